Background: an optimization exercise with open tools, aiming at small area, a short achievable clock period and few clock cycles. Do not read the settings as production practice.
RTL that was checked went through simulation tests only; none was proved equivalent to the original.
Runs are listed by start time; runs that overlapped did not see each other's results, and the first one shown may already differ from the original design.
The series may have gaps, and a smaller design here may also do less where the tests do not look.
For runs 1, 3, 4, 7 and 8, only the layout was checked, not whether the RTL still works.
No activity file was given, so power comes from the tool's default toggle rates.

==> flow/design.v <==
module sampa_elink_step (
    input  wire [1:0]  st,
    input  wire [5:0]  cnt,
    input  wire [9:0]  nw,
    input  wire [49:0] win,
    output reg  [1:0]  st_n,
    output reg  [5:0]  cnt_n,
    output reg  [9:0]  nw_n,
    output reg         emit,
    output reg  [1:0]  kind
);
    localparam [49:0] SYNC = 50'h1555540F00113;
    localparam [1:0] S_HUNT   = 2'd0;
    localparam [1:0] S_HEADER = 2'd1;
    localparam [1:0] S_DATA   = 2'd2;
    localparam [1:0] K_HEADER  = 2'd0;
    localparam [1:0] K_WORD    = 2'd1;
    localparam [1:0] K_SYNCERR = 2'd2;
    wire       is_sync = (win == SYNC);
    wire [2:0] pkt     = win[9:7];
    wire [9:0] numw    = win[19:10];
    wire [5:0] cnt_inc = cnt + 6'd1;
    wire pkt_sync  = (pkt == 3'd2);
    wire pkt_quiet = (pkt == 3'd0) || (pkt == 3'd5);    
    always @* begin
        st_n  = st;
        cnt_n = cnt_inc;
        nw_n  = nw;
        emit  = 1'b0;
        kind  = K_HEADER;
        if (st == S_HUNT) begin
            if (cnt == 6'd50)
                cnt_n = cnt;
            if (cnt_inc >= 6'd50 && is_sync) begin
                st_n  = S_HEADER;
                cnt_n = 6'd0;
            end
        end else if (st == S_HEADER) begin
            if (cnt_inc == 6'd50) begin
                cnt_n = 6'd0;
                if (pkt_sync) begin
                    if (!is_sync) begin
                        emit = 1'b1;
                        kind = K_SYNCERR;
                    end
                end else if (!pkt_quiet) begin
                    emit = 1'b1;
                    kind = K_HEADER;
                    if (numw != 10'd0) begin
                        st_n = S_DATA;
                        nw_n = numw;
                    end
                end
            end
        end else begin  
            if (cnt_inc == 6'd10) begin
                cnt_n = 6'd0;
                emit  = 1'b1;
                kind  = K_WORD;
                nw_n  = nw - 10'd1;
                if (nw == 10'd1)
                    st_n = S_HEADER;
            end
        end
    end
endmodule
module sampa_elink (
    input  wire        clk,
    input  wire        rst,
    input  wire        clr,         
    input  wire        take,        
    input  wire        b0,
    input  wire        b1,
    input  wire        pop,         
    output reg         slot_valid,
    output reg  [1:0]  slot_kind,
    output reg  [49:0] slot_data
);
    localparam [1:0] S_HUNT = 2'd0;
    localparam [1:0] K_WORD = 2'd1;
    reg [1:0]  st;
    reg [49:0] sr;     
    reg [5:0]  cnt;    
    reg [9:0]  nw;     
    wire [49:0] win0 = {b0, sr[49:1]};
    wire [49:0] win1 = {b1, win0[49:1]};
    wire [1:0] st0, st1, kind0, kind1;
    wire [5:0] cnt0, cnt1;
    wire [9:0] nw0, nw1;
    wire       emit0, emit1;
    sampa_elink_step u_step0 (
        .st(st),  .cnt(cnt),  .nw(nw),  .win(win0),
        .st_n(st0), .cnt_n(cnt0), .nw_n(nw0), .emit(emit0), .kind(kind0)
    );
    sampa_elink_step u_step1 (
        .st(st0), .cnt(cnt0), .nw(nw0), .win(win1),
        .st_n(st1), .cnt_n(cnt1), .nw_n(nw1), .emit(emit1), .kind(kind1)
    );
    wire        emit  = take & (emit0 | emit1);
    wire [1:0]  ekind = emit0 ? kind0 : kind1;
    wire [49:0] ewin  = emit0 ? win0 : win1;
    wire [49:0] edata = (ekind == K_WORD) ? {40'd0, ewin[49:40]} : ewin;
    always @(posedge clk) begin
        if (rst) begin
            st         <= S_HUNT;
            cnt        <= 6'd0;
            slot_valid <= 1'b0;
        end else begin
            if (take) begin
                sr <= win1;
                nw <= nw1;
            end
            if (clr) begin
                st  <= S_HUNT;
                cnt <= 6'd0;
            end else if (take) begin
                st  <= st1;
                cnt <= cnt1;
            end
            if (emit)
                slot_valid <= 1'b1;
            else if (pop)
                slot_valid <= 1'b0;
        end
        if (emit) begin
            slot_kind <= ekind;
            slot_data <= edata;
        end
    end
endmodule
module sampa_decoder (
    input  wire        clk,
    input  wire        rst,
    input  wire        in_valid,
    output wire        in_ready,
    input  wire [31:0] in_word,
    input  wire [15:0] in_mask,
    input  wire        clear,
    output wire        out_valid,
    input  wire        out_ready,
    output reg  [3:0]  out_elink,
    output reg  [1:0]  out_kind,
    output reg  [49:0] out_data
);
    localparam N = 16;
    wire [N-1:0]    slot_valid;
    wire [2*N-1:0]  slot_kind;
    wire [50*N-1:0] slot_data;
    reg  [N-1:0]    pop;
    assign in_ready  = ~|slot_valid;
    assign out_valid = |slot_valid;
    wire accept = in_valid & in_ready;
    genvar e;
    generate
        for (e = 0; e < N; e = e + 1) begin : g_elink
            sampa_elink u_elink (
                .clk        (clk),
                .rst        (rst),
                .clr        (clear),
                .take       (accept & ~in_mask[e]),
                .b0         (in_word[2*e+1]),
                .b1         (in_word[2*e]),
                .pop        (pop[e]),
                .slot_valid (slot_valid[e]),
                .slot_kind  (slot_kind[2*e +: 2]),
                .slot_data  (slot_data[50*e +: 50])
            );
        end
    endgenerate
    integer k;
    reg found;
    always @* begin
        found     = 1'b0;
        out_elink = 4'd0;
        out_kind  = 2'd0;
        out_data  = 50'd0;
        pop       = {N{1'b0}};
        for (k = 0; k < N; k = k + 1) begin
            if (!found && slot_valid[k]) begin
                found     = 1'b1;
                out_elink = k[3:0];
                out_kind  = slot_kind[2*k +: 2];
                out_data  = slot_data[50*k +: 50];
                pop[k]    = out_ready;
            end
        end
    end
endmodule
==> flow/run.sh <==
#!/bin/bash
# synth_recipe.tcl (not shown) runs the flow's synth.tcl, then flattens the netlist and writes it again
# the make line also repeats each setting of config.mk as NAME=value (left out here)
make -C /OpenROAD-flow-scripts/flow DESIGN_CONFIG=/design/flow/config.mk WORK_HOME=/design/flow/orfs CLKGATE_MAP_FILE= SYNTH_SCRIPT=/design/flow/synth_recipe.tcl finish
==> flow/config.mk <==
export PLATFORM = sky130hd
export DESIGN_NAME = sampa_decoder
export DESIGN_NICKNAME = sampa_decoder
export VERILOG_FILES = /design/flow/design.v
export SDC_FILE = /design/flow/constraint.sdc
export NUM_CORES = 4
export LEC_CHECK = 0
export CAP_MARGIN = 20
export CORE_MARGIN = 2
export CORE_UTILIZATION = 40
export SLEW_MARGIN = 20
==> flow/constraint.sdc <==
create_clock -name core_clock -period 10.0 [get_ports {clk}]
set_input_delay 2.0000 -clock core_clock [delete_from_list [all_inputs] [get_ports {clk}]]
set_output_delay 2.0000 -clock core_clock [all_outputs]
set_load 0.01 [all_outputs]
==> flow_metrics.py, run 1 <==
metrics = {
    "routing": {
        "antenna_left": 0,
        "vias": 91200,
        "routedWlPerCell_um": 25.8,
        "drcViolationCount": 0,
        "wirelength_um": 377000,
        "drt_iter0_drc": 12000,
        "vias_per_cell": 6.24,
        "first_pass_iters": 10,
    },
    "placement": {
        "portBuffers": 110,
        "place_congestion": 0.964,
        "dp.final_hpwl_um": 273000,
        "dpl_cell_area_um2": 115000,
    },
    "global_routing": {
        "overflow": 0,
        "grt_max_degree": 72,
        "grt_pass1_vias": 85600,
        "antenna_found_initial": 24,
        "grt_util_all_layers_pct": 25.9,
        "grt_pass1_wl_um": 560000,
    },
    "timing": {
        "fmax_mhz": 119,
        "worst-slew-pin-transition_ns": 1.20,
        "slew_viol_final": 0,
        "finalHoldViolations": 0,
        "period_needed_ns": 8.38,
        "fin_setup_tns_ns": 0,
        "rsz0062_at_grt": "no",
        "setup_viol": 0,
        "finalCritPeriodShare_pct": 83.8,
        "finClkSkew_ns": 0.0877,
        "slew_headroom_pct": 19.9,
    },
    "clock_network": {
        "cts_root_buffer": "clkbuf_16",
        "post_cts_buffers": 0,
        "ctsHoldBuffers": 0,
        "ctsResizeCount": 0,
        "cts.sinks": 1920,
        "clock_latency_ns": 0.91,
        "clk_pin_slew_ns": 0.07,
        "htreeDepth": 4,
        "numCtsBuffers": 214,
        "cts_tree": "done",
        "clockBufferDepth": 4,
    },
    "floorplan": {
        "start_util_pct": 40.3,
        "dieArea_um2": 280000,
        "die_w_um": 529,
        "coreArea_um2": 274000,
        "die_h_um": 529,
        "rows": 192,
        "pin_count": 111,
    },
    "finish": {
        "drive_gt1_share_pct": 6.87,
        "area_growth_pct": 10.7,
        "fillers": 25700,
        "final_nets": 11000,
        "fin_area_um2": 122000,
    },
    "synth": {
        "synth_cell_types": 114,
        "post_synth_instance_area_um2": 110000,
        "synth_area_per_cell_um2": 10.1,
        "synth_top_area_share_pct": 48.3,
        "async_flop_share_pct": 0,
        "yosys_register_bits": 1920,
        "synth_edf_count": 1776,
        "yosysMostFrequentCell": "nand2_1",
        "ys_warn_count": 3,
        "synth_flop_cell": "edfxtp_1",
        "synth_commonest_cells": "nand2_1, edfxtp_1, a21oi_1",
        "synthCells": 10900,
        "yosysSeqAreaShare_pct": 50.9,
        "yosys-top-cells-area": "edfxtp_1, nand2_1, mux2i_1, a21oi_1, dfxtp_1",
        "yosysTopAreaCell": "edfxtp_1",
        "synth_nets": 11100,
    },
    "critical_path": {
        "cp-end-kind": "primary output",
        "required_ns": 8.00,
        "cp.arrival_ns": 6.38,
        "path_class": "flip-flop to primary output",
        "critPathLaunchType": "flip-flop",
        "crit_fanout": 53,
    },
    "min_path": {
        "hold_class": "flip-flop to flip-flop",
    },
    "pwr": {
        "power_leakage_nw": 40.8,
        "power_density_nw_per_um2": 145,
        "ir_drop_uv": 129,
    },
    "job": {
        "cap_violations": 0,
    },
    "outcome": {
        "outcome": "no timing/DRC/antenna violations",
    },
}
[cell type report]
cell class	count	area, um2	area share (%)
sequential	1920	56200	46.0
multi-input combinational	8117	51300	41.9
clock buffer	272	5710	4.66
tap	3686	4610	3.77
timing repair buffer	256	2270	1.85
clock inverter	113	1260	1.03
inverter	246	927	0.758
antenna	10	25.0	0.0205
[path summary, 6_finish.rpt]
kind	start	to	slack (ns)	cells after the start
hold reg to reg	g_elink[10].u_elink.sr[28]	g_elink[10].u_elink.sr[26]	0.47	0
hold / removal	g_elink[10].u_elink.sr[28]	g_elink[10].u_elink.sr[26]	0.47	0
setup reg to reg	g_elink[7].u_elink.cnt[0]	g_elink[7].u_elink.slot_data[26]	2.79	17
setup / recovery	g_elink[1].u_elink.slot_valid	out_data[32]	1.62	10
[kinds of logic after synthesis]
kind of cell             count (synthesis)  synth area share, %
AO/OA/AOI/OAI                         2552                 15.8
XOR/XNOR                               329                 2.61
adder cells (fa/ha/maj)                160                 1.81
buffers and inverters                  881                 3.15
flip-flops                            1920                 50.9
multiplexers                           534                 4.89
AND/OR/NAND/NOR                       4542                 20.8
[placed cells by master (no fill, tap or decap), types with 66 or more instances in the layout]
master and n:
a21oi_1 876, a221o_1 132, a221oi_1 126, a22oi_1 90, a31oi_1 89, and2_1 76, and3_1 96, buf_4 142
clkbuf_16 216, clkdlybuf4s50_1 109, dfxtp_1 142, edfxtp_1 1776, ha_1 160, inv_1 238, mux2i_1 491, nand2_1 1839
nand2b_1 69, nand3_1 427, nand3b_1 66, nand4_1 181, nor2_1 630, nor2b_1 71, nor3_1 197, nor4_1 152
nor4bb_1 170, o21ai_0 319, o31ai_1 87, or3_1 101, xnor2_1 194, xor2_1 135
[stage by stage]
step                      utilization (%)  std cells  hold WS, ns  setup WS, ns  power (mW)
after floorplan                         -      10900        0.421         0.388        9.58
after global placement               42.0      14200        0.468          1.73        9.86
after detailed placement             42.0      14200        0.465          1.68        9.87
after CTS                            44.6      14600        0.473          1.80        17.9
after global routing                 44.6      14600        0.502          1.55        18.2
final                                44.6      14600        0.475          1.62        17.7
[flip-flops by register name, summed over array words and instances, names as in the netlist]
signal	count
g_elink.u_elink.slot_data	800
g_elink.u_elink.sr	784
g_elink.u_elink.cnt	96
g_elink.u_elink.slot_kind	32
g_elink.u_elink.nw	160
g_elink.u_elink.st	32
g_elink.u_elink.slot_valid	16
[power breakdown]
part,internal (mW),leakage [nW],switching [mW]
registers,8.84,17.2,0.171
clock network,4.65,3.39,3.38
logic,0.250,20.2,0.453
[layer usage]
layer  share of wire (%)  global-route usage (%)  wire length (um)  vias up
met1                  41                    34.7            154000    45000
met5               0.014                       0                51        -
li1                    -                       -                 -    41400
met3                 7.8                    3.40             29400      694
met2                  46                    41.7            175000     4075
met4                 4.9                    11.7             18600        8
[critical path, stage by stage (launching register included)]
cell and delay [ns]:
dfxtp_2 0.56, buf_4 0.37, nor4_1 0.86, and2_2 0.27, buf_4 0.52, nor2_1 0.26
a221oi_1 0.81, and4b_1 0.33, o31a_1 0.29, a21oi_1 0.51, clkdlybuf4s50_1 0.66
==> run 2: changes to the inputs <==
--- a/flow/design.v
+++ b/flow/design.v
@@ -74,15 +74,13 @@
     input  wire        pop,         
     output reg         slot_valid,
-    output reg  [1:0]  slot_kind,
-    output reg  [49:0] slot_data
+    output reg         slot_word,   
+    output reg         slot_pos,    
+    output reg  [50:0] sr           
 );
-    localparam [1:0] S_HUNT = 2'd0;
-    localparam [1:0] K_WORD = 2'd1;
-    reg [1:0]  st;
-    reg [49:0] sr;     
-    reg [5:0]  cnt;    
-    reg [9:0]  nw;     
-    wire [49:0] win0 = {b0, sr[49:1]};
-    wire [49:0] win1 = {b1, win0[49:1]};
+    wire [49:0] win0 = {b0, sr[50:2]};
+    wire [49:0] win1 = {b1, b0, sr[50:3]};
+    reg  [1:0] st;
+    reg  [5:0] cnt;
+    reg  [9:0] nw;
     wire [1:0] st0, st1, kind0, kind1;
     wire [5:0] cnt0, cnt1;
@@ -97,20 +95,17 @@
         .st_n(st1), .cnt_n(cnt1), .nw_n(nw1), .emit(emit1), .kind(kind1)
     );
-    wire        emit  = take & (emit0 | emit1);
-    wire [1:0]  ekind = emit0 ? kind0 : kind1;
-    wire [49:0] ewin  = emit0 ? win0 : win1;
-    wire [49:0] edata = (ekind == K_WORD) ? {40'd0, ewin[49:40]} : ewin;
+    wire emit = take & (emit0 | emit1);
     always @(posedge clk) begin
         if (rst) begin
-            st         <= S_HUNT;
+            st         <= 2'd0;
             cnt        <= 6'd0;
             slot_valid <= 1'b0;
         end else begin
             if (take) begin
-                sr <= win1;
+                sr <= {b1, b0, sr[50:2]};
                 nw <= nw1;
             end
             if (clr) begin
-                st  <= S_HUNT;
+                st  <= 2'd0;
                 cnt <= 6'd0;
             end else if (take) begin
@@ -124,6 +119,6 @@
         end
         if (emit) begin
-            slot_kind <= ekind;
-            slot_data <= edata;
+            slot_word <= emit0 ? (kind0 == 2'd1) : (kind1 == 2'd1);
+            slot_pos  <= emit0;
         end
     end
@@ -145,9 +140,12 @@
     localparam N = 16;
     wire [N-1:0]    slot_valid;
-    wire [2*N-1:0]  slot_kind;
-    wire [50*N-1:0] slot_data;
-    reg  [N-1:0]    pop;
-    assign in_ready  = ~|slot_valid;
+    wire [N-1:0]    slot_word;
+    wire [N-1:0]    slot_pos;
+    wire [51*N-1:0] slot_sr;
+    wire [N-1:0] grant = slot_valid & (~slot_valid + {{(N-1){1'b0}}, 1'b1});
+    wire [N-1:0] rest  = slot_valid & ~grant;
+    wire [N-1:0] pop   = grant & {N{out_ready}};
     assign out_valid = |slot_valid;
+    assign in_ready  = ~|rest & (out_ready | ~out_valid);
     wire accept = in_valid & in_ready;
     genvar e;
@@ -163,25 +161,32 @@
                 .pop        (pop[e]),
                 .slot_valid (slot_valid[e]),
-                .slot_kind  (slot_kind[2*e +: 2]),
-                .slot_data  (slot_data[50*e +: 50])
+                .slot_word  (slot_word[e]),
+                .slot_pos   (slot_pos[e]),
+                .sr         (slot_sr[51*e +: 51])
             );
         end
     endgenerate
     integer k;
-    reg found;
+    reg [50:0] sel_sr;
+    reg        sel_word, sel_pos;
+    reg [49:0] win;
     always @* begin
-        found     = 1'b0;
+        sel_sr    = 51'd0;
+        sel_word  = 1'b0;
+        sel_pos   = 1'b0;
         out_elink = 4'd0;
-        out_kind  = 2'd0;
-        out_data  = 50'd0;
-        pop       = {N{1'b0}};
         for (k = 0; k < N; k = k + 1) begin
-            if (!found && slot_valid[k]) begin
-                found     = 1'b1;
-                out_elink = k[3:0];
-                out_kind  = slot_kind[2*k +: 2];
-                out_data  = slot_data[50*k +: 50];
-                pop[k]    = out_ready;
-            end
+            sel_sr    = sel_sr | (slot_sr[51*k +: 51] & {51{grant[k]}});
+            sel_word  = sel_word | (slot_word[k] & grant[k]);
+            sel_pos   = sel_pos | (slot_pos[k] & grant[k]);
+            out_elink = out_elink | (k[3:0] & {4{grant[k]}});
+        end
+        win = sel_pos ? sel_sr[49:0] : sel_sr[50:1];
+        if (sel_word) begin
+            out_kind = 2'd1;
+            out_data = {40'd0, win[49:40]};
+        end else begin
+            out_kind = (win[9:7] == 3'd2) ? 2'd2 : 2'd0;
+            out_data = win;
         end
     end
==> run 2 against run 1 <==
Still clean on timing, DRC and antenna. Total power fell by 36%. Combinational power is 6.5% lower. Clock power is 36% lower. Worst hold slack worse by 0.011 ns. Non-clock buffer count shrank 50. Sequential power is 39% lower. Area after synthesis shrank 32%. Flip-flop and latch count down 768. Worst setup slack got worse by 0.33 ns. Global-route usage up 1.5 points. Highest routed layer unchanged.
==> flow_metrics.py, run 2 <==
metrics = {
    "critical_path": {
        "critical_path.slowest_cell": "nor4b_4",
        "path_class": "flip-flop to primary output",
        "required_ns": 8.00,
        "critPathLaunchType": "flip-flop",
        "crit_top_cell": "buf_4",
        "path_cells": "buf_4 -> or4_4 -> or4_1 -> nor4b_4 -> buf_4 -> a222oi_1 -> nand4_1 -> a221oi_1 -> buf_4 -> mux2i_1 -> mux2_2 -> clkdlybuf4s50_1",
        "crit_path_max_incr_delay_ns": 0.89,
        "cp.arrival_ns": 6.71,
        "crit_fanout": 62,
        "cp-end-kind": "primary output",
    },
    "global_routing": {
        "grt_pass1_vias": 62100,
        "grt_max_degree": 84,
        "antenna_found_initial": 8,
        "overflow": 0,
        "met3_usage_pct": 5.09,
        "grtUsageMet1_pct": 37.2,
        "grt_util_met2_pct": 42.1,
        "busiest_layer": "met2",
        "grt_util_all_layers_pct": 27.4,
        "grt_pass1_wl_um": 406000,
    },
    "timing": {
        "finalHoldViolations": 0,
        "finClkSkew_ns": 0.0395,
        "setup_viol": 0,
        "rsz0062_at_grt": "no",
        "fmax_mhz": 115,
        "worst-slew-pin-transition_ns": 1.19,
        "fin_setup_tns_ns": 0,
        "slew_headroom_pct": 20.7,
        "finalCritPeriodShare_pct": 87.1,
        "slew_viol_final": 0,
        "period_needed_ns": 8.71,
    },
    "clock_network": {
        "clockBufferDepth": 3,
        "ctsResizeCount": 0,
        "ctsHoldBuffers": 0,
        "htreeDepth": 4,
        "cts_root_buffer": "clkbuf_16",
        "clock_latency_ns": 0.80,
        "cts_tree": "done",
        "numCtsBuffers": 135,
        "clk_pin_slew_ns": 0.07,
        "post_cts_buffers": 0,
        "cts.sinks": 1152,
    },
    "synth": {
        "synth_area_per_cell_um2": 9.87,
        "ys_warn_count": 3,
        "yosys_register_bits": 1152,
        "synthCells": 7632,
        "yosysTopAreaCell": "edfxtp_1",
        "yosys-top-cells-area": "edfxtp_1, dfxtp_1, nand2_1, ha_1, nor4bb_1",
        "muxShareOfSynthArea_pct": 2.90,
        "synth_nets": 7845,
        "synth_flop_cell": "edfxtp_1",
        "async_flop_share_pct": 0,
        "synth_comb_area_leader": "simple AND/OR/NAND/NOR gates",
        "synth_xor_area_share_pct": 3.63,
        "post_synth_instance_area_um2": 75400,
        "synth_commonest_cells": "edfxtp_1, nand2_1, nor2_1",
        "synth_edf_count": 1008,
        "yosysMostFrequentCell": "edfxtp_1",
        "synth-compound-area-share_pct": 19.7,
        "yosysSeqAreaShare_pct": 44.0,
        "synth_top_area_share_pct": 40.2,
        "synthAdderAreaFrac_pct": 2.68,
        "synth_cell_types": 132,
        "yosys.area_share.simple_pct": 23.5,
    },
    "finish": {
        "final_cell_mix": "edfxtp_1, nand2_1, nor2_1",
        "top_register": "g_elink.u_elink.sr",
        "final_nets": 7783,
        "fillers": 17700,
        "largest_register_ffs": 816,
        "layout_commonest_cell": "edfxtp_1",
        "largest_registers": "g_elink.u_elink.sr x816, g_elink.u_elink.nw x160, g_elink.u_elink.cnt x96",
        "area_growth_pct": 10.7,
        "drive_gt1_share_pct": 7.75,
    },
    "pwr": {
        "ir_drop_uv": 165,
        "power_density_nw_per_um2": 135,
        "power_leakage_nw": 27.3,
        "finalPower_mw": 11.3,
    },
    "min_path": {
        "hold_class": "flip-flop to flip-flop",
    },
    "floorplan": {
        "die_w_um": 438,
        "pin_count": 111,
        "start_util_pct": 40.2,
        "die_h_um": 438,
        "coreArea_um2": 187000,
        "rows": 159,
        "dieArea_um2": 192000,
    },
    "routing": {
        "drcViolationCount": 0,
        "drt_iter0_drc": 10500,
        "antenna_left": 0,
        "vias": 67700,
        "first_pass_iters": 10,
        "vias_per_cell": 6.65,
        "routedWlPerCell_um": 26.9,
        "wirelength_um": 274000,
    },
    "job": {
        "cap_violations": 0,
    },
    "placement": {
        "place_congestion": 1.03,
        "portBuffers": 110,
        "dp.final_hpwl_um": 205000,
    },
    "outcome": {
        "outcome": "no timing/DRC/antenna violations",
    },
}
run 2: changes by cell type after synthesis, sizes merged, moves of 42 or more:
cell / previous run / this run
nor2: 652 / 463
edfxtp: 1776 / 1008
a22oi: 91 / 202
nand2: 1842 / 636
mux2i: 491 / 163
o21ai: 338 / 291
a21oi: 882 / 312
o211ai: 57 / 140
a222oi: 63 / 111
nand3: 431 / 310
nand4: 181 / 223
clkbuf: 506 / 341
buf: 129 / 63
a221o: 132 / 40
run 2: per-stage QoR:
step	instances	hold WS, ns	util, %	setup WS (ns)	area [um2]
floorplan	7632	0.424	-	1.75	75400
global placement	9925	0.457	42.1	2.24	78800
detailed placement	9926	0.457	42.1	2.27	78800
CTS	10200	0.468	44.5	1.58	83400
global route	10200	0.481	44.5	1.38	83400
finish	10200	0.464	44.5	1.29	83400
run 2: kinds of logic (layout without fill, tap and decap cells):
kind of cell    after synthesis  count (layout)
flops                      1152            1152
compound gates             2013            2013
xor+xnor                    312             312
fa+ha+maj                   162             162
buf+inv                     681             729
mux                         211             211
simple gates               3101            3101
other cells                   0               5
run 2: critical path, delay by kind of cell, from the launching register on:
kind                   cells  cell delay (ns)
and+or+nand+nor            4             2.46
buffers and inverters      4             1.68
AOI/OAI and AO/OA          2             0.48
muxes                      2             0.96
DFF                        1             0.32
run 2: metal layers:
metal / share of wire (%) / vias to the layer above
li1: - / 30300
met1: 41 / 33200
met2: 45 / 3575
met3: 9.2 / 541
met4: 5.2 / 4
met5: 0.0080 / -
run 2: path summary, 6_finish.rpt:
check	startpoint	to	slack (ns)	cells past startpoint
worst min register to register	g_elink[1].u_elink.sr[28]	g_elink[1].u_elink.sr[26]	0.46	0
worst max-delay path	g_elink[1].u_elink.slot_valid	out_data[1]	1.29	12
worst max register to register	g_elink[14].u_elink.sr[18]	g_elink[14].u_elink.nw[9]	3.52	17
worst min-delay path	g_elink[1].u_elink.sr[28]	g_elink[1].u_elink.sr[26]	0.46	0
run 2: layout make-up:
type | count | area (um2) | share of cell area, %
inverter | 276 | 1040 | 1.24
sequential | 1152 | 33200 | 39.8
antenna | 5 | 12.5 | 0.0150
clock inverter | 88 | 995 | 1.19
multi-input combinational | 5799 | 39700 | 47.6
clock buffer | 159 | 3510 | 4.21
timing repair buffer | 206 | 1840 | 2.20
tap | 2495 | 3120 | 3.74
run 2: power breakdown:
part	internal [mW]	switching (mW)	total (mW)	leakage (nW)
logic	0.229	0.428	0.658	14.8
registers	5.33	0.161	5.49	10.4
clock network	2.91	2.21	5.12	2.16
total	8.48	2.80	11.3	27.3
Testbench counts for the RTL of run 2, summed over its fixed seeds: cycles 21,264.
==> run 3: changes to the inputs <==
==> flow/design.v (replaced) <==
module sampa_elink_step (
    input  wire [1:0]  st,
    input  wire [5:0]  rem,
    input  wire [9:0]  nw,
    input  wire [49:0] win0,    
    input  wire [49:0] win1,    
    output reg  [1:0]  st_n,
    output reg  [5:0]  rem_n,
    output reg  [9:0]  nw_n,
    output reg         emit,
    output reg         word,    
    output wire        pos      
);
    localparam [49:0] SYNC = 50'h1555540F00113;
    localparam [1:0] S_HUNT   = 2'd0;
    localparam [1:0] S_HEADER = 2'd1;
    localparam [1:0] S_DATA   = 2'd2;
    wire sync0 = (win0 == SYNC);
    wire sync1 = (win1 == SYNC);
    wire end0 = (rem == 6'd1);
    wire end1 = (rem == 6'd2);
    assign pos = end0;
    wire [2:0] pkt    = end0 ? win0[9:7]   : win1[9:7];
    wire [9:0] numw   = end0 ? win0[19:10] : win1[19:10];
    wire       hsync  = end0 ? sync0 : sync1;
    wire       pkt_sy = (pkt == 3'd2);
    wire       pkt_dt = (pkt != 3'd0) && (pkt != 3'd2) && (pkt != 3'd5);
    wire [5:0] rem_d2 = rem - 6'd2;
    reg        next_data;
    always @* begin
        st_n      = st;
        nw_n      = nw;
        emit      = 1'b0;
        word      = 1'b0;
        next_data = 1'b0;
        rem_n     = rem_d2;
        if (st == S_HUNT) begin
            if (rem[5:1] == 5'd0)
                rem_n = 6'd0;
            if ((rem[5:1] == 5'd0) && sync0) begin
                st_n  = S_HEADER;
                rem_n = 6'd49;
            end else if ((rem[5:2] == 4'd0) && (rem[1:0] != 2'd3) && sync1) begin
                st_n  = S_HEADER;
                rem_n = 6'd50;
            end
        end else if (end0 || end1) begin
            if (st == S_HEADER) begin
                emit = pkt_dt || (pkt_sy && !hsync);
                if (pkt_dt && numw != 10'd0) begin
                    st_n      = S_DATA;
                    nw_n      = numw;
                    next_data = 1'b1;
                end
            end else begin
                emit = 1'b1;
                word = 1'b1;
                nw_n = nw - 10'd1;
                if (nw == 10'd1)
                    st_n = S_HEADER;
                else
                    next_data = 1'b1;
            end
            rem_n = next_data ? (end0 ? 6'd9 : 6'd10) : (end0 ? 6'd49 : 6'd50);
        end
    end
endmodule
module sampa_elink (
    input  wire        clk,
    input  wire        rst,
    input  wire        clr,         
    input  wire        take,        
    input  wire        b0,
    input  wire        b1,
    input  wire        pop,         
    output reg         slot_valid,
    output reg         slot_word,   
    output reg         slot_pos,    
    output wire        slot_emit,   
    output reg  [50:0] sr           
);
    reg  [1:0] st;
    reg  [5:0] rem;
    reg  [9:0] nw;
    wire [1:0] st_n;
    wire [5:0] rem_n;
    wire [9:0] nw_n;
    wire       emit_n, word_n, pos_n;
    sampa_elink_step u_step (
        .st(st), .rem(rem), .nw(nw),
        .win0({b0, sr[50:2]}), .win1({b1, b0, sr[50:3]}),
        .st_n(st_n), .rem_n(rem_n), .nw_n(nw_n),
        .emit(emit_n), .word(word_n), .pos(pos_n)
    );
    wire emit = take & emit_n;
    assign slot_emit = emit;
    always @(posedge clk) begin
        if (rst) begin
            st         <= 2'd0;
            rem        <= 6'd50;
            slot_valid <= 1'b0;
        end else begin
            if (take) begin
                sr <= {b1, b0, sr[50:2]};
                nw <= nw_n;
            end
            if (clr) begin
                st  <= 2'd0;
                rem <= 6'd50;
            end else if (take) begin
                st  <= st_n;
                rem <= rem_n;
            end
            if (emit)
                slot_valid <= 1'b1;
            else if (pop)
                slot_valid <= 1'b0;
        end
        if (emit) begin
            slot_word <= word_n;
            slot_pos  <= pos_n;
        end
    end
endmodule
module sampa_decoder (
    input  wire        clk,
    input  wire        rst,
    input  wire        in_valid,
    output wire        in_ready,
    input  wire [31:0] in_word,
    input  wire [15:0] in_mask,
    input  wire        clear,
    output wire        out_valid,
    input  wire        out_ready,
    output wire [3:0]  out_elink,
    output wire [1:0]  out_kind,
    output wire [49:0] out_data
);
    localparam N = 16;
    wire [N-1:0]    slot_valid;
    wire [N-1:0]    slot_word;
    wire [N-1:0]    slot_pos;
    wire [N-1:0]    slot_emit;
    wire [51*N-1:0] slot_sr;
    reg        a_v, b_v;
    reg [55:0] a_sym, b_sym;    
    reg        rdy;             
    wire q_pop  = a_v & out_ready;
    wire q_room = ~b_v | q_pop;
    wire [N-1:0] grant = slot_valid & (~slot_valid + {{(N-1){1'b0}}, 1'b1});
    wire         any   = |slot_valid;
    wire         push  = any & q_room;
    wire [N-1:0] pop   = grant & {N{q_room}};
    assign in_ready  = rdy;
    assign out_valid = a_v;
    assign {out_elink, out_kind, out_data} = a_sym;
    wire accept = in_valid & rdy;
    genvar e;
    generate
        for (e = 0; e < N; e = e + 1) begin : g_elink
            sampa_elink u_elink (
                .clk        (clk),
                .rst        (rst),
                .clr        (clear),
                .take       (accept & ~in_mask[e]),
                .b0         (in_word[2*e+1]),
                .b1         (in_word[2*e]),
                .pop        (pop[e]),
                .slot_valid (slot_valid[e]),
                .slot_word  (slot_word[e]),
                .slot_pos   (slot_pos[e]),
                .slot_emit  (slot_emit[e]),
                .sr         (slot_sr[51*e +: 51])
            );
        end
    endgenerate
    integer k;
    reg [50:0] sel_sr;
    reg        sel_word, sel_pos;
    reg [3:0]  sel_elink;
    reg [49:0] win;
    reg [55:0] sym;
    always @* begin
        sel_sr    = 51'd0;
        sel_word  = 1'b0;
        sel_pos   = 1'b0;
        sel_elink = 4'd0;
        for (k = 0; k < N; k = k + 1) begin
            sel_sr    = sel_sr | (slot_sr[51*k +: 51] & {51{grant[k]}});
            sel_word  = sel_word | (slot_word[k] & grant[k]);
            sel_pos   = sel_pos | (slot_pos[k] & grant[k]);
            sel_elink = sel_elink | (k[3:0] & {4{grant[k]}});
        end
        win = sel_pos ? sel_sr[49:0] : sel_sr[50:1];
        if (sel_word)
            sym = {sel_elink, 2'd1, 40'd0, win[49:40]};
        else
            sym = {sel_elink, (win[9:7] == 3'd2) ? 2'd2 : 2'd0, win};
    end
    wire [N-1:0] slots_n = (slot_valid & ~pop) | slot_emit;
    wire         none_n  = ~|slots_n;
    wire         one_n   = ~|(slots_n & (slots_n - {{(N-1){1'b0}}, 1'b1})) & ~none_n;
    wire         b_v_n   = q_pop ? (b_v & push) : (b_v | (a_v & push));
    always @(posedge clk) begin
        if (rst) begin
            a_v <= 1'b0;
            b_v <= 1'b0;
            rdy <= 1'b1;
        end else begin
            rdy <= none_n | (one_n & ~b_v_n);
            if (q_pop) begin
                a_v <= b_v | push;
                b_v <= b_v & push;
            end else begin
                a_v <= a_v | push;
                b_v <= b_v | (a_v & push);
            end
        end
        if (q_pop | ~a_v)
            a_sym <= b_v ? b_sym : sym;
        if (push & (q_pop ? b_v : a_v))
            b_sym <= sym;
    end
endmodule
==> run 3 against run 2 <==
Combinational power down 67%. Utilization grew 1.2 points. Worst hold slack gained 0.012 ns. Largest cell class is now registers. Largest power group unchanged. Count of clock-buffer cells in the layout increased by 29.
==> flow_metrics.py, run 3 <==
metrics = {
    "timing": {
        "slew_headroom_pct": 26.2,
        "setup_viol": 0,
        "worst-slew-pin-transition_ns": 1.11,
        "fin_setup_tns_ns": 0,
        "period_needed_ns": 5.03,
        "finalCritPeriodShare_pct": 50.3,
        "finalHoldViolations": 0,
        "rsz0062_at_grt": "no",
        "fmax_mhz": 199,
        "finClkSkew_ns": 0.0284,
        "slew_viol_final": 0,
    },
    "synth": {
        "synthCells": 5399,
        "synth_commonest_cells": "edfxtp_1, nand2_1, nor2_1",
        "post_synth_instance_area_um2": 61400,
        "synth_cell_types": 89,
        "yosysMostFrequentCell": "edfxtp_1",
        "synth_top_area_share_pct": 54.7,
        "yosysSeqAreaShare_pct": 59.5,
        "ys_warn_count": 3,
        "async_flop_share_pct": 0,
        "synth_nets": 5500,
        "synth_edf_count": 1120,
        "yosys_register_bits": 1267,
        "yosysTopAreaCell": "edfxtp_1",
        "synth_area_per_cell_um2": 11.4,
        "synth_flop_cell": "edfxtp_1",
        "yosys-top-cells-area": "edfxtp_1, dfxtp_1, nand2_1, nor4bb_1, nor2_1",
    },
    "min_path": {
        "hold_path_depth": 0,
        "holdPathEnd": "g_elink[0].u_elink.sr[28]",
        "hold_class": "flip-flop to flip-flop",
        "hold_start": "g_elink[0].u_elink.sr[30]",
    },
    "global_routing": {
        "grt_max_degree": 79,
        "grt_util_all_layers_pct": 25.2,
        "grt_pass1_vias": 44300,
        "overflow": 0,
        "antenna_found_initial": 9,
        "grt_pass1_wl_um": 297000,
    },
    "placement": {
        "dp.final_hpwl_um": 148000,
        "place_congestion": 0.954,
        "dpl_cell_area_um2": 64900,
        "dpl.cell_count": 7347,
        "portBuffers": 110,
    },
    "floorplan": {
        "rows": 143,
        "start_util_pct": 40.4,
        "coreArea_um2": 152000,
        "pin_count": 111,
        "die_w_um": 396,
        "dieArea_um2": 157000,
        "die_h_um": 396,
    },
    "finish": {
        "area_growth_pct": 13.2,
        "top_register": "g_elink.u_elink.sr",
        "largest_register_ffs": 816,
        "layout_commonest_cell": "edfxtp_1",
        "final_cell_mix": "edfxtp_1, nand2_1, nor2_1",
        "final_nets": 5562,
        "largest_registers": "g_elink.u_elink.sr x816, g_elink.u_elink.nw x160, g_elink.u_elink.rem x96",
        "drive_gt1_share_pct": 7.55,
        "fin_cells": 7607,
        "fin_area_um2": 69600,
    },
    "routing": {
        "antenna_left": 0,
        "vias": 47700,
        "first_pass_iters": 10,
        "drt_iter0_drc": 7310,
        "vias_per_cell": 6.27,
        "wirelength_um": 203000,
        "routedWlPerCell_um": 26.7,
        "drcViolationCount": 0,
    },
    "clock_network": {
        "clock_latency_ns": 0.81,
        "clockBufferDepth": 3,
        "cts.sinks": 1267,
        "clk_pin_slew_ns": 0.06,
        "ctsResizeCount": 0,
        "post_cts_buffers": 0,
        "htreeDepth": 4,
        "numCtsBuffers": 141,
        "cts_tree": "done",
        "ctsHoldBuffers": 0,
        "cts_root_buffer": "clkbuf_16",
    },
    "job": {
        "cap_violations": 0,
    },
    "critical_path": {
        "r2r_slack_ns": 5.00,
        "reg2regPathDepth": 12,
        "critPathLaunchType": "input pin",
        "path_class": "input pin to flip-flop",
        "crit_fanout": 12,
        "required_ns": 10.68,
        "cp-end-kind": "flip-flop",
        "critical_path.slowest_cell": "clkdlybuf4s50_1",
        "crit_path_max_incr_delay_ns": 0.78,
        "worst_r2r_startpoint": "g_elink[1].u_elink.slot_valid",
        "path_cells": "clkdlybuf4s50_1 -> nand2_2 -> buf_4 -> or2_2 -> nor3_1 -> a31oi_1 -> maj3_1 -> a32o_1 -> a21boi_0 -> a211oi_1 -> a31o_1",
        "path_buf_inv": 2,
        "cp.arrival_ns": 5.71,
        "timing.rr.end": "a_sym[3]",
        "crit_family": "simple AND/OR/NAND/NOR gates",
    },
    "pwr": {
        "ir_drop_uv": 144,
        "power_leakage_nw": 23.8,
        "finalPower_mw": 11.4,
        "power_density_nw_per_um2": 164,
    },
    "outcome": {
        "outcome": "no timing/DRC/antenna violations",
    },
}
-- run 3: changes by cell type after synthesis, moves of 81 or more --
cell      before   now
a21oi_1      311   225
a22oi_1      202   121
nand3_1      310   176
inv_1        271   125
o21ai_0      281   145
nand4_1      223    58
clkbuf_1     336   211
edfxtp_1    1008  1120
ha_1         160    48
xnor2_1      183    37
o211ai_1     139    25
mux2i_1      162    73
-- run 3: metal layers --
metal	routed length, um	GRT usage, %	vias up
li1	-	-	21300
met5	34	0	-
met1	84800	36.1	23600
met4	7520	9.00	6
met3	22500	6.04	302
met2	88200	37.0	2573
-- run 3: worst max-delay path by stage --
stage	startpoint	endpoint	slack, ns	depth (start not counted)
after global routing	g_elink[1].u_elink.slot_valid	a_sym[3]	4.82	12
final	in_valid	rdy	4.97	11
after global placement	in_valid	rdy	4.19	11
after detailed placement	in_valid	rdy	4.19	11
after CTS	in_valid	rdy	4.99	11
after floorplan	in_valid	g_elink[6].u_elink.nw[0]	3.46	6
-- run 3: per-stage QoR --
stage	hold slack [ns]	util [%]	worst slack [ns]
global route	0.489	45.7	4.82
finish	0.476	45.7	4.97
global placement	0.460	42.6	4.19
CTS	0.474	45.6	4.99
detailed placement	0.460	42.6	4.19
floorplan	0.424	-	3.46
-- run 3: logic make-up (layout without fill, tap and decap cells) --
logic type               after synthesis  in the layout  share of synthesized area [%]
AND/OR/NAND/NOR                     2269           2269                           19.8
adder cells (fa/ha/maj)               51             51                           1.03
AO/OA/AOI/OAI                       1157           1157                           13.2
XOR/XNOR                             145            145                           2.07
other                                  0              3                              0
buffers and inverters                400            575                           2.53
multiplexers                         110            110                           1.87
flip-flops                          1267           1267                           59.5
-- run 3: power by group --
part           internal, mW  total [mW]  switching, mW  leakage [nW]
clock network          3.01        5.27           2.26          2.24
logic                0.0734       0.219          0.146          9.27
registers              5.82        5.93          0.117          12.3
-- run 3: cell type report --
type                            count  area (um2)
Inverter                          127         477
Fill cell                       13800       82700
Antenna cell                        3        7.51
Sequential cell                  1267       36600
Tap cell                         2030        2540
Multi-Input combinational cell   3732       23600
Clock inverter                     68         800
Timing Repair Buffer              192        1700
Clock buffer                      188        3830
-- run 3: worst register-to-register path: cells and delay by family (launching register included) --
kind	cells	cell delay (ns)
buf+inv	3	1.33
simple gates	3	0.62
mux	2	0.67
flops	1	0.32
compound gates	4	1.81
==> run 4: changes to the inputs <==
--- a/flow/config.mk
+++ b/flow/config.mk
@@ -6,6 +6,8 @@
 export NUM_CORES = 4
 export LEC_CHECK = 0
+export ABC_CLOCK_PERIOD_IN_PS = 4000
 export CAP_MARGIN = 20
 export CORE_MARGIN = 2
 export CORE_UTILIZATION = 40
+export SETUP_SLACK_MARGIN = 5
 export SLEW_MARGIN = 20
==> run 4 against run 3 <==
Still clean. Register-to-register slack improved by 0.02 ns. Worst setup slack improved by 0.055 ns. Count of clock-buffer cells in the layout rose by 3. Combinational power barely moved. Critical endpoint is now a_sym[43]. Highest routed layer unchanged.
==> flow_metrics.py, run 4 <==
metrics = {
    "outcome": {
        "outcome": "no timing/DRC/antenna violations",
    },
    "routing": {
        "first_pass_iters": 9,
        "vias_per_cell": 6.28,
        "antenna_left": 0,
        "wirelength_um": 204000,
        "drcViolationCount": 0,
        "drt_iter0_drc": 7204,
        "vias": 47700,
        "routedWlPerCell_um": 26.8,
    },
    "timing": {
        "fin_setup_tns_ns": 0,
        "period_needed_ns": 4.98,
        "fmax_mhz": 201,
        "setup_viol": 0,
        "finClkSkew_ns": 0.0448,
        "worst-slew-pin-transition_ns": 1.31,
        "rsz0062_at_grt": "yes",
        "slew_viol_final": 0,
        "finalCritPeriodShare_pct": 49.8,
        "finalHoldViolations": 0,
        "slew_headroom_pct": 12.9,
    },
    "placement": {
        "portBuffers": 110,
        "place_congestion": 0.975,
        "dpl.cell_count": 7341,
        "dp.final_hpwl_um": 148000,
    },
    "finish": {
        "drive_gt1_share_pct": 7.71,
        "area_growth_pct": 13.2,
        "largest_register_ffs": 816,
        "fin_util_pct": 45.7,
        "largest_registers": "g_elink.u_elink.sr x816, g_elink.u_elink.nw x160, g_elink.u_elink.rem x96",
        "top_register": "g_elink.u_elink.sr",
        "final_cell_mix": "edfxtp_1, nand2_1, nor2_1",
        "final_nets": 5555,
        "layout_commonest_cell": "edfxtp_1",
        "fin_cells": 7609,
    },
    "synth": {
        "post_synth_instance_area_um2": 61400,
        "synth_flop_cell": "edfxtp_1",
        "synth_commonest_cells": "edfxtp_1, nand2_1, nor2_1",
        "yosys_register_bits": 1267,
        "yosysMostFrequentCell": "edfxtp_1",
        "synth_cell_types": 89,
        "synthCells": 5399,
        "async_flop_share_pct": 0,
        "ys_warn_count": 3,
        "synth_nets": 5500,
        "yosysTopAreaCell": "edfxtp_1",
        "synth_edf_count": 1120,
        "yosys-top-cells-area": "edfxtp_1, dfxtp_1, nand2_1, nor4bb_1, nor2_1",
        "synth_area_per_cell_um2": 11.4,
        "synth_top_area_share_pct": 54.7,
        "yosysSeqAreaShare_pct": 59.5,
    },
    "floorplan": {
        "rows": 143,
        "pin_count": 111,
        "die_w_um": 396,
        "start_util_pct": 40.4,
        "dieArea_um2": 157000,
        "coreArea_um2": 152000,
        "die_h_um": 396,
    },
    "job": {
        "cap_violations": 0,
    },
    "global_routing": {
        "grt_max_degree": 85,
        "grt_util_all_layers_pct": 25.2,
        "grt_pass1_vias": 43800,
        "antenna_found_initial": 9,
        "overflow": 0,
        "grt_pass1_wl_um": 297000,
    },
    "clock_network": {
        "htreeDepth": 4,
        "cts.sinks": 1267,
        "cts_root_buffer": "clkbuf_16",
        "clock_latency_ns": 0.81,
        "cts_tree": "done",
        "post_cts_buffers": 0,
        "ctsHoldBuffers": 0,
        "numCtsBuffers": 141,
        "clockBufferDepth": 3,
        "clk_pin_slew_ns": 0.06,
    },
    "critical_path": {
        "cp-end-kind": "flip-flop",
        "path_class": "flip-flop to flip-flop",
        "critPathLaunchType": "flip-flop",
        "critical_path.slowest_cell": "or4_1",
        "path_cells": "or4_1 -> buf_4 -> or4_1 -> nor2_4 -> buf_4 -> a221oi_1 -> nand3_2 -> buf_4 -> nor2_1 -> a21oi_1 -> nor2b_1 -> mux2_2",
        "crit_top_cell": "buf_4",
        "crit_path_max_incr_delay_ns": 0.81,
        "crit_family": "simple AND/OR/NAND/NOR gates",
        "path_buf_inv": 3,
        "required_ns": 10.66,
        "cp.arrival_ns": 5.64,
        "crit_fanout": 54,
    },
    "min_path": {
        "hold_class": "flip-flop to flip-flop",
    },
    "pwr": {
        "power_density_nw_per_um2": 164,
        "power_leakage_nw": 23.8,
        "ir_drop_uv": 145,
    },
}
## run 4: kinds of logic after synthesis
logic type	synth area share, %
AOI/OAI and AO/OA	13.2
xor gates and xnor gates	2.07
adders and majority gates	1.03
buffers and inverters	2.53
DFF	59.5
muxes	1.87
and+or+nand+nor	19.8
## run 4: final timing paths
path	from	to	slack, ns	cells after the start
max	g_elink[2].u_elink.slot_valid	a_sym[43]	5.02	12
min	g_elink[3].u_elink.sr[5]	g_elink[3].u_elink.sr[3]	0.47	0
max reg2reg	g_elink[2].u_elink.slot_valid	a_sym[43]	5.02	12
min reg2reg	g_elink[3].u_elink.sr[5]	g_elink[3].u_elink.sr[3]	0.47	0
## run 4: routing by layer
metal  track usage, %  share of wire, %
met4             8.66               3.4
met2             37.2                44
met5                0             0.018
met1             36.1                42
met3             6.25                11
## run 4: report_power, final
| part | leakage [nW] | internal [mW] | switching, mW |
|---|---|---|---|
| combinational | 9.25 | 0.0731 | 0.143 |
| clock | 2.26 | 2.98 | 2.27 |
| sequential | 12.3 | 5.82 | 0.119 |
| total | 23.8 | 8.87 | 2.53 |
## run 4: repair_timing
action | in CTS | in global routing
endpoints found under the setup margin | 10 | 17
resized for setup | 1 | 8
gates cloned | 0 | 0
## run 4: stage by stage
| step | setup slack [ns] | power (mW) | hold WS, ns | cell area [um2] |
|---|---|---|---|---|
| 6_report | 5.02 | 11.4 | 0.471 | 69600 |
| 2_1_floorplan | 5.08 | 6.12 | 0.424 | 61500 |
| 3_3_place_gp | 4.24 | 6.25 | 0.462 | 64800 |
| 3_5_place_dp | 4.13 | 6.25 | 0.464 | 64800 |
| 4_1_cts | 5.06 | 11.5 | 0.467 | 69500 |
| 5_1_grt | 4.95 | 11.7 | 0.484 | 69500 |
## run 4: final cells by class
type                            count  area [um2]
Antenna cell                        5        12.5
Clock buffer                      191        3860
Clock inverter                     72         772
Fill cell                       13800       82700
Inverter                          127         477
Multi-Input combinational cell   3732       23600
Sequential cell                  1267       36600
Tap cell                         2030        2540
Timing Repair Buffer              185        1670
==> run 5: changes to the inputs <==
--- a/flow/design.v
+++ b/flow/design.v
@@ -2,13 +2,12 @@
     input  wire [1:0]  st,
     input  wire [5:0]  rem,
-    input  wire [9:0]  nw,
-    input  wire [49:0] win0,    
-    input  wire [49:0] win1,    
+    input  wire        nw_one,   
+    input  wire [49:0] win0,     
+    input  wire [49:0] win1,     
     output reg  [1:0]  st_n,
     output reg  [5:0]  rem_n,
-    output reg  [9:0]  nw_n,
     output reg         emit,
-    output reg         word,    
-    output wire        pos      
+    output reg         word,     
+    output wire        pos       
 );
     localparam [49:0] SYNC = 50'h1555540F00113;
@@ -21,6 +20,6 @@
     wire end1 = (rem == 6'd2);
     assign pos = end0;
-    wire [2:0] pkt    = end0 ? win0[9:7]   : win1[9:7];
-    wire [9:0] numw   = end0 ? win0[19:10] : win1[19:10];
+    wire [2:0] pkt    = end0 ? win0[9:7] : win1[9:7];
+    wire       nzw    = end0 ? (|win0[19:10]) : (|win1[19:10]);
     wire       hsync  = end0 ? sync0 : sync1;
     wire       pkt_sy = (pkt == 3'd2);
@@ -30,5 +29,4 @@
     always @* begin
         st_n      = st;
-        nw_n      = nw;
         emit      = 1'b0;
         word      = 1'b0;
@@ -48,7 +46,6 @@
             if (st == S_HEADER) begin
                 emit = pkt_dt || (pkt_sy && !hsync);
-                if (pkt_dt && numw != 10'd0) begin
+                if (pkt_dt && nzw) begin
                     st_n      = S_DATA;
-                    nw_n      = numw;
                     next_data = 1'b1;
                 end
@@ -56,6 +53,5 @@
                 emit = 1'b1;
                 word = 1'b1;
-                nw_n = nw - 10'd1;
-                if (nw == 10'd1)
+                if (nw_one)
                     st_n = S_HEADER;
                 else
@@ -74,21 +70,21 @@
     input  wire        b1,
     input  wire        pop,         
+    input  wire [9:0]  nw_in,       
     output reg         slot_valid,
     output reg         slot_word,   
     output reg         slot_pos,    
     output wire        slot_emit,   
-    output reg  [50:0] sr           
+    output reg  [50:0] sr,          
+    output reg  [9:0]  nw           
 );
     reg  [1:0] st;
     reg  [5:0] rem;
-    reg  [9:0] nw;
     wire [1:0] st_n;
     wire [5:0] rem_n;
-    wire [9:0] nw_n;
     wire       emit_n, word_n, pos_n;
     sampa_elink_step u_step (
-        .st(st), .rem(rem), .nw(nw),
+        .st(st), .rem(rem), .nw_one(nw == 10'd1),
         .win0({b0, sr[50:2]}), .win1({b1, b0, sr[50:3]}),
-        .st_n(st_n), .rem_n(rem_n), .nw_n(nw_n),
+        .st_n(st_n), .rem_n(rem_n),
         .emit(emit_n), .word(word_n), .pos(pos_n)
     );
@@ -101,8 +97,4 @@
             slot_valid <= 1'b0;
         end else begin
-            if (take) begin
-                sr <= {b1, b0, sr[50:2]};
-                nw <= nw_n;
-            end
             if (clr) begin
                 st  <= 2'd0;
@@ -117,4 +109,8 @@
                 slot_valid <= 1'b0;
         end
+        if (take)
+            sr <= {b1, b0, sr[50:2]};
+        if (pop)
+            nw <= nw_in;
         if (emit) begin
             slot_word <= word_n;
@@ -143,4 +139,6 @@
     wire [N-1:0]    slot_emit;
     wire [51*N-1:0] slot_sr;
+    wire [10*N-1:0] slot_nw;
+    wire [9:0]      nw_new;
     reg        a_v, b_v;
     reg [55:0] a_sym, b_sym;    
@@ -152,8 +150,28 @@
     wire         push  = any & q_room;
     wire [N-1:0] pop   = grant & {N{q_room}};
-    assign in_ready  = rdy;
+    reg        r_v, r_clr;
+    reg [31:0] r_word;
+    reg [15:0] r_mask;
+    wire accept = r_v & rdy;                 
+    wire r_free = ~r_v | rdy;                
+    wire eclr   = r_clr & r_free;            
+    assign in_ready  = r_free;
     assign out_valid = a_v;
     assign {out_elink, out_kind, out_data} = a_sym;
-    wire accept = in_valid & rdy;
+    always @(posedge clk) begin
+        if (rst) begin
+            r_v   <= 1'b0;
+            r_clr <= 1'b0;
+        end else if (r_free) begin
+            r_v   <= in_valid;
+            r_clr <= clear;
+        end else begin
+            r_clr <= r_clr | clear;
+        end
+        if (r_free & in_valid) begin
+            r_word <= in_word;
+            r_mask <= in_mask;
+        end
+    end
     genvar e;
     generate
@@ -162,8 +180,8 @@
                 .clk        (clk),
                 .rst        (rst),
-                .clr        (clear),
-                .take       (accept & ~in_mask[e]),
-                .b0         (in_word[2*e+1]),
-                .b1         (in_word[2*e]),
+                .clr        (eclr),
+                .take       (accept & ~r_mask[e]),
+                .b0         (r_word[2*e+1]),
+                .b1         (r_word[2*e]),
                 .pop        (pop[e]),
                 .slot_valid (slot_valid[e]),
@@ -171,5 +189,7 @@
                 .slot_pos   (slot_pos[e]),
                 .slot_emit  (slot_emit[e]),
-                .sr         (slot_sr[51*e +: 51])
+                .nw_in      (nw_new),
+                .sr         (slot_sr[51*e +: 51]),
+                .nw         (slot_nw[10*e +: 10])
             );
         end
@@ -179,4 +199,5 @@
     reg        sel_word, sel_pos;
     reg [3:0]  sel_elink;
+    reg [9:0]  sel_nw;
     reg [49:0] win;
     reg [55:0] sym;
@@ -186,4 +207,5 @@
         sel_pos   = 1'b0;
         sel_elink = 4'd0;
+        sel_nw    = 10'd0;
         for (k = 0; k < N; k = k + 1) begin
             sel_sr    = sel_sr | (slot_sr[51*k +: 51] & {51{grant[k]}});
@@ -191,4 +213,5 @@
             sel_pos   = sel_pos | (slot_pos[k] & grant[k]);
             sel_elink = sel_elink | (k[3:0] & {4{grant[k]}});
+            sel_nw    = sel_nw | (slot_nw[10*k +: 10] & {10{grant[k]}});
         end
         win = sel_pos ? sel_sr[49:0] : sel_sr[50:1];
@@ -198,4 +221,5 @@
             sym = {sel_elink, (win[9:7] == 3'd2) ? 2'd2 : 2'd0, win};
     end
+    assign nw_new = sel_word ? sel_nw - 10'd1 : win[19:10];
     wire [N-1:0] slots_n = (slot_valid & ~pop) | slot_emit;
     wire         none_n  = ~|slots_n;
==> flow/flow/run.sh (new file) <==
#!/bin/bash
set -euo pipefail
bash standard.sh SETUP_SLACK_MARGIN=6.4 finish > standard_flow.log 2>&1
==> flow/standard.sh (new file) <==
#!/bin/bash
# synth_recipe.tcl (not shown) runs the flow's synth.tcl, then flattens the netlist and writes it again
# the make line also repeats each setting of config.mk as NAME=value (left out here)
make -C /OpenROAD-flow-scripts/flow DESIGN_CONFIG=/design/flow/config.mk WORK_HOME=/design/flow/orfs CLKGATE_MAP_FILE= SYNTH_SCRIPT=/design/flow/synth_recipe.tcl "${@:-finish}"
--- a/flow/config.mk
+++ b/flow/config.mk
@@ -6,8 +6,7 @@
 export NUM_CORES = 4
 export LEC_CHECK = 0
-export ABC_CLOCK_PERIOD_IN_PS = 4000
+export ABC_CLOCK_PERIOD_IN_PS = 3500
 export CAP_MARGIN = 20
 export CORE_MARGIN = 2
 export CORE_UTILIZATION = 40
-export SETUP_SLACK_MARGIN = 5
 export SLEW_MARGIN = 20
removed: flow/run.sh
==> run 5 against run 4 <==
Still clean. First-iteration DRC count fell by 18%. Sequential power rose by 4.0%. Clock power is essentially flat. Routed wire length decreased by 1.5%. Count of clock-buffer cells in the layout increased by 7. Sequential share of layout area rose by 0.33 points.
==> flow_metrics.py, run 5 <==
metrics = {
    "outcome": {
        "outcome": "no timing/DRC/antenna violations",
    },
    "timing": {
        "setup_viol": 0,
        "finalHoldViolations": 0,
        "slew_viol_final": 0,
        "layout_setup_ws_ns": 6.03,
        "worst-slew-pin-transition_ns": 1.16,
        "period_needed_ns": 3.97,
        "finClkSkew_ns": 0.0336,
        "hold_slack_ns": 0.455,
        "fmax_mhz": 252,
        "slew_headroom_pct": 22.6,
        "fin_setup_tns_ns": 0,
        "finalCritPeriodShare_pct": 39.7,
        "rsz0062_at_grt": "yes",
    },
    "routing": {
        "drt_iter0_drc": 5873,
        "first_pass_iters": 6,
        "wirelength_um": 201000,
        "drcViolationCount": 0,
        "antenna_left": 0,
        "routedWlPerCell_um": 28.5,
        "vias_per_cell": 6.32,
        "vias": 44500,
    },
    "finish": {
        "largest_registers": "g_elink.u_elink.sr x816, g_elink.u_elink.nw x160, g_elink.u_elink.rem x96",
        "top_register": "g_elink.u_elink.sr",
        "fillers": 12700,
        "final_cell_mix": "edfxtp_1, nand2_1, nor2_1",
        "area_growth_pct": 21.5,
        "drive_gt1_share_pct": 17.5,
        "final_nets": 5057,
        "largest_register_ffs": 816,
        "layout_commonest_cell": "edfxtp_1",
    },
    "placement": {
        "dp.final_hpwl_um": 134000,
        "pre_cts_slack_ns": 4.27,
        "portBuffers": 110,
        "place_congestion": 0.962,
    },
    "synth": {
        "synth_top_area_share_pct": 59.2,
        "yosys_register_bits": 1317,
        "yosys-top-cells-area": "edfxtp_1, dfxtp_1, nor4bb_1, nand2_1, nor2_1",
        "synth_area_per_cell_um2": 12.6,
        "synth_edf_count": 1168,
        "yosysTopAreaCell": "edfxtp_1",
        "synth_commonest_cells": "edfxtp_1, nand2_1, nor2_1",
        "yosysSeqAreaShare_pct": 64.2,
        "synth_flop_cell": "edfxtp_1",
        "ys_warn_count": 3,
        "async_flop_share_pct": 0,
        "synth_cell_types": 94,
        "synthCells": 4696,
        "yosysMostFrequentCell": "edfxtp_1",
        "synth_nets": 4767,
        "post_synth_instance_area_um2": 59200,
    },
    "critical_path": {
        "crit_start": "g_elink[6].u_elink.slot_valid",
        "r2r_slack_ns": 6.03,
        "worst_r2r_startpoint": "g_elink[6].u_elink.slot_valid",
        "critPathLaunchType": "flip-flop",
        "crit_fanout": 5,
        "path_class": "flip-flop to flip-flop",
        "cp-end-kind": "flip-flop",
        "path_cells": "nor4_4 -> buf_4 -> and4_4 -> buf_12 -> a222oi_1 -> nand4_1 -> a221oi_4 -> and3_4 -> buf_6 -> buf_12 -> mux2_4 -> mux2_4",
        "required_ns": 10.53,
        "crit_path_max_incr_delay_ns": 0.87,
        "path_buf_inv": 4,
        "critical_path.slowest_cell": "a222oi_1",
        "crit_family": "compound AO/OA/AOI/OAI gates",
        "cp.arrival_ns": 4.50,
    },
    "job": {
        "cap_violations": 0,
    },
    "min_path": {
        "hold_start": "r_word[4]",
        "hold_class": "flip-flop to flip-flop",
    },
    "global_routing": {
        "grt_util_all_layers_pct": 25.3,
        "grt_pass1_vias": 41700,
        "grt_pass1_wl_um": 285000,
        "overflow": 0,
        "antenna_found_initial": 1,
        "grt_max_degree": 67,
    },
    "pwr": {
        "sw_frac_of_total_pct": 21.6,
        "power_density_nw_per_um2": 162,
        "power_leakage_nw": 24.2,
        "seq_power_share_pct": 53.1,
        "internal-power_mw": 9.12,
        "ir_drop_uv": 177,
        "p_comb_share_pct": 1.8,
        "clkPwrFrac_pct": 45.1,
        "p_switching_mw": 2.52,
    },
    "floorplan": {
        "pin_count": 111,
        "rows": 141,
        "die_h_um": 389,
        "dieArea_um2": 151000,
        "start_util_pct": 40.2,
        "coreArea_um2": 147000,
        "die_w_um": 389,
    },
    "clock_network": {
        "cts_root_buffer": "clkbuf_16",
        "numCtsBuffers": 147,
        "clockBufferDepth": 3,
        "cts.sinks": 1317,
        "htreeDepth": 4,
        "cts_tree": "done",
        "clk_pin_slew_ns": 0.06,
        "clock_latency_ns": 0.79,
    },
}
-- run 5: cell families after synthesis --
family	after synthesis	synth area share [%]
xor+xnor	38	0.562
flops	1317	64.2
compound gates	1006	12.3
buf+inv	326	2.18
simple gates	1882	18.4
mux	108	1.97
fa+ha+maj	19	0.397
-- run 5: worst register-to-register path, delay by kind of cell (launching register included) --
kind	cells	cell delay [ns]
buffers and inverters	4	0.52
flip-flops	1	0.38
AND/OR/NAND/NOR	4	0.99
multiplexers	2	0.58
AO/OA/AOI/OAI	2	1.23
-- run 5: stage by stage --
step | std cells | util, % | instance area (um2) | power [mW]
after global routing | 7035 | 48.9 | 72000 | 11.9
after detailed placement | 6578 | 42.4 | 62500 | 6.49
final | 7039 | 48.9 | 72000 | 11.6
after global placement | 6578 | 42.4 | 62500 | 6.49
after floorplan | 4696 | - | 59300 | 6.36
after CTS | 6964 | 47.9 | 70500 | 11.7
-- run 5: path summary, 6_finish.rpt --
| kind | endpoint | cells past startpoint |
|---|---|---|
| min reg2reg | g_elink[2].u_elink.sr[50] | 0 |
| max reg2reg | a_sym[9] | 12 |
| min | g_elink[2].u_elink.sr[50] | 0 |
| max | a_sym[9] | 12 |
-- run 5: power groups by stage --
stage | clock network, mW | registers [mW] | logic, mW
final | 5.25 | 6.18 | 0.207
after global routing | 5.52 | 6.19 | 0.224
after CTS | 5.31 | 6.17 | 0.206
after detailed placement | 0 | 6.29 | 0.201
after global placement | 0 | 6.29 | 0.198
after floorplan | 0 | 6.23 | 0.126
-- run 5: area by class of cell --
class	count	area [um2]	area share [%]
repair buffers	354	4240	5.89
multi-input cells	3062	22200	30.9
diodes	4	10.0	0.0139
flip-flops and latches	1317	38100	52.9
clock buffers	198	3980	5.53
clock inverters	70	609	0.846
well taps	1930	2410	3.35
inverters	104	410	0.570
-- run 5: per-layer routing --
metal	track usage, %	wire (um)	vias up
met1	34.0	79800	22200
met3	4.33	17300	432
met4	13.4	12100	0
li1	-	-	19500
met5	0	0	-
met2	39.5	91600	2426
-- run 5: timing repair --
item / CTS / global route
gates cloned: 34 / 9
gates resized for setup: 449 / 147
setup buffers: 84 / 62
hold buffers: 0 / 0
endpoints found under the hold margin: 0 / 0
pin swaps: 46 / 81
setup endpoints to repair: 430 / 280
Testbench counts for the RTL of run 5, summed over its fixed seeds: cycles 21,280.
==> run 6: changes to the inputs <==
==> flow/run.sh (new file) <==
#!/bin/bash
# synth_recipe.tcl (not shown) runs the flow's synth.tcl, then flattens the netlist and writes it again
# the make line also repeats each setting of config.mk as NAME=value (left out here)
make -C /OpenROAD-flow-scripts/flow DESIGN_CONFIG=/design/flow/config.mk WORK_HOME=/design/flow/orfs CLKGATE_MAP_FILE= SYNTH_SCRIPT=/design/flow/synth_recipe.tcl finish
--- a/flow/config.mk
+++ b/flow/config.mk
@@ -10,3 +10,4 @@
 export CORE_MARGIN = 2
 export CORE_UTILIZATION = 40
+export SETUP_SLACK_MARGIN = 5
 export SLEW_MARGIN = 20
removed: flow/flow/run.sh
removed: flow/standard.sh
==> run 6 against run 5 <==
Fmax decreased by 19%. Largest cell class unchanged. Clock power is essentially flat. Non-clock buffer count down 175. Final area is 6.5% lower. Die area unchanged. Global-route usage shrank 1.5 points. Critical endpoint is now a_sym[3]. Count of clock-buffer cells in the layout decreased by 16. Clock skew is 0.0021 ns higher. Combinational power is 4% lower. Total power about the same.
==> flow_metrics.py, run 6 <==
metrics = {
    "finish": {
        "largest_register_ffs": 816,
        "final_nets": 4871,
        "fin_util_pct": 45.7,
        "top_register": "g_elink.u_elink.sr",
        "drive_gt1_share_pct": 9.55,
        "fillers": 13200,
        "final_cell_mix": "edfxtp_1, nand2_1, nor2_1",
        "layout_commonest_cell": "edfxtp_1",
        "largest_registers": "g_elink.u_elink.sr x816, g_elink.u_elink.nw x160, g_elink.u_elink.rem x96",
        "area_growth_pct": 13.6,
    },
    "global_routing": {
        "grt_pass1_vias": 40200,
        "grt_max_degree": 84,
        "overflow": 0,
        "grt_util_all_layers_pct": 23.8,
        "grt_pass1_wl_um": 270000,
        "antenna_found_initial": 3,
    },
    "timing": {
        "rsz0062_at_grt": "yes",
        "worst-slew-pin-transition_ns": 1.17,
        "setup_viol": 0,
        "fin_setup_tns_ns": 0,
        "finalCritPeriodShare_pct": 49.1,
        "finalHoldViolations": 0,
        "period_needed_ns": 4.91,
        "finClkSkew_ns": 0.0357,
        "slew_headroom_pct": 21.2,
        "slew_viol_final": 0,
        "fmax_mhz": 204,
        "layout_setup_ws_ns": 5.09,
    },
    "synth": {
        "synth-compound-area-share_pct": 12.3,
        "synth_nets": 4767,
        "post_synth_instance_area_um2": 59200,
        "synth_edf_count": 1168,
        "yosysTopAreaCell": "edfxtp_1",
        "ys_warn_count": 3,
        "muxShareOfSynthArea_pct": 1.97,
        "yosys-top-cells-area": "edfxtp_1, dfxtp_1, nor4bb_1, nand2_1, nor2_1",
        "synth_commonest_cells": "edfxtp_1, nand2_1, nor2_1",
        "yosysMostFrequentCell": "edfxtp_1",
        "yosys_register_bits": 1317,
        "synth_top_area_share_pct": 59.2,
        "yosys.area_share.simple_pct": 18.4,
        "synthCells": 4696,
        "synth_flop_cell": "edfxtp_1",
        "synth_comb_area_leader": "simple AND/OR/NAND/NOR gates",
        "synth_xor_area_share_pct": 0.562,
        "synth_cell_types": 94,
        "synthAdderAreaFrac_pct": 0.397,
        "async_flop_share_pct": 0,
        "synth_area_per_cell_um2": 12.6,
        "yosysSeqAreaShare_pct": 64.2,
    },
    "routing": {
        "first_pass_iters": 8,
        "vias_per_cell": 6.19,
        "antenna_left": 0,
        "wirelength_um": 184000,
        "drcViolationCount": 0,
        "routed-wl-met2_um": 84900,
        "top_layer": "met5",
        "routedWlPerCell_um": 26.9,
        "vias": 42400,
        "wl_met1_um": 76200,
        "drt_iter0_drc": 5713,
        "wl_met3_um": 14800,
    },
    "critical_path": {
        "timing.rr.end": "a_sym[3]",
        "r2r_slack_ns": 5.09,
        "critPathLaunchType": "flip-flop",
        "cp-end-kind": "flip-flop",
        "crit_family": "simple AND/OR/NAND/NOR gates",
        "critical_path.slowest_cell": "a222oi_1",
        "path_cells": "buf_12 -> nor4_2 -> buf_4 -> and4_2 -> buf_6 -> a222oi_1 -> nand4_1 -> a221oi_4 -> and3_4 -> buf_6 -> mux2_2 -> mux2_2",
        "path_class": "flip-flop to flip-flop",
        "worst_r2r_startpoint": "g_elink[1].u_elink.slot_valid",
        "path_buf_inv": 4,
        "crit_fanout": 53,
        "required_ns": 10.53,
        "reg2regPathDepth": 12,
        "cp.arrival_ns": 5.44,
        "crit_path_max_incr_delay_ns": 0.82,
    },
    "floorplan": {
        "dieArea_um2": 151000,
        "pin_count": 111,
        "die_w_um": 389,
        "start_util_pct": 40.2,
        "coreArea_um2": 147000,
        "rows": 141,
        "die_h_um": 389,
    },
    "job": {
        "cap_violations": 0,
    },
    "min_path": {
        "hold_start": "r_word[4]",
        "holdPathEnd": "g_elink[2].u_elink.sr[50]",
        "hold_class": "flip-flop to flip-flop",
        "hold_path_depth": 0,
    },
    "clock_network": {
        "clock_latency_ns": 0.79,
        "cts_root_buffer": "clkbuf_16",
        "clk_pin_slew_ns": 0.06,
        "cts.sinks": 1317,
        "ctsHoldBuffers": 0,
        "numCtsBuffers": 144,
        "clockBufferDepth": 3,
        "cts_tree": "done",
        "htreeDepth": 4,
    },
    "pwr": {
        "ir_drop_uv": 158,
        "power_density_nw_per_um2": 173,
        "power_leakage_nw": 21.8,
    },
    "placement": {
        "place_congestion": 0.980,
        "pre_cts_slack_ns": 4.22,
        "dp.final_hpwl_um": 133000,
        "portBuffers": 110,
    },
    "outcome": {
        "outcome": "no timing/DRC/antenna violations",
    },
}
[run 6: cell counts after synthesis]
No cell type changed its count.
[run 6: routing by layer]
| metal | global-route usage [%] | up-vias |
|---|---|---|
| met5 | 0 | - |
| met2 | 37.7 | 1933 |
| met1 | 32.3 | 21100 |
| met3 | 4.45 | 329 |
| met4 | 9.98 | 4 |
| li1 | - | 19000 |
[run 6: layout make-up]
type | count | area (um2) | area share, %
diodes | 2 | 5.00 | 0.00743
clock buffers | 182 | 3880 | 5.76
well taps | 1930 | 2410 | 3.59
repair buffers | 179 | 1680 | 2.49
clock inverters | 77 | 733 | 1.09
inverters | 104 | 390 | 0.580
multi-input cells | 3054 | 20100 | 29.9
flip-flops and latches | 1317 | 38100 | 56.6
[run 6: kinds of logic (layout without fill, tap and decap cells)]
group                    count (synthesis)  count (layout)
flip-flops                            1317            1317
AND/OR/NAND/NOR                       1882            1883
other                                    0               2
AO/OA/AOI/OAI                         1006            1006
XOR/XNOR                                38              38
adder cells (fa/ha/maj)                 19              19
multiplexers                           108             108
buffers and inverters                  326             542
[run 6: through the flow]
step | hold WS [ns] | power (mW) | std cells | instance area (um2)
3_5_place_dp | 0.445 | 6.49 | 6581 | 62500
4_1_cts | 0.459 | 11.7 | 6843 | 67300
6_report | 0.454 | 11.6 | 6845 | 67300
5_1_grt | 0.484 | 12.0 | 6843 | 67300
3_3_place_gp | 0.443 | 6.49 | 6580 | 62500
2_1_floorplan | 0.419 | 6.36 | 4696 | 59200
[run 6: worst max-delay path by stage]
stage	from	end	slack, ns	cells past startpoint
CTS	g_elink[0].u_elink.slot_valid	a_sym[8]	5.03	10
global route	g_elink[0].u_elink.slot_valid	a_sym[8]	5.00	10
global placement	g_elink[1].u_elink.slot_valid	g_elink[2].u_elink.nw[1]	4.27	11
detailed placement	g_elink[1].u_elink.slot_valid	g_elink[0].u_elink.nw[0]	4.22	11
floorplan	out_ready	b_sym[0]	5.01	3
finish	g_elink[1].u_elink.slot_valid	a_sym[3]	5.09	12
[run 6: timing repair]
item | in CTS | in global routing
resized for setup | 19 | 3
pin swaps | 3 | 2
setup endpoints to repair | 251 | 49
setup buffers | 1 | 0
cloned | 2 | 0
[run 6: where the power goes]
group	switching [mW]	leakage, nW	total [mW]	internal, mW
logic	0.128	7.46	0.199	0.0706
registers	0.116	12.1	6.18	6.06
clock network	2.25	2.24	5.27	3.02
total	2.50	21.8	11.6	9.15
==> run 7: changes to the inputs <==
--- a/flow/design.v
+++ b/flow/design.v
@@ -70,4 +70,5 @@
     input  wire        b1,
     input  wire        pop,         
+    input  wire        nw_we,       
     input  wire [9:0]  nw_in,       
     output reg         slot_valid,
@@ -75,4 +76,6 @@
     output reg         slot_pos,    
     output wire        slot_emit,   
+    output wire        slot_word_n, 
+    output wire        slot_pos_n,  
     output reg  [50:0] sr,          
     output reg  [9:0]  nw           
@@ -90,5 +93,7 @@
     );
     wire emit = take & emit_n;
-    assign slot_emit = emit;
+    assign slot_emit   = emit;
+    assign slot_word_n = emit ? word_n : slot_word;
+    assign slot_pos_n  = emit ? pos_n : slot_pos;
     always @(posedge clk) begin
         if (rst) begin
@@ -111,10 +116,8 @@
         if (take)
             sr <= {b1, b0, sr[50:2]};
-        if (pop)
+        if (nw_we)
             nw <= nw_in;
-        if (emit) begin
-            slot_word <= word_n;
-            slot_pos  <= pos_n;
-        end
+        slot_word <= slot_word_n;
+        slot_pos  <= slot_pos_n;
     end
 endmodule
@@ -141,4 +144,6 @@
     wire [10*N-1:0] slot_nw;
     wire [9:0]      nw_new;
+    reg  [9:0]      nw_wb;      
+    reg  [N-1:0]    nw_sel;     
     reg        a_v, b_v;
     reg [55:0] a_sym, b_sym;    
@@ -146,6 +151,8 @@
     wire q_pop  = a_v & out_ready;
     wire q_room = ~b_v | q_pop;
-    wire [N-1:0] grant = slot_valid & (~slot_valid + {{(N-1){1'b0}}, 1'b1});
-    wire         any   = |slot_valid;
+    reg  [N-1:0] grant;
+    reg          g_word, g_pos;
+    wire [N-1:0] slot_word_n, slot_pos_n;
+    wire         any   = |grant;
     wire         push  = any & q_room;
     wire [N-1:0] pop   = grant & {N{q_room}};
@@ -189,5 +196,8 @@
                 .slot_pos   (slot_pos[e]),
                 .slot_emit  (slot_emit[e]),
-                .nw_in      (nw_new),
+                .slot_word_n(slot_word_n[e]),
+                .slot_pos_n (slot_pos_n[e]),
+                .nw_we      (nw_sel[e]),
+                .nw_in      (nw_wb),
                 .sr         (slot_sr[51*e +: 51]),
                 .nw         (slot_nw[10*e +: 10])
@@ -197,5 +207,4 @@
     integer k;
     reg [50:0] sel_sr;
-    reg        sel_word, sel_pos;
     reg [3:0]  sel_elink;
     reg [9:0]  sel_nw;
@@ -204,26 +213,23 @@
     always @* begin
         sel_sr    = 51'd0;
-        sel_word  = 1'b0;
-        sel_pos   = 1'b0;
         sel_elink = 4'd0;
         sel_nw    = 10'd0;
         for (k = 0; k < N; k = k + 1) begin
             sel_sr    = sel_sr | (slot_sr[51*k +: 51] & {51{grant[k]}});
-            sel_word  = sel_word | (slot_word[k] & grant[k]);
-            sel_pos   = sel_pos | (slot_pos[k] & grant[k]);
             sel_elink = sel_elink | (k[3:0] & {4{grant[k]}});
             sel_nw    = sel_nw | (slot_nw[10*k +: 10] & {10{grant[k]}});
         end
-        win = sel_pos ? sel_sr[49:0] : sel_sr[50:1];
-        if (sel_word)
+        win = g_pos ? sel_sr[49:0] : sel_sr[50:1];
+        if (g_word)
             sym = {sel_elink, 2'd1, 40'd0, win[49:40]};
         else
             sym = {sel_elink, (win[9:7] == 3'd2) ? 2'd2 : 2'd0, win};
     end
-    assign nw_new = sel_word ? sel_nw - 10'd1 : win[19:10];
+    assign nw_new = g_word ? sel_nw - 10'd1 : win[19:10];
     wire [N-1:0] slots_n = (slot_valid & ~pop) | slot_emit;
     wire         none_n  = ~|slots_n;
     wire         one_n   = ~|(slots_n & (slots_n - {{(N-1){1'b0}}, 1'b1})) & ~none_n;
     wire         b_v_n   = q_pop ? (b_v & push) : (b_v | (a_v & push));
+    wire [N-1:0] grant_n = slots_n & (~slots_n + {{(N-1){1'b0}}, 1'b1});
     always @(posedge clk) begin
         if (rst) begin
@@ -231,5 +237,9 @@
             b_v <= 1'b0;
             rdy <= 1'b1;
+            grant <= {N{1'b0}};
+            nw_sel <= {N{1'b0}};
         end else begin
+            grant <= grant_n;
+            nw_sel <= pop;
             rdy <= none_n | (one_n & ~b_v_n);
             if (q_pop) begin
@@ -241,4 +251,7 @@
             end
         end
+        nw_wb  <= nw_new;
+        g_word <= |(grant_n & slot_word_n);
+        g_pos  <= |(grant_n & slot_pos_n);
         if (q_pop | ~a_v)
             a_sym <= b_v ? b_sym : sym;
==> flow/flow/run.sh (new file) <==
#!/bin/bash
set -euo pipefail
bash standard.sh SETUP_SLACK_MARGIN=6.6 finish > standard_flow.log 2>&1
==> flow/standard.sh (new file) <==
#!/bin/bash
# synth_recipe.tcl (not shown) runs the flow's synth.tcl, then flattens the netlist and writes it again
# the make line also repeats each setting of config.mk as NAME=value (left out here)
make -C /OpenROAD-flow-scripts/flow DESIGN_CONFIG=/design/flow/config.mk WORK_HOME=/design/flow/orfs CLKGATE_MAP_FILE= SYNTH_SCRIPT=/design/flow/synth_recipe.tcl "${@:-finish}"
--- a/flow/config.mk
+++ b/flow/config.mk
@@ -10,4 +10,3 @@
 export CORE_MARGIN = 2
 export CORE_UTILIZATION = 40
-export SETUP_SLACK_MARGIN = 5
 export SLEW_MARGIN = 20
removed: flow/run.sh
==> run 7 against run 6 <==
Fmax is 32% higher. Clock skew is 0.022 ns higher. Critical endpoint is now g_word. Final cell count is 1.2% higher. Worst setup slack better by 1.2 ns. Worst hold slack better by 0.0044 ns. Register-to-register slack better by 1.2 ns. Still clean. Die area hardly changed. Critical path depth is 2 lower. Area after synthesis hardly changed.
==> flow_metrics.py, run 7 <==
metrics = {
    "outcome": {
        "outcome": "no timing/DRC/antenna violations",
    },
    "pwr": {
        "ir_drop_uv": 133,
        "power_leakage_nw": 23.5,
        "power_density_nw_per_um2": 176,
    },
    "routing": {
        "vias_per_cell": 6.76,
        "wirelength_um": 254000,
        "routedWlPerCell_um": 36.7,
        "vias": 46800,
        "first_pass_iters": 14,
        "drt_iter0_drc": 8355,
        "drcViolationCount": 0,
        "antenna_left": 0,
    },
    "synth": {
        "yosys-top-cells-area": "edfxtp_1, dfxtp_1, a22oi_1, nor4bb_1, nor2_1",
        "synth_area_per_cell_um2": 13.0,
        "synth_flop_cell": "edfxtp_1",
        "ys_warn_count": 3,
        "yosysSeqAreaShare_pct": 65.2,
        "yosysMostFrequentCell": "edfxtp_1",
        "post_synth_instance_area_um2": 59200,
        "yosys_register_bits": 1361,
        "synth_top_area_share_pct": 57.6,
        "async_flop_share_pct": 0,
        "synth_nets": 4636,
        "synth_commonest_cells": "edfxtp_1, nor2_1, a22oi_1",
        "synthCells": 4564,
        "synth_edf_count": 1136,
        "yosysTopAreaCell": "edfxtp_1",
        "synth_cell_types": 97,
    },
    "finish": {
        "area_growth_pct": 18.4,
        "largest_registers": "g_elink.u_elink.sr x816, g_elink.u_elink.nw x160, g_elink.u_elink.rem x96",
        "final_cell_mix": "edfxtp_1, nor2_1, a22oi_1",
        "multi_input_area_um2": 20700,
        "layout_commonest_cell": "edfxtp_1",
        "layout.area.seq_um2": 38700,
        "top_register": "g_elink.u_elink.sr",
        "largest_register_ffs": 816,
        "drive_gt1_share_pct": 17.5,
        "final_nets": 4936,
        "fillers": 12900,
    },
    "clock_network": {
        "ctsHoldBuffers": 0,
        "cts_root_buffer": "clkbuf_16",
        "cts.sinks": 1361,
        "numCtsBuffers": 150,
        "cts_tree": "done",
        "clk_pin_slew_ns": 0.06,
        "htreeDepth": 4,
        "clock_latency_ns": 0.84,
        "clockBufferDepth": 3,
    },
    "timing": {
        "hold_slack_ns": 0.459,
        "fmax_mhz": 268,
        "finalCritPeriodShare_pct": 37.3,
        "fin_setup_tns_ns": 0,
        "finalHoldViolations": 0,
        "period_needed_ns": 3.73,
        "layout_setup_ws_ns": 6.27,
        "slew_viol_final": 0,
        "setup_viol": 0,
        "finClkSkew_ns": 0.0580,
        "worst-slew-pin-transition_ns": 1.16,
        "slew_headroom_pct": 22.6,
        "rsz0062_at_grt": "yes",
    },
    "critical_path": {
        "cp-end-kind": "flip-flop",
        "path_cells": "buf_4 -> buf_6 -> nand2_2 -> a221o_2 -> or4b_4 -> nor4_4 -> buf_6 -> and3_1 -> a221oi_1 -> nand3_1",
        "crit_top_cell": "buf_6",
        "crit_fanout": 31,
        "required_ns": 10.72,
        "critical_path.slowest_cell": "dfxtp_2",
        "path_class": "flip-flop to flip-flop",
        "crit_path_max_incr_delay_ns": 0.69,
        "cp.arrival_ns": 4.45,
        "critPathLaunchType": "flip-flop",
    },
    "floorplan": {
        "coreArea_um2": 147000,
        "dieArea_um2": 151000,
        "die_h_um": 389,
        "pin_count": 111,
        "start_util_pct": 40.2,
        "rows": 141,
        "die_w_um": 389,
    },
    "min_path": {
        "hold_class": "flip-flop to flip-flop",
    },
    "global_routing": {
        "grt_util_all_layers_pct": 32.7,
        "antenna_found_initial": 18,
        "overflow": 0,
        "grt_max_degree": 66,
        "grt_pass1_wl_um": 345000,
        "grt_pass1_vias": 42500,
    },
    "placement": {
        "portBuffers": 110,
        "place_congestion": 1.06,
        "dp.final_hpwl_um": 182000,
        "pre_cts_slack_ns": 4.69,
    },
    "job": {
        "cap_violations": 0,
    },
}
## run 7: cell count changes after synthesis, sizes merged, moves of 34 or more
cell    previous run  this run
a221o             41         7
a222oi            46         0
a22o              20       105
a22oi            111       291
a32oi             45         0
and3              70        20
dfxtp            149       225
nand2            474       234
nor2             264       323
o211ai            71        23
## run 7: repair_timing
action                                 in CTS  in global routing
cloned                                      1                  3
setup buffers                              98                 46
setup endpoints to repair                 193                103
endpoints found under the hold margin       0                  0
pin swaps                                  53                 19
resized for setup                         419                 66
## run 7: where the power goes
group          internal [mW]  switching [mW]  total (mW)
registers               6.22           0.153        6.37
logic                 0.0896           0.177       0.266
clock network           3.23            2.45        5.68
total                   9.54            2.78        12.3
## run 7: path summary, 6_finish.rpt
path | startpoint | end | slack [ns] | cells past startpoint
worst max register to register | grant[0] | g_word | 6.27 | 10
worst min-delay path | r_word[30] | g_elink[15].u_elink.sr[50] | 0.46 | 0
worst min register to register | r_word[30] | g_elink[15].u_elink.sr[50] | 0.46 | 0
worst max-delay path | grant[0] | g_word | 6.27 | 10
## run 7: routing by layer
metal  up-vias  wire [um]  GRT usage (%)
met5         -        189              0
met4        10      18100           18.4
met3       720      37200           12.2
met2      3705     104000           46.2
met1     23300      94300           43.1
li1      19100          -              -
## run 7: critical path, delay by kind of cell (launching register included)
kind	cells	cell delay, ns
flip-flops	1	0.69
AND/OR/NAND/NOR	5	1.27
AO/OA/AOI/OAI	2	0.45
buffers and inverters	3	1.11
## run 7: cells by family after synthesis
group	Yosys count	synth area share (%)
compound gates	1093	13.2
xor+xnor	34	0.503
fa+ha+maj	20	0.419
buf+inv	281	1.83
flops	1361	65.2
mux	109	2.00
simple gates	1666	16.8
## run 7: cell type report
| type | instances | share of cell area (%) |
|---|---|---|
| Tap cell | 1930 | 3.45 |
| Timing Repair Buffer | 349 | 4.21 |
| Multi-Input combinational cell | 2922 | 29.6 |
| Sequential cell | 1361 | 55.2 |
| Clock buffer | 190 | 5.72 |
| Inverter | 80 | 0.450 |
| Antenna cell | 12 | 0.0429 |
| Clock inverter | 86 | 1.35 |
## run 7: through the flow
stage               cell area [um2]  std cells  util [%]  total power, mW
finish                        70100       6930      47.6             12.3
floorplan                     59200       4564         -             6.52
detailed placement            62800       6494      42.6             6.71
global route                  70000       6919      47.5             12.6
CTS                           69300       6869      47.0             12.3
global placement              62700       6493      42.6             6.71
==> run 8: changes to the inputs <==
--- a/flow/design.v
+++ b/flow/design.v
@@ -150,5 +150,5 @@
     reg        rdy;             
     wire q_pop  = a_v & out_ready;
-    wire q_room = ~b_v | q_pop;
+    wire q_room = ~b_v;
     reg  [N-1:0] grant;
     reg          g_word, g_pos;
@@ -176,5 +176,5 @@
             r_clr <= r_clr | clear;
         end
-        if (r_free & in_valid) begin
+        if (r_free) begin
             r_word <= in_word;
             r_mask <= in_mask;
==> flow/flow/run.sh (replaced) <==
#!/bin/bash
set -euo pipefail
bash standard.sh SETUP_SLACK_MARGIN=6.8 finish > standard_flow.log 2>&1
--- a/flow/config.mk
+++ b/flow/config.mk
@@ -6,7 +6,6 @@
 export NUM_CORES = 4
 export LEC_CHECK = 0
-export ABC_CLOCK_PERIOD_IN_PS = 3500
 export CAP_MARGIN = 20
 export CORE_MARGIN = 2
-export CORE_UTILIZATION = 40
+export CORE_UTILIZATION = 60
 export SLEW_MARGIN = 20
==> run 8 against run 7 <==
Still clean. Register-to-register slack lost 0.04 ns. Final cell count shrank 9.7%. Critical path depth is the same. Synthesized cell count shrank 0.11%. Flip-flop and latch count is the same. Clock power shrank 5.1%. First-iteration DRC count grew 17%. Routed wire length shrank 2.8%. Fmax shrank 1.1%. Total power shrank 2.5%. Count of clock-buffer cells in the layout shrank 2. Worst hold slack lost 0.0033 ns. Highest routed layer unchanged.
==> flow_metrics.py, run 8 <==
metrics = {
    "clock_network": {
        "clk_pin_slew_ns": 0.06,
        "ctsHoldBuffers": 0,
        "cts_tree": "done",
        "clock_latency_ns": 0.79,
        "numCtsBuffers": 144,
        "cts.sinks": 1361,
        "clockBufferDepth": 3,
        "cts_root_buffer": "clkbuf_16",
        "htreeDepth": 4,
    },
    "floorplan": {
        "pin_count": 111,
        "start_util_pct": 60.3,
        "dieArea_um2": 101000,
        "rows": 115,
        "die_h_um": 318,
        "die_w_um": 318,
        "coreArea_um2": 97800,
    },
    "critical_path": {
        "cp-end-kind": "flip-flop",
        "crit_fanout": 7,
        "path_cells": "nor4bb_1 -> nand4_1 -> nor4_4 -> o22ai_1 -> a21oi_2 -> nand2_1 -> or3_1 -> o21bai_1 -> a22oi_2 -> o41ai_2",
        "reg2regPathDepth": 10,
        "critPathLaunchType": "flip-flop",
        "crit_start": "g_elink[12].u_elink.sr[40]",
        "critical_path.slowest_cell": "edfxtp_1",
        "crit_path_max_incr_delay_ns": 0.65,
        "critPathCapture": "rdy",
        "worst_r2r_startpoint": "g_elink[12].u_elink.sr[40]",
        "r2r_slack_ns": 6.23,
        "timing.rr.end": "rdy",
        "required_ns": 10.64,
        "path_class": "flip-flop to flip-flop",
        "cp.arrival_ns": 4.41,
    },
    "finish": {
        "fin_area_um2": 69200,
        "fin_util_pct": 70.7,
        "drive_gt1_share_pct": 17.9,
        "largest_registers": "g_elink.u_elink.sr x816, g_elink.u_elink.nw x160, g_elink.u_elink.rem x96",
        "multi_input_area_um2": 20900,
        "layout_commonest_cell": "edfxtp_1",
        "fillers": 6799,
        "final_nets": 4919,
        "top_register": "g_elink.u_elink.sr",
        "largest_register_ffs": 816,
        "area_growth_pct": 17.3,
        "final_cell_mix": "edfxtp_1, a22oi_1, nor2_1",
        "layout.area.seq_um2": 38700,
        "fin_cells": 6256,
    },
    "global_routing": {
        "overflow": 0,
        "grt_pass1_wl_um": 338000,
        "grt_util_all_layers_pct": 48.2,
        "antenna_found_initial": 19,
        "grt_max_degree": 70,
        "grt_pass1_vias": 43400,
    },
    "timing": {
        "slew_headroom_pct": 18.6,
        "worst-slew-pin-transition_ns": 1.22,
        "layout_setup_ws_ns": 6.23,
        "finClkSkew_ns": 0.0348,
        "finalCritPeriodShare_pct": 37.7,
        "fin_setup_tns_ns": 0,
        "finalHoldViolations": 0,
        "slew_viol_final": 0,
        "fmax_mhz": 265,
        "setup_viol": 0,
        "hold_slack_ns": 0.456,
        "period_needed_ns": 3.77,
        "rsz0062_at_grt": "yes",
    },
    "synth": {
        "ys_warn_count": 3,
        "synth_flop_cell": "edfxtp_1",
        "post_synth_instance_area_um2": 59000,
        "yosysMostFrequentCell": "edfxtp_1",
        "yosysSeqAreaShare_pct": 65.5,
        "synth_area_per_cell_um2": 12.9,
        "synth_cell_types": 94,
        "muxShareOfSynthArea_pct": 2.05,
        "synth_edf_count": 1136,
        "yosysTopAreaCell": "edfxtp_1",
        "synth_nets": 4631,
        "synth_top_area_share_pct": 57.8,
        "synth_comb_area_leader": "simple AND/OR/NAND/NOR gates",
        "yosys.area_share.simple_pct": 16.2,
        "yosys-top-cells-area": "edfxtp_1, dfxtp_1, a22oi_1, nor4bb_1, nor2_1",
        "synth_xor_area_share_pct": 0.564,
        "synth_commonest_cells": "edfxtp_1, nor2_1, a22oi_1",
        "async_flop_share_pct": 0,
        "synthAdderAreaFrac_pct": 0.456,
        "synth-compound-area-share_pct": 13.3,
        "synthCells": 4559,
        "yosys_register_bits": 1361,
    },
    "routing": {
        "routedWlPerCell_um": 39.5,
        "drt_iter0_drc": 9734,
        "vias": 48100,
        "vias_per_cell": 7.68,
        "antenna_left": 0,
        "wirelength_um": 247000,
        "first_pass_iters": 14,
        "drcViolationCount": 0,
    },
    "placement": {
        "dpl_cell_area_um2": 61700,
        "dpl.cell_count": 5824,
        "place_congestion": 1.14,
        "pre_cts_slack_ns": 5.26,
        "portBuffers": 110,
        "dp.final_hpwl_um": 176000,
    },
    "min_path": {
        "hold_start": "g_elink[14].u_elink.slot_pos",
        "hold_class": "flip-flop to flip-flop",
        "hold_path_depth": 1,
    },
    "pwr": {
        "power_leakage_nw": 23.6,
        "power_density_nw_per_um2": 174,
        "finalPower_mw": 12.0,
        "ir_drop_uv": 166,
    },
    "outcome": {
        "outcome": "no timing/DRC/antenna violations",
    },
    "job": {
        "cap_violations": 0,
    },
}
==> run 8: worst min path at each step <==
stage	to	slack (ns)
detailed placement	g_elink[14].u_elink.slot_pos	0.43
floorplan	b_sym[50]	0.41
finish	g_elink[14].u_elink.slot_pos	0.46
global placement	g_elink[14].u_elink.slot_pos	0.43
CTS	g_elink[14].u_elink.slot_pos	0.45
global route	g_elink[11].u_elink.sr[50]	0.47
==> run 8: cell type report <==
type                       count  share of cell area, %
inverter                      94                  0.541
timing repair inverter         1                 0.0127
antenna                        7                 0.0253
clock buffer                 188                   5.63
clock inverter                73                   1.11
tap                         1287                   2.33
timing repair buffer         347                   4.22
multi-input combinational   2898                   30.2
sequential                  1361                   55.9
==> run 8: what timing repair did <==
| item | CTS | global route |
|---|---|---|
| cloned | 4 | 0 |
| gates resized for setup | 463 | 112 |
| endpoints found under the setup margin | 305 | 147 |
| pin swaps | 48 | 53 |
| setup buffers | 104 | 56 |
==> run 8: power by group <==
group / total (mW) / leakage, nW / internal [mW] / switching, mW
Sequential: 6.37 / 12.5 / 6.21 / 0.152
Clock: 5.39 / 2.26 / 3.07 / 2.32
Combinational: 0.258 / 8.79 / 0.0878 / 0.170
Total: 12.0 / 23.6 / 9.37 / 2.64
==> run 8: cell families (layout without fill, tap and decap cells) <==
kind of cell	after synthesis	in the layout
other	0	7
and+or+nand+nor	1625	1625
adders and majority gates	22	22
DFF	1361	1361
buffers and inverters	301	703
muxes	112	112
xor gates and xnor gates	38	38
AOI/OAI and AO/OA	1100	1101
==> run 8: worst max-delay path: cells and delay by family (launching register included) <==
kind            cells  cell delay, ns
simple gates        5            1.85
compound gates      5            1.13
flops               1            0.65
==> run 8: metal layers <==
| metal | vias to the layer above | GRT usage (%) | share of wire [%] |
|---|---|---|---|
| met2 | 4948 | 63.6 | 39 |
| met4 | 12 | 33.7 | 9.5 |
| met3 | 1098 | 21.0 | 18 |
| met1 | 23000 | 63.8 | 34 |
| met5 | - | 0 | 0.032 |
| li1 | 19000 | - | - |
==> run 9: changes to the inputs <==
--- a/flow/design.v
+++ b/flow/design.v
@@ -70,5 +70,4 @@
     input  wire        b1,
     input  wire        pop,         
-    input  wire        nw_we,       
     input  wire [9:0]  nw_in,       
     output reg         slot_valid,
@@ -116,5 +115,5 @@
         if (take)
             sr <= {b1, b0, sr[50:2]};
-        if (nw_we)
+        if (pop)
             nw <= nw_in;
         slot_word <= slot_word_n;
@@ -144,11 +143,9 @@
     wire [10*N-1:0] slot_nw;
     wire [9:0]      nw_new;
-    reg  [9:0]      nw_wb;      
-    reg  [N-1:0]    nw_sel;     
     reg        a_v, b_v;
     reg [55:0] a_sym, b_sym;    
     reg        rdy;             
     wire q_pop  = a_v & out_ready;
-    wire q_room = ~b_v;
+    wire q_room = ~b_v | q_pop;
     reg  [N-1:0] grant;
     reg          g_word, g_pos;
@@ -176,5 +173,5 @@
             r_clr <= r_clr | clear;
         end
-        if (r_free) begin
+        if (r_free & in_valid) begin
             r_word <= in_word;
             r_mask <= in_mask;
@@ -198,6 +195,5 @@
                 .slot_word_n(slot_word_n[e]),
                 .slot_pos_n (slot_pos_n[e]),
-                .nw_we      (nw_sel[e]),
-                .nw_in      (nw_wb),
+                .nw_in      (nw_new),
                 .sr         (slot_sr[51*e +: 51]),
                 .nw         (slot_nw[10*e +: 10])
@@ -238,8 +234,6 @@
             rdy <= 1'b1;
             grant <= {N{1'b0}};
-            nw_sel <= {N{1'b0}};
         end else begin
             grant <= grant_n;
-            nw_sel <= pop;
             rdy <= none_n | (one_n & ~b_v_n);
             if (q_pop) begin
@@ -251,5 +245,4 @@
             end
         end
-        nw_wb  <= nw_new;
         g_word <= |(grant_n & slot_word_n);
         g_pos  <= |(grant_n & slot_pos_n);
==> flow/flow/run.sh (replaced) <==
#!/bin/bash
set -euo pipefail
bash standard.sh SETUP_SLACK_MARGIN=6.6 finish > standard_flow.log 2>&1
--- a/flow/config.mk
+++ b/flow/config.mk
@@ -6,6 +6,7 @@
 export NUM_CORES = 4
 export LEC_CHECK = 0
+export ABC_CLOCK_PERIOD_IN_PS = 3500
 export CAP_MARGIN = 20
 export CORE_MARGIN = 2
-export CORE_UTILIZATION = 60
+export CORE_UTILIZATION = 40
 export SLEW_MARGIN = 20
==> run 9 against run 8 <==
Still clean on timing, DRC and antenna. Critical path depth grew 1. Clock power shrank 5.6%. Global-route usage shrank 16 points. Via count shrank 3.6%. Register-to-register slack gained 0.12 ns. Total power shrank 3.3%. First-iteration DRC count shrank 20%. Sequential share of layout area shrank 0.36 points. Combinational power is essentially flat. Final area shrank 0.70%. Sequential power shrank 2%. Largest power group unchanged.
==> flow_metrics.py, run 9 <==
metrics = {
    "outcome": {
        "outcome": "no timing/DRC/antenna violations",
    },
    "placement": {
        "pre_cts_slack_ns": 4.73,
        "dp.final_hpwl_um": 178000,
        "portBuffers": 110,
        "place_congestion": 1.05,
    },
    "timing": {
        "finClkSkew_ns": 0.0380,
        "fmax_mhz": 274,
        "slew_headroom_pct": 20.6,
        "finalHoldViolations": 0,
        "setup_viol": 0,
        "finalCritPeriodShare_pct": 36.5,
        "worst-slew-pin-transition_ns": 1.18,
        "layout_setup_ws_ns": 6.35,
        "fin_setup_tns_ns": 0,
        "hold_slack_ns": 0.465,
        "rsz0062_at_grt": "yes",
        "slew_viol_final": 0,
        "period_needed_ns": 3.65,
    },
    "routing": {
        "vias_per_cell": 6.75,
        "drcViolationCount": 0,
        "antenna_left": 0,
        "first_pass_iters": 9,
        "vias": 46300,
        "drt_iter0_drc": 7833,
        "wirelength_um": 250000,
        "routedWlPerCell_um": 36.4,
    },
    "synth": {
        "synth-compound-area-share_pct": 13.7,
        "yosysTopAreaCell": "edfxtp_1",
        "synth_commonest_cells": "edfxtp_1, nor2_1, a22oi_1",
        "yosys.area_share.simple_pct": 16.5,
        "synth_area_per_cell_um2": 12.9,
        "synth_comb_area_leader": "simple AND/OR/NAND/NOR gates",
        "synth_flop_cell": "edfxtp_1",
        "yosysMostFrequentCell": "edfxtp_1",
        "synth_nets": 4649,
        "synth_cell_types": 109,
        "synth_top_area_share_pct": 58.0,
        "synthAdderAreaFrac_pct": 0.395,
        "yosysSeqAreaShare_pct": 64.7,
        "async_flop_share_pct": 0,
        "ys_warn_count": 3,
        "synth_xor_area_share_pct": 0.625,
        "yosys-top-cells-area": "edfxtp_1, dfxtp_1, a22oi_1, nor4bb_1, nor2_1",
        "post_synth_instance_area_um2": 58900,
        "synthCells": 4579,
        "muxShareOfSynthArea_pct": 1.98,
        "yosys_register_bits": 1335,
        "synth_edf_count": 1136,
    },
    "critical_path": {
        "timing.rr.end": "rdy",
        "critPathCapture": "rdy",
        "cp-end-kind": "flip-flop",
        "cp.arrival_ns": 4.34,
        "path_class": "flip-flop to flip-flop",
        "worst_r2r_startpoint": "g_elink[2].u_elink.sr[7]",
        "crit_start": "g_elink[2].u_elink.sr[7]",
        "required_ns": 10.70,
        "reg2regPathDepth": 11,
        "critPathLaunchType": "flip-flop",
        "r2r_slack_ns": 6.35,
        "crit_fanout": 8,
    },
    "clock_network": {
        "numCtsBuffers": 145,
        "cts.sinks": 1335,
        "clk_pin_slew_ns": 0.06,
        "clock_latency_ns": 0.82,
        "cts_tree": "done",
        "htreeDepth": 4,
        "cts_root_buffer": "clkbuf_16",
        "clockBufferDepth": 3,
        "ctsHoldBuffers": 0,
    },
    "global_routing": {
        "overflow": 0,
        "antenna_found_initial": 16,
        "grt_pass1_vias": 42500,
        "grt_util_all_layers_pct": 32.4,
        "grt_max_degree": 71,
        "grt_pass1_wl_um": 342000,
    },
    "finish": {
        "final_cell_mix": "edfxtp_1, nor2_1, a22oi_1",
        "top_register": "g_elink.u_elink.sr",
        "largest_registers": "g_elink.u_elink.sr x816, g_elink.u_elink.nw x160, g_elink.u_elink.rem x96",
        "fillers": 12900,
        "drive_gt1_share_pct": 16.4,
        "largest_register_ffs": 816,
        "layout_commonest_cell": "edfxtp_1",
        "final_nets": 4894,
        "area_growth_pct": 16.7,
    },
    "pwr": {
        "power_density_nw_per_um2": 169,
        "ir_drop_uv": 173,
        "p_switching_mw": 2.61,
        "clkPwrFrac_pct": 43.8,
        "p_comb_share_pct": 2.2,
        "seq_power_share_pct": 54.0,
        "sw_frac_of_total_pct": 22.5,
        "internal-power_mw": 9.00,
        "power_leakage_nw": 22.8,
    },
    "floorplan": {
        "coreArea_um2": 146000,
        "die_h_um": 388,
        "rows": 140,
        "dieArea_um2": 150000,
        "start_util_pct": 40.3,
        "die_w_um": 388,
        "pin_count": 111,
    },
    "job": {
        "cap_violations": 0,
    },
    "min_path": {
        "hold_class": "flip-flop to flip-flop",
    },
}
-- run 9: routing by layer --
layer / part of all wire (%) / track usage, % / up-vias
li1: - / - / 19000
met1: 37 / 42.9 / 23000
met2: 41 / 44.9 / 3648
met3: 15 / 12.5 / 665
met4: 7.3 / 19.2 / 14
met5: 0.19 / 0.574 / -
-- run 9: power groups by stage --
| stage | registers, mW | clock network [mW] | logic [mW] |
|---|---|---|---|
| after detailed placement | 6.38 | 0 | 0.220 |
| after CTS | 6.26 | 5.12 | 0.241 |
| after global routing | 6.27 | 5.34 | 0.265 |
| after floorplan | 6.29 | 0 | 0.129 |
| final | 6.27 | 5.09 | 0.255 |
| after global placement | 6.38 | 0 | 0.217 |
-- run 9: worst max-delay path, stage by stage, from the launching register on --
cell,delay [ns]
edfxtp_1,0.50
nor4bb_4,0.40
nand4_1,0.36
nor4_4,0.25
buf_4,0.21
o22ai_4,0.09
or3_4,0.41
nor4_4,0.39
nand3_4,0.23
o32ai_2,0.27
o21ai_1,0.15
o31ai_2,0.26
-- run 9: through the flow --
step	instances	utilization (%)	total power, mW	instance area [um2]
after floorplan	4579	-	6.42	58900
after global placement	6474	42.7	6.60	62300
after detailed placement	6475	42.7	6.60	62300
after CTS	6827	46.7	11.6	68100
after global routing	6855	47.1	11.9	68700
final	6863	47.1	11.6	68700
-- run 9: cells by family (layout without fill, tap and decap cells) --
kind of cell    Yosys count  in the layout
simple gates           1646           1646
flops                  1335           1335
compound gates         1119           1119
buf+inv                 311            668
mux                     107            107
xor+xnor                 42             42
fa+ha+maj                19             19
other cells               0             10
-- run 9: worst min path at each step --
stage | start | endpoint | cells after the start
6_report | g_elink[12].u_elink.sr[28] | g_elink[12].u_elink.sr[26] | 0
5_1_grt | g_elink[9].u_elink.sr[28] | g_elink[9].u_elink.sr[26] | 0
4_1_cts | g_elink[12].u_elink.sr[28] | g_elink[12].u_elink.sr[26] | 0
3_5_place_dp | g_elink[11].u_elink.slot_pos | g_elink[11].u_elink.slot_pos | 2
3_3_place_gp | g_elink[11].u_elink.slot_pos | g_elink[11].u_elink.slot_pos | 2
2_1_floorplan | g_word | b_sym[50] | 0
-- run 9: area by class of cell --
cell class                 instances  area, um2  share of cell area [%]
antenna                           10       25.0                  0.0364
clock buffer                     202       3970                    5.77
clock inverter                    57        399                   0.581
inverter                         100        382                   0.555
multi-input combinational       2933      20900                    30.4
sequential                      1335      38100                    55.5
tap                             1917       2400                    3.49
timing repair buffer             309       2530                    3.69
-- run 9: repair_timing --
action,4_1_cts,5_1_grt
gates cloned,2,0
endpoints found under the setup margin,308,188
setup buffers,91,26
resized for setup,422,72
pin swaps,52,36
Testbench counts for the RTL of run 9, summed over its fixed seeds: cycles 21,280.
==> run 10: changes to the inputs <==
--- a/flow/design.v
+++ b/flow/design.v
@@ -2,7 +2,11 @@
     input  wire [1:0]  st,
     input  wire [5:0]  rem,
+    input  wire        end0,     
+    input  wire        end1,     
     input  wire        nw_one,   
     input  wire [49:0] win0,     
     input  wire [49:0] win1,     
+    input  wire        sync0,    
+    input  wire        sync1,    
     output reg  [1:0]  st_n,
     output reg  [5:0]  rem_n,
@@ -11,12 +15,7 @@
     output wire        pos       
 );
-    localparam [49:0] SYNC = 50'h1555540F00113;
     localparam [1:0] S_HUNT   = 2'd0;
     localparam [1:0] S_HEADER = 2'd1;
     localparam [1:0] S_DATA   = 2'd2;
-    wire sync0 = (win0 == SYNC);
-    wire sync1 = (win1 == SYNC);
-    wire end0 = (rem == 6'd1);
-    wire end1 = (rem == 6'd2);
     assign pos = end0;
     wire [2:0] pkt    = end0 ? win0[9:7] : win1[9:7];
@@ -70,4 +69,5 @@
     input  wire        b1,
     input  wire        pop,         
+    input  wire        nw_we,       
     input  wire [9:0]  nw_in,       
     output reg         slot_valid,
@@ -80,12 +80,19 @@
     output reg  [9:0]  nw           
 );
+    localparam [49:0] SYNC = 50'h1555540F00113;
     reg  [1:0] st;
     reg  [5:0] rem;
+    reg        p0, p1;
+    reg        end0, end1;
+    wire [50:0] sr_n  = {b1, b0, sr[50:2]};
+    wire        sync0 = p0 & (b0 == SYNC[49]);
+    wire        sync1 = p1 & (b0 == SYNC[48]) & (b1 == SYNC[49]);
     wire [1:0] st_n;
     wire [5:0] rem_n;
     wire       emit_n, word_n, pos_n;
     sampa_elink_step u_step (
-        .st(st), .rem(rem), .nw_one(nw == 10'd1),
+        .st(st), .rem(rem), .end0(end0), .end1(end1), .nw_one(nw == 10'd1),
         .win0({b0, sr[50:2]}), .win1({b1, b0, sr[50:3]}),
+        .sync0(sync0), .sync1(sync1),
         .st_n(st_n), .rem_n(rem_n),
         .emit(emit_n), .word(word_n), .pos(pos_n)
@@ -96,16 +103,18 @@
     assign slot_pos_n  = emit ? pos_n : slot_pos;
     always @(posedge clk) begin
+        if (clr) begin
+            st   <= 2'd0;
+            rem  <= 6'd50;
+            end0 <= 1'b0;
+            end1 <= 1'b0;
+        end else if (take) begin
+            st   <= st_n;
+            rem  <= rem_n;
+            end0 <= (st != 2'd0) && (rem == 6'd3);
+            end1 <= (st != 2'd0) && (rem == 6'd4);
+        end
         if (rst) begin
-            st         <= 2'd0;
-            rem        <= 6'd50;
             slot_valid <= 1'b0;
         end else begin
-            if (clr) begin
-                st  <= 2'd0;
-                rem <= 6'd50;
-            end else if (take) begin
-                st  <= st_n;
-                rem <= rem_n;
-            end
             if (emit)
                 slot_valid <= 1'b1;
@@ -113,7 +122,10 @@
                 slot_valid <= 1'b0;
         end
-        if (take)
-            sr <= {b1, b0, sr[50:2]};
-        if (pop)
+        if (take) begin
+            sr <= sr_n;
+            p0 <= (sr_n[50:2] == SYNC[48:0]);
+            p1 <= (sr_n[50:3] == SYNC[47:0]);
+        end
+        if (nw_we)
             nw <= nw_in;
         slot_word <= slot_word_n;
@@ -143,9 +155,11 @@
     wire [10*N-1:0] slot_nw;
     wire [9:0]      nw_new;
+    reg  [9:0]      nw_wb;      
+    reg  [N-1:0]    nw_sel;     
     reg        a_v, b_v;
     reg [55:0] a_sym, b_sym;    
     reg        rdy;             
     wire q_pop  = a_v & out_ready;
-    wire q_room = ~b_v | q_pop;
+    wire q_room = ~b_v;
     reg  [N-1:0] grant;
     reg          g_word, g_pos;
@@ -160,22 +174,8 @@
     wire r_free = ~r_v | rdy;                
     wire eclr   = r_clr & r_free;            
-    assign in_ready  = r_free;
+    reg    in_rdy;                           
+    assign in_ready  = in_rdy;
     assign out_valid = a_v;
     assign {out_elink, out_kind, out_data} = a_sym;
-    always @(posedge clk) begin
-        if (rst) begin
-            r_v   <= 1'b0;
-            r_clr <= 1'b0;
-        end else if (r_free) begin
-            r_v   <= in_valid;
-            r_clr <= clear;
-        end else begin
-            r_clr <= r_clr | clear;
-        end
-        if (r_free & in_valid) begin
-            r_word <= in_word;
-            r_mask <= in_mask;
-        end
-    end
     genvar e;
     generate
@@ -195,5 +195,6 @@
                 .slot_word_n(slot_word_n[e]),
                 .slot_pos_n (slot_pos_n[e]),
-                .nw_in      (nw_new),
+                .nw_we      (nw_sel[e]),
+                .nw_in      (nw_wb),
                 .sr         (slot_sr[51*e +: 51]),
                 .nw         (slot_nw[10*e +: 10])
@@ -228,4 +229,5 @@
     wire         b_v_n   = q_pop ? (b_v & push) : (b_v | (a_v & push));
     wire [N-1:0] grant_n = slots_n & (~slots_n + {{(N-1){1'b0}}, 1'b1});
+    wire         rdy_n   = none_n | (one_n & ~b_v_n);
     always @(posedge clk) begin
         if (rst) begin
@@ -234,7 +236,9 @@
             rdy <= 1'b1;
             grant <= {N{1'b0}};
+            nw_sel <= {N{1'b0}};
         end else begin
             grant <= grant_n;
-            rdy <= none_n | (one_n & ~b_v_n);
+            nw_sel <= pop;
+            rdy <= rdy_n;
             if (q_pop) begin
                 a_v <= b_v | push;
@@ -245,10 +249,30 @@
             end
         end
+        nw_wb  <= nw_new;
         g_word <= |(grant_n & slot_word_n);
         g_pos  <= |(grant_n & slot_pos_n);
         if (q_pop | ~a_v)
             a_sym <= b_v ? b_sym : sym;
-        if (push & (q_pop ? b_v : a_v))
-            b_sym <= sym;
+        if (push & a_v)
+            b_sym <= sym;        
+    end
+    always @(posedge clk) begin
+        if (rst) begin
+            r_v    <= 1'b0;
+            r_clr  <= 1'b1;      
+            in_rdy <= 1'b1;
+        end else begin
+            if (r_free) begin
+                r_v   <= in_valid;
+                r_clr <= clear;
+            end else begin
+                r_clr <= r_clr | clear;
+            end
+            in_rdy <= rdy_n | ~(r_free ? in_valid : r_v);
+        end
+        if (r_free) begin
+            r_word <= in_word;
+            r_mask <= in_mask;
+        end
     end
 endmodule
==> flow/flow/run.sh (replaced) <==
#!/bin/bash
set -euo pipefail
bash standard.sh SETUP_SLACK_MARGIN=6.8 finish > standard_flow.log 2>&1
--- a/flow/config.mk
+++ b/flow/config.mk
@@ -6,7 +6,8 @@
 export NUM_CORES = 4
 export LEC_CHECK = 0
-export ABC_CLOCK_PERIOD_IN_PS = 3500
 export CAP_MARGIN = 20
 export CORE_MARGIN = 2
-export CORE_UTILIZATION = 40
+export CORE_UTILIZATION = 65
+export CTS_CLUSTER_DIAMETER = 80
+export CTS_CLUSTER_SIZE = 28
 export SLEW_MARGIN = 20
==> run 10 against run 9 <==
Still clean on timing, DRC and antenna. Via count up 3.5%. Clock skew decreased by 0.0018 ns. Sequential power up 6.2%. Clock power fell by 39%. Utilization rose by 24 points. Non-clock buffer count down 66. Synthesized cell count increased by 1.5%. Global-route usage rose by 18 points. Area after synthesis increased by 3.1%. Fmax increased by 2.4%. Worst hold slack got worse by 0.011 ns. Largest cell class unchanged.
==> flow_metrics.py, run 10 <==
metrics = {
    "synth": {
        "ys_warn_count": 3,
        "synthCells": 4648,
        "synth_commonest_cells": "edfxtp_1, nor2_1, a22oi_1",
        "yosys_register_bits": 1426,
        "yosys-top-cells-area": "edfxtp_1, dfxtp_1, a22oi_1, nor2_1, nor4bb_1",
        "synth_flop_cell": "edfxtp_1",
        "yosysMostFrequentCell": "edfxtp_1",
        "synth_top_area_share_pct": 57.8,
        "yosysSeqAreaShare_pct": 66.3,
        "synth_nets": 4718,
        "yosysTopAreaCell": "edfxtp_1",
        "post_synth_instance_area_um2": 60700,
        "synth_cell_types": 100,
        "synth_area_per_cell_um2": 13.1,
        "async_flop_share_pct": 0,
        "synth_edf_count": 1168,
    },
    "pwr": {
        "p_switching_mw": 2.23,
        "seq_power_share_pct": 66.6,
        "internal-power_mw": 7.77,
        "sw_frac_of_total_pct": 22.3,
        "ir_drop_uv": 200,
        "clkPwrFrac_pct": 31.1,
        "p_comb_share_pct": 2.3,
        "power_leakage_nw": 21.6,
        "power_density_nw_per_um2": 152,
    },
    "timing": {
        "slew_headroom_pct": 20.1,
        "finalCritPeriodShare_pct": 35.6,
        "fmax_mhz": 281,
        "fin_setup_tns_ns": 0,
        "layout_setup_ws_ns": 6.44,
        "period_needed_ns": 3.56,
        "rsz0062_at_grt": "yes",
        "finClkSkew_ns": 0.0363,
        "slew_viol_final": 0,
        "worst-slew-pin-transition_ns": 1.19,
        "finalHoldViolations": 0,
        "setup_viol": 0,
    },
    "job": {
        "cap_violations": 0,
    },
    "finish": {
        "top_register": "g_elink.u_elink.sr",
        "fin_cells": 6077,
        "layout_commonest_cell": "edfxtp_1",
        "fin_area_um2": 66000,
        "largest_register_ffs": 816,
        "area_growth_pct": 8.76,
        "final_nets": 4817,
        "largest_registers": "g_elink.u_elink.sr x816, g_elink.u_elink.nw x160, g_elink.u_elink.rem x96",
        "drive_gt1_share_pct": 11.5,
        "final_cell_mix": "edfxtp_1, nor2_1, a22oi_1",
    },
    "floorplan": {
        "die_h_um": 309,
        "pin_count": 111,
        "coreArea_um2": 92900,
        "die_w_um": 309,
        "rows": 112,
        "start_util_pct": 65.3,
        "dieArea_um2": 95800,
    },
    "routing": {
        "antenna_left": 0,
        "first_pass_iters": 20,
        "routedWlPerCell_um": 39.8,
        "drt_iter0_drc": 10300,
        "wirelength_um": 242000,
        "vias": 48000,
        "drcViolationCount": 0,
        "vias_per_cell": 7.89,
    },
    "clock_network": {
        "clockBufferDepth": 3,
        "cts.sinks": 1426,
        "clock_latency_ns": 0.78,
        "cts_tree": "done",
        "clk_pin_slew_ns": 0.11,
        "ctsHoldBuffers": 0,
        "htreeDepth": 2,
        "numCtsBuffers": 60,
        "cts_root_buffer": "clkbuf_16",
    },
    "critical_path": {
        "path_class": "flip-flop to flip-flop",
        "timing.rr.end": "g_elink[6].u_elink.p1",
        "reg2regPathDepth": 4,
        "critPathLaunchType": "flip-flop",
        "worst_r2r_startpoint": "g_elink[6].u_elink.sr[22]",
        "cp.arrival_ns": 4.05,
        "required_ns": 10.49,
        "r2r_slack_ns": 6.44,
        "crit_fanout": 4,
        "cp-end-kind": "flip-flop",
    },
    "min_path": {
        "hold_class": "flip-flop to flip-flop",
        "hold_start": "g_elink[0].u_elink.slot_pos",
        "holdPathEnd": "g_elink[0].u_elink.slot_pos",
        "hold_path_depth": 2,
    },
    "global_routing": {
        "grt_pass1_wl_um": 330000,
        "overflow": 0,
        "grt_pass1_vias": 42000,
        "antenna_found_initial": 33,
        "grt_max_degree": 83,
        "grt_util_all_layers_pct": 50.4,
    },
    "placement": {
        "pre_cts_slack_ns": 6.07,
        "portBuffers": 110,
        "dpl_cell_area_um2": 63100,
        "place_congestion": 1.12,
        "dpl.cell_count": 5878,
        "dp.final_hpwl_um": 171000,
    },
    "outcome": {
        "outcome": "no timing/DRC/antenna violations",
    },
}
## run 10: what timing repair did
item                       in CTS  in global routing
setup endpoints to repair     157                199
cloned                          0                  2
setup buffers                  10                 45
pin swaps                       1                  9
gates resized for setup       281                105
## run 10: critical path: stages, from the launching register on
cell and delay (ns):
edfxtp_1 0.68, or4_1 0.64, nor4_1 0.98, nand3_1 0.42, nor4_1 0.58
## run 10: worst max path at each step
stage	from	end	slack (ns)	cells after the start
2_1_floorplan	out_ready	a_sym[0]	6.84	1
3_3_place_gp	rdy	grant[12]	6.12	10
3_5_place_dp	r_v	grant[12]	6.07	10
4_1_cts	a_sym[17]	out_data[17]	6.58	1
5_1_grt	a_sym[17]	out_data[17]	6.55	1
6_report	g_elink[6].u_elink.sr[22]	g_elink[6].u_elink.p1	6.44	4
## run 10: layout make-up
type,instances,area [um2]
diodes,30,75.1
clock inverters,19,189
multi-input cells,2924,19800
fillers,6489,26900
flip-flops and latches,1426,40300
well taps,1254,1570
clock buffers,89,1660
repair buffers,243,2080
inverters,92,350
## run 10: power by group through the flow
stage | registers (mW) | logic [mW] | clock network [mW]
3_3_place_gp | 6.77 | 0.202 | 0
3_5_place_dp | 6.77 | 0.206 | 0
5_1_grt | 6.65 | 0.240 | 3.27
6_report | 6.66 | 0.234 | 3.11
2_1_floorplan | 6.68 | 0.117 | 0
4_1_cts | 6.64 | 0.210 | 3.07
## run 10: kinds of logic after synthesis
family,Yosys count,synth area share [%]
AOI/OAI and AO/OA,1114,13.3
xor gates and xnor gates,24,0.347
adders and majority gates,18,0.367
buffers and inverters,299,1.92
DFF,1426,66.3
muxes,120,2.16
and+or+nand+nor,1647,15.6
## run 10: metrics by stage
step	power, mW	hold slack [ns]	util [%]
finish	10.0	0.454	71.0
global route	10.2	0.470	70.9
CTS	9.92	0.453	69.9
detailed placement	6.98	0.427	67.9
global placement	6.97	0.422	67.9
floorplan	6.80	0.405	-
## run 10: layer usage
layer	GRT usage, %	vias up	share of wire, %
met2	65.1	5032	38
li1	-	18900	-
met5	2.93	-	0.23
met1	63.2	22800	33
met4	38.1	22	11
met3	26.6	1253	18
Testbench counts for the RTL of run 10, summed over its fixed seeds: cycles 21,280.
==> run 11: changes to the inputs <==
--- a/flow/config.mk
+++ b/flow/config.mk
@@ -9,5 +9,5 @@
 export CORE_MARGIN = 2
 export CORE_UTILIZATION = 65
-export CTS_CLUSTER_DIAMETER = 80
-export CTS_CLUSTER_SIZE = 28
+export CTS_CLUSTER_DIAMETER = 60
+export CTS_CLUSTER_SIZE = 22
 export SLEW_MARGIN = 20
==> run 11 against run 10 <==
Largest cell class unchanged. Register-to-register slack better by 0.16 ns. Sequential share of layout area is 1.7 points lower. Count of clock-buffer cells in the layout is 33 higher. Sequential power hardly changed. Utilization is 2.0 points higher.
==> flow_metrics.py, run 11 <==
metrics = {
    "outcome": {
        "outcome": "no timing/DRC/antenna violations",
    },
    "routing": {
        "wirelength_um": 243000,
        "drt_iter0_drc": 10300,
        "vias": 48500,
        "antenna_left": 0,
        "drcViolationCount": 0,
        "routedWlPerCell_um": 39.4,
        "vias_per_cell": 7.85,
        "first_pass_iters": 10,
    },
    "synth": {
        "synth_nets": 4718,
        "yosysMostFrequentCell": "edfxtp_1",
        "synth_cell_types": 100,
        "yosys-top-cells-area": "edfxtp_1, dfxtp_1, a22oi_1, nor2_1, nor4bb_1",
        "ys_warn_count": 3,
        "yosysTopAreaCell": "edfxtp_1",
        "synth_commonest_cells": "edfxtp_1, nor2_1, a22oi_1",
        "yosys_register_bits": 1426,
        "synth_edf_count": 1168,
        "synth_top_area_share_pct": 57.8,
        "post_synth_instance_area_um2": 60700,
        "async_flop_share_pct": 0,
        "synth_area_per_cell_um2": 13.1,
        "synthCells": 4648,
        "yosysSeqAreaShare_pct": 66.3,
        "synth_flop_cell": "edfxtp_1",
    },
    "critical_path": {
        "worst_r2r_startpoint": "g_elink[13].u_elink.sr[50]",
        "timing.rr.end": "a_sym[49]",
        "reg2regPathDepth": 7,
        "cp.arrival_ns": 3.90,
        "critPathLaunchType": "flip-flop",
        "r2r_slack_ns": 6.60,
        "cp-end-kind": "flip-flop",
        "path_class": "flip-flop to flip-flop",
        "required_ns": 10.49,
        "crit_fanout": 4,
    },
    "pwr": {
        "power_density_nw_per_um2": 170,
        "power_leakage_nw": 22.5,
        "ir_drop_uv": 155,
    },
    "timing": {
        "fin_setup_tns_ns": 0,
        "fmax_mhz": 294,
        "finClkSkew_ns": 0.0479,
        "period_needed_ns": 3.40,
        "worst-slew-pin-transition_ns": 1.18,
        "hold_slack_ns": 0.445,
        "rsz0062_at_grt": "yes",
        "finalCritPeriodShare_pct": 34.0,
        "setup_viol": 0,
        "slew_viol_final": 0,
        "finalHoldViolations": 0,
        "slew_headroom_pct": 21.5,
    },
    "finish": {
        "area_growth_pct": 11.8,
        "multi_input_area_um2": 19800,
        "layout.area.seq_um2": 40300,
        "largest_registers": "g_elink.u_elink.sr x816, g_elink.u_elink.nw x160, g_elink.u_elink.rem x96",
        "final_cell_mix": "edfxtp_1, nor2_1, a22oi_1",
        "top_register": "g_elink.u_elink.sr",
        "fin_util_pct": 73.0,
        "largest_register_ffs": 816,
        "final_nets": 4865,
        "layout_commonest_cell": "edfxtp_1",
        "drive_gt1_share_pct": 13.6,
        "fillers": 6238,
    },
    "job": {
        "cap_violations": 0,
    },
    "clock_network": {
        "htreeDepth": 3,
        "clk_pin_slew_ns": 0.08,
        "clock_latency_ns": 0.76,
        "cts_root_buffer": "clkbuf_16",
        "numCtsBuffers": 107,
        "clockBufferDepth": 3,
        "cts.sinks": 1426,
        "cts_tree": "done",
    },
    "floorplan": {
        "die_w_um": 309,
        "dieArea_um2": 95800,
        "start_util_pct": 65.3,
        "coreArea_um2": 92900,
        "pin_count": 111,
        "rows": 112,
        "die_h_um": 309,
    },
    "global_routing": {
        "overflow": 0,
        "grt_pass1_wl_um": 332000,
        "grt_util_all_layers_pct": 50.8,
        "grt_pass1_vias": 42600,
        "grt_max_degree": 83,
        "antenna_found_initial": 26,
    },
    "min_path": {
        "holdPathEnd": "g_elink[0].u_elink.slot_pos",
        "hold_start": "g_elink[0].u_elink.slot_pos",
        "hold_path_depth": 2,
        "hold_class": "flip-flop to flip-flop",
    },
    "placement": {
        "dp.final_hpwl_um": 171000,
        "portBuffers": 110,
        "place_congestion": 1.12,
    },
}
==> run 11: area by class of cell <==
class | instances | area share [%]
sequential | 1426 | 59.4
multi-input combinational | 2923 | 29.2
clock buffer | 122 | 4.19
timing repair buffer | 245 | 2.96
tap | 1254 | 2.31
clock inverter | 81 | 1.36
inverter | 92 | 0.516
antenna | 29 | 0.107
==> run 11: timing repair <==
action,CTS,global route
pin swaps,1,9
setup buffers,11,44
gates resized for setup,281,79
endpoints found under the setup margin,152,193
gates cloned,0,1
hold buffers,0,0
==> run 11: how the worst max path moves through the flow <==
stage | from | to | slack (ns) | cells after the start
3_3_place_gp | rdy | grant[12] | 6.12 | 10
6_report | g_elink[13].u_elink.sr[50] | a_sym[49] | 6.60 | 7
3_5_place_dp | r_v | grant[12] | 6.07 | 10
5_1_grt | a_sym[17] | out_data[17] | 6.61 | 1
4_1_cts | a_sym[17] | out_data[17] | 6.62 | 1
2_1_floorplan | out_ready | a_sym[0] | 6.84 | 1
==> run 11: stage by stage <==
step / area [um2] / setup WS [ns] / power (mW) / instances
floorplan: 60700 / 6.84 / 6.80 / 4648
global placement: 63100 / 6.12 / 6.97 / 5878
detailed placement: 63100 / 6.07 / 6.98 / 5878
CTS: 66900 / 6.62 / 11.5 / 6092
global route: 67800 / 6.61 / 11.7 / 6152
finish: 67800 / 6.60 / 11.6 / 6172
==> run 11: kinds of logic (layout without fill, tap and decap cells) <==
| kind of cell | count (synthesis) | after routing | synth area share, % |
|---|---|---|---|
| AND/OR/NAND/NOR | 1647 | 1647 | 15.6 |
| flip-flops | 1426 | 1426 | 66.3 |
| AO/OA/AOI/OAI | 1114 | 1114 | 13.3 |
| buffers and inverters | 299 | 540 | 1.92 |
| multiplexers | 120 | 120 | 2.16 |
| XOR/XNOR | 24 | 24 | 0.347 |
| adder cells (fa/ha/maj) | 18 | 18 | 0.367 |
| other | 0 | 29 | 0 |
==> run 11: report_power, final <==
part / internal [mW] / switching (mW)
clock network: 2.29 / 2.37
registers: 6.49 / 0.173
logic: 0.0743 / 0.162
total: 8.86 / 2.71
==> run 11: critical path, cell delays in order, from the launching register on <==
cell and delay, ns:
edfxtp_1 0.57, a22o_1 0.29, a221oi_1 0.73, nand3_1 0.19, nor3_2 0.54, a21oi_1 0.25
nor2b_1 0.25, mux2_2 0.31
==> run 11: routing by layer <==
layer | part of all wire, % | global-route usage, % | vias to the layer above
li1 | - | - | 19100
met1 | 33 | 63.2 | 23000
met2 | 38 | 66.1 | 5168
met3 | 18 | 26.9 | 1243
met4 | 11 | 38.5 | 10
met5 | 0.10 | 2.12 | -
==> run 12: changes to the inputs <==
--- a/flow/config.mk
+++ b/flow/config.mk
@@ -8,5 +8,5 @@
 export CAP_MARGIN = 20
 export CORE_MARGIN = 2
-export CORE_UTILIZATION = 65
+export CORE_UTILIZATION = 55
 export CTS_CLUSTER_DIAMETER = 60
 export CTS_CLUSTER_SIZE = 22
==> run 12 against run 11 <==
Combinational power is 2% higher. Critical path depth is 1 lower. Via count is 2.1% lower. Largest power group unchanged. Highest routed layer unchanged. Area after synthesis stayed put. Final area is 1.4% higher. Still clean on timing, DRC and antenna. Sequential power hardly changed. Non-clock buffer count is 1 higher. Clock power is about 10% higher.
==> flow_metrics.py, run 12 <==
metrics = {
    "floorplan": {
        "coreArea_um2": 109000,
        "start_util_pct": 55.6,
        "die_w_um": 336,
        "die_h_um": 336,
        "dieArea_um2": 113000,
        "rows": 121,
        "pin_count": 111,
    },
    "global_routing": {
        "grt_pass1_vias": 42500,
        "grt_pass1_wl_um": 342000,
        "overflow": 0,
        "grt_util_all_layers_pct": 44.2,
        "antenna_found_initial": 22,
        "grt_max_degree": 74,
    },
    "placement": {
        "portBuffers": 110,
        "pre_cts_slack_ns": 6.18,
        "dpl_cell_area_um2": 63400,
        "dpl.cell_count": 6094,
        "dp.final_hpwl_um": 181000,
        "place_congestion": 1.08,
    },
    "critical_path": {
        "critPathLaunchType": "flip-flop",
        "crit_fanout": 50,
        "cp_num_cells": 6,
        "cp.arrival_ns": 3.95,
        "r2r_slack_ns": 6.57,
        "reg2regPathDepth": 6,
        "path_buf_inv": 1,
        "crit_start": "grant[15]",
        "path_cells": "buf_6 -> a22oi_1 -> nand4_1 -> nor4_1 -> a211oi_1 -> mux2_2",
        "required_ns": 10.52,
        "crit_path_max_incr_delay_ns": 0.95,
        "worst_r2r_startpoint": "grant[15]",
        "crit_family": "simple AND/OR/NAND/NOR gates",
        "cp-end-kind": "flip-flop",
        "path_class": "flip-flop to flip-flop",
        "critical_path.slowest_cell": "nor4_1",
    },
    "finish": {
        "drive_gt1_share_pct": 14.4,
        "top_register": "g_elink.u_elink.sr",
        "largest_register_ffs": 816,
        "final_nets": 4878,
        "fin_area_um2": 68800,
        "area_growth_pct": 13.4,
        "largest_registers": "g_elink.u_elink.sr x816, g_elink.u_elink.nw x160, g_elink.u_elink.rem x96",
        "layout_commonest_cell": "edfxtp_1",
        "fin_util_pct": 63.0,
        "final_cell_mix": "edfxtp_1, nor2_1, a22oi_1",
        "fin_cells": 6404,
    },
    "pwr": {
        "internal-power_mw": 9.20,
        "p_comb_share_pct": 2.0,
        "power_leakage_nw": 22.8,
        "seq_power_share_pct": 55.3,
        "power_density_nw_per_um2": 175,
        "sw_frac_of_total_pct": 23.7,
        "finalPower_mw": 12.0,
        "clkPwrFrac_pct": 42.8,
        "ir_drop_uv": 140,
        "p_switching_mw": 2.85,
    },
    "clock_network": {
        "cts_root_buffer": "clkbuf_16",
        "ctsHoldBuffers": 0,
        "cts.sinks": 1426,
        "numCtsBuffers": 119,
        "htreeDepth": 3,
        "cts_tree": "done",
        "clock_latency_ns": 0.77,
        "clk_pin_slew_ns": 0.08,
        "clockBufferDepth": 3,
    },
    "synth": {
        "async_flop_share_pct": 0,
        "synthCells": 4648,
        "yosys-top-cells-area": "edfxtp_1, dfxtp_1, a22oi_1, nor2_1, nor4bb_1",
        "yosysMostFrequentCell": "edfxtp_1",
        "synth_flop_cell": "edfxtp_1",
        "yosys_register_bits": 1426,
        "synth_nets": 4718,
        "synth_cell_types": 100,
        "yosysSeqAreaShare_pct": 66.3,
        "yosysTopAreaCell": "edfxtp_1",
        "ys_warn_count": 3,
        "synth_area_per_cell_um2": 13.1,
        "post_synth_instance_area_um2": 60700,
        "synth_commonest_cells": "edfxtp_1, nor2_1, a22oi_1",
        "synth_top_area_share_pct": 57.8,
        "synth_edf_count": 1168,
    },
    "timing": {
        "finalCritPeriodShare_pct": 34.3,
        "hold_slack_ns": 0.455,
        "layout_setup_ws_ns": 6.57,
        "period_needed_ns": 3.43,
        "finalHoldViolations": 0,
        "fmax_mhz": 291,
        "slew_headroom_pct": 12.8,
        "rsz0062_at_grt": "yes",
        "setup_viol": 0,
        "fin_setup_tns_ns": 0,
        "finClkSkew_ns": 0.0492,
        "worst-slew-pin-transition_ns": 1.30,
        "slew_viol_final": 0,
    },
    "routing": {
        "antenna_left": 0,
        "routedWlPerCell_um": 39.3,
        "vias_per_cell": 7.41,
        "first_pass_iters": 11,
        "drcViolationCount": 0,
        "drt_iter0_drc": 8598,
        "wirelength_um": 252000,
        "vias": 47400,
    },
    "min_path": {
        "hold_start": "g_elink[1].u_elink.sr[2]",
        "hold_path_depth": 0,
        "hold_class": "flip-flop to flip-flop",
    },
    "job": {
        "cap_violations": 0,
    },
    "outcome": {
        "outcome": "no timing/DRC/antenna violations",
    },
}
[run 12: cell types whose count changed in the layout (fill, tap and decap cells not counted), moves of 5 or more]
cell | previous run | this run
diode_2 | 29 | 15
clkbuf_16 | 112 | 123
clkinv_8 | 9 | 16
a22oi_1 | 298 | 292
a22oi_2 | 3 | 9
buf_12 | 1 | 6
[run 12: timing repair]
item / in CTS / in global routing
setup buffers: 24 / 43
setup endpoints to repair: 138 / 139
resized for setup: 293 / 85
pin swaps: 5 / 7
[run 12: logic make-up (layout without fill, tap and decap cells)]
kind of cell	Yosys count	in the layout	share of synthesized area [%]
AO/OA/AOI/OAI	1114	1114	13.3
XOR/XNOR	24	24	0.347
adder cells (fa/ha/maj)	18	18	0.367
buffers and inverters	299	564	1.92
flip-flops	1426	1426	66.3
multiplexers	120	120	2.16
other	0	15	0
AND/OR/NAND/NOR	1647	1647	15.6
[run 12: path summary, 6_finish.rpt]
kind,end
max,a_sym[37]
min,g_elink[1].u_elink.sr[0]
max reg2reg,a_sym[37]
min reg2reg,g_elink[1].u_elink.sr[0]
[run 12: layer usage]
layer  track usage, %  part of all wire [%]
met5                0                 0.017
met2             60.7                    40
met1             57.6                    35
met3             16.1                    15
met4             31.9                   9.5
[run 12: layout make-up]
| class | instances | area, um2 |
|---|---|---|
| Tap cell | 1476 | 1850 |
| Fill cell | 8401 | 40400 |
| Multi-Input combinational cell | 2923 | 19900 |
| Inverter | 92 | 362 |
| Clock buffer | 130 | 3110 |
| Timing Repair Buffer | 246 | 2000 |
| Antenna cell | 15 | 37.5 |
| Sequential cell | 1426 | 40300 |
| Clock inverter | 96 | 1220 |
[run 12: power groups by stage]
stage / combinational [mW] / sequential [mW] / clock [mW]
finish: 0.240 / 6.66 / 5.15
global placement: 0.207 / 6.78 / 0
CTS: 0.217 / 6.64 / 5.16
floorplan: 0.117 / 6.68 / 0
global route: 0.248 / 6.65 / 5.38
detailed placement: 0.210 / 6.78 / 0
[run 12: worst reg2reg max path: stages, from the launching register on]
cell	delay, ns
dfxtp_2	0.50
buf_6	0.36
a22oi_1	0.64
nand4_1	0.26
nor4_1	0.95
a211oi_1	0.16
mux2_2	0.34
==> run 13: changes to the inputs <==
==> flow/flow/run.sh (replaced) <==
#!/bin/bash
set -euo pipefail
bash standard.sh SETUP_SLACK_MARGIN=7.0 finish > standard_flow.log 2>&1
--- a/flow/config.mk
+++ b/flow/config.mk
@@ -8,5 +8,5 @@
 export CAP_MARGIN = 20
 export CORE_MARGIN = 2
-export CORE_UTILIZATION = 55
+export CORE_UTILIZATION = 60
 export CTS_CLUSTER_DIAMETER = 60
 export CTS_CLUSTER_SIZE = 22
==> run 13 against run 12 <==
Worst hold slack worse by 0.0059 ns. Clock skew is 0.0086 ns lower. Clock power decreased by 4.3%. Fmax grew 2.4%. Final cell count is 2.5% lower. Total power down 1.7%. Non-clock buffer count up 26. Utilization is 5.9 points higher. Critical path type is now flip-flop to primary output. Critical endpoint is now out_data[17]. Largest cell class unchanged.
==> flow_metrics.py, run 13 <==
metrics = {
    "finish": {
        "fin_util_pct": 68.9,
        "largest_register_ffs": 816,
        "fillers": 7182,
        "fin_area_um2": 69000,
        "area_growth_pct": 13.8,
        "fin_cells": 6247,
        "final_cell_mix": "edfxtp_1, nor2_1, a22oi_1",
        "largest_registers": "g_elink.u_elink.sr x816, g_elink.u_elink.nw x160, g_elink.u_elink.rem x96",
        "top_register": "g_elink.u_elink.sr",
        "final_nets": 4898,
        "layout_commonest_cell": "edfxtp_1",
        "drive_gt1_share_pct": 15.5,
    },
    "routing": {
        "drt_iter0_drc": 9325,
        "wirelength_um": 250000,
        "first_pass_iters": 9,
        "antenna_left": 0,
        "drcViolationCount": 0,
        "routedWlPerCell_um": 40.1,
        "vias": 48200,
        "vias_per_cell": 7.71,
    },
    "placement": {
        "dpl.cell_count": 5922,
        "portBuffers": 110,
        "dp.final_hpwl_um": 177000,
        "dpl_cell_area_um2": 63200,
        "place_congestion": 1.11,
    },
    "critical_path": {
        "required_ns": 8.00,
        "critPathLaunchType": "flip-flop",
        "cp.arrival_ns": 1.35,
        "crit_path_max_incr_delay_ns": 0.44,
        "cp-end-kind": "primary output",
        "critical_path.slowest_cell": "edfxtp_1",
        "path_buf_inv": 1,
        "crit_family": "flip-flops",
        "path_cells": "buf_2",
        "path_class": "flip-flop to primary output",
        "crit_fanout": 1,
    },
    "clock_network": {
        "htreeDepth": 3,
        "cts.sinks": 1426,
        "clk_pin_slew_ns": 0.08,
        "clock_latency_ns": 0.75,
        "cts_tree": "done",
        "ctsHoldBuffers": 0,
        "clockBufferDepth": 3,
        "numCtsBuffers": 112,
        "cts_root_buffer": "clkbuf_16",
    },
    "synth": {
        "synthCells": 4648,
        "synth_area_per_cell_um2": 13.1,
        "synth_cell_types": 100,
        "async_flop_share_pct": 0,
        "yosysMostFrequentCell": "edfxtp_1",
        "post_synth_instance_area_um2": 60700,
        "ys_warn_count": 3,
        "yosys-top-cells-area": "edfxtp_1, dfxtp_1, a22oi_1, nor2_1, nor4bb_1",
        "synth_edf_count": 1168,
        "yosysTopAreaCell": "edfxtp_1",
        "yosys_register_bits": 1426,
        "synth_commonest_cells": "edfxtp_1, nor2_1, a22oi_1",
        "synth_nets": 4718,
        "yosysSeqAreaShare_pct": 66.3,
        "synth_top_area_share_pct": 57.8,
        "synth_flop_cell": "edfxtp_1",
    },
    "global_routing": {
        "grt_pass1_wl_um": 341000,
        "antenna_found_initial": 20,
        "grt_pass1_vias": 43000,
        "overflow": 0,
        "grt_util_all_layers_pct": 47.8,
        "grt_max_degree": 76,
    },
    "timing": {
        "fin_setup_tns_ns": 0,
        "worst-slew-pin-transition_ns": 1.25,
        "rsz0062_at_grt": "yes",
        "fmax_mhz": 299,
        "finalHoldViolations": 0,
        "setup_viol": 0,
        "finalCritPeriodShare_pct": 33.5,
        "finClkSkew_ns": 0.0406,
        "slew_headroom_pct": 16.9,
        "period_needed_ns": 3.35,
        "slew_viol_final": 0,
    },
    "pwr": {
        "power_density_nw_per_um2": 172,
        "ir_drop_uv": 188,
        "power_leakage_nw": 23.0,
    },
    "floorplan": {
        "dieArea_um2": 104000,
        "die_w_um": 322,
        "coreArea_um2": 100000,
        "die_h_um": 322,
        "pin_count": 111,
        "rows": 116,
        "start_util_pct": 60.6,
    },
    "outcome": {
        "outcome": "no timing/DRC/antenna violations",
    },
    "job": {
        "cap_violations": 0,
    },
    "min_path": {
        "hold_class": "flip-flop to flip-flop",
    },
}
==> run 13: cell types whose count changed in the layout (fill, tap and decap cells not counted), sizes merged <==
cell / previous run / this run
nor3: 110 / 111
diode: 15 / 24
inv: 137 / 139
clkbuf: 131 / 123
clkinv: 34 / 38
clkinvlp: 8 / 1
bufinv: 9 / 5
buf: 194 / 218
==> run 13: layout make-up <==
cell class                 instances  area [um2]  area share [%]
inverter                          92         368           0.533
clock buffer                     120        2920            4.23
multi-input combinational       2924       20300            29.4
clock inverter                    91        1160            1.69
antenna                           24        60.1          0.0870
tap                             1298        1620            2.35
sequential                      1426       40300            58.4
timing repair buffer             272        2300            3.34
==> run 13: per-stage QoR <==
step / setup WS (ns) / hold WS (ns) / total power [mW]
6_report: 6.65 / 0.450 / 11.8
5_1_grt: 6.62 / 0.465 / 12.0
4_1_cts: 6.62 / 0.450 / 11.8
3_5_place_dp: 6.10 / 0.430 / 6.99
3_3_place_gp: 6.11 / 0.418 / 6.98
2_1_floorplan: 6.99 / 0.405 / 6.80
==> run 13: logic make-up after synthesis <==
| group | Yosys count | share of synthesized area, % |
|---|---|---|
| mux | 120 | 2.16 |
| compound gates | 1114 | 13.3 |
| simple gates | 1647 | 15.6 |
| fa+ha+maj | 18 | 0.367 |
| flops | 1426 | 66.3 |
| buf+inv | 299 | 1.92 |
| xor+xnor | 24 | 0.347 |
==> run 13: power by group <==
part | internal [mW] | switching, mW | total [mW]
clock network | 2.42 | 2.51 | 4.93
logic | 0.0816 | 0.177 | 0.259
registers | 6.49 | 0.167 | 6.65
==> run 13: repair_timing <==
item	in CTS	in global routing
pin swaps	16	18
cloned	1	3
setup buffers	50	35
gates resized for setup	347	132
endpoints found under the setup margin	233	146
==> run 13: path summary, 6_finish.rpt <==
check / from / to / slack [ns] / cells after the start
hold / removal: g_elink[9].u_elink.slot_pos / g_elink[9].u_elink.slot_pos / 0.45 / 2
hold reg to reg: g_elink[9].u_elink.slot_pos / g_elink[9].u_elink.slot_pos / 0.45 / 2
setup reg to reg: grant[6] / a_sym[33] / 6.81 / 6
setup / recovery: a_sym[17] / out_data[17] / 6.65 / 1
==> run 13: worst register-to-register path: stages (launching register included) <==
cell and delay [ns]:
dfxtp_2 0.83, buf_6 0.55, a22oi_1 0.27, nand4_1 0.16, nor3_1 0.08, a211oi_1 0.83, mux2_2 0.33
==> run 13: layer usage <==
metal / global-route usage [%] / routed length, um / vias to the layer above
met5: 1.47 / 366 / -
met4: 34.9 / 25500 / 26
met3: 23.3 / 43000 / 1088
met2: 63.6 / 97900 / 4637
met1: 60.2 / 83600 / 23300
li1: - / - / 19200

==> what the ideal ports hide <==
In the flow no input, the clock included, has a driving cell. The finished layouts below were timed again as built, in two steps.
Step 1, drivers: a clkbuf_16 drives clk and a buf_2 each remaining input, both assumed.
Step 2 adds t to the input delays and takes it off the output delays; t is the mean of the earliest and latest rising clock arrival at the registers after step 1. Input paths then give back, and output paths get back, about the clock's delay inside the block.
Slacks: no drivers / after step 1 / after step 2; pairs: no drivers / after step 1.
run	t (ns)	setup WS [ns]	pins driven straight from the clock port
run 1	0.966	1.619 / 1.522 / 1.729	1
run 2	0.874	1.292 / 1.199 / 2.073	1
run 3	0.869	4.966 / 4.998 / 4.159	1
run 4	0.869	5.022 / 5.022 / 4.223	1
run 5	0.861	6.035 / 6.035 / 5.625	1
run 6	0.852	5.091 / 5.091 / 4.310	1
run 7	0.887	6.272 / 6.272 / 5.463	1
run 8	0.851	6.231 / 6.231 / 6.105	1
run 9	0.884	6.353 / 6.353 / 5.604	1
run 10	0.826	6.439 / 6.439 / 6.315	1
run 11	0.808	6.596 / 6.563 / 6.280	1
run 12	0.818	6.569 / 6.514 / 6.274	1
run 13	0.805	6.650 / 6.576 / 6.323	1
After both steps every run listed still meets setup and hold. For run 7, which loses most, drivers alone change the setup slack by 0.000 ns; drivers and shift together by -0.809 ns.
